What follows belongs to an exercise in optimizing a design on an open flow for small area, a short achievable clock period and few clock cycles per item; a production flow would make more cautious choices. The RTL was checked by simulation tests, not by an equivalence proof against the original design. The runs stand in the order in which they began. Some may have run side by side, so a run need not build on the results above it, and the first need not be the original design. The series may have gaps, and a smaller design here may also do less where the tests do not look. The clock cells of runs 10 and 12 to 18 come from the design's own scripts or RTL, not from TritonCTS. The flow treats the clock pin as an ideal source. Dropping or thinning the clock tree relies on that and would not hold on a real chip. Power is estimated from default activity; no workload was simulated.

[flow/design.v]
module ppu_render (
    input  wire         clk,
    input  wire         rst,
    input  wire         start,
    output wire         busy,
    output reg          done,
    input  wire         pal_we,
    input  wire [1:0]   pal_idx,
    input  wire [23:0]  pal_rgb,
    output reg          vram_re,
    output reg  [14:0]  vram_addr,
    input  wire [7:0]   vram_rdata,
    output reg          fb_we,
    output reg  [7:0]   fb_y,
    output reg  [4:0]   fb_col,
    output reg  [7:0]   fb_paint,
    output reg  [191:0] fb_rgb
);
    localparam [14:0] TILEMAP_BASE = 15'h1000;
    localparam [2:0] S_IDLE = 3'd0,
                     S_MAP  = 3'd1,   
                     S_TILE = 3'd2,   
                     S_P0   = 3'd3,   
                     S_P1   = 3'd4,   
                     S_WR   = 3'd5,   
                     S_FIN  = 3'd6;   
    reg [2:0]  state;
    reg [4:0]  cell_row;    
    reg [4:0]  cell_col;    
    reg [2:0]  tile_row;    
    reg [7:0]  tile;
    reg [7:0]  plane0;
    reg [23:0] pal [0:3];
    always @(posedge clk) begin
        if (pal_we)
            pal[pal_idx] <= pal_rgb;
    end
    assign busy = (state != S_IDLE);
    always @(*) begin
        vram_re   = 1'b0;
        vram_addr = 15'd0;
        case (state)
            S_MAP: begin
                vram_re   = 1'b1;
                vram_addr = TILEMAP_BASE + {5'd0, cell_row, cell_col};
            end
            S_P0: begin
                vram_re   = 1'b1;
                vram_addr = {3'd0, tile, tile_row, 1'b0};
            end
            S_P1: begin
                vram_re   = 1'b1;
                vram_addr = {3'd0, tile, tile_row, 1'b1};
            end
            default: ;
        endcase
    end
    reg [7:0]   span_paint;
    reg [191:0] span_rgb;
    reg [1:0]   ci;
    integer     c;
    always @(*) begin
        for (c = 0; c < 8; c = c + 1) begin
            ci = {vram_rdata[7-c], plane0[7-c]};
            span_paint[c]        = (ci != 2'd0);
            span_rgb[24*c +: 24] = pal[ci];
        end
    end
    always @(posedge clk) begin
        if (rst) begin
            state <= S_IDLE;
            done  <= 1'b0;
            fb_we <= 1'b0;
        end else begin
            done  <= 1'b0;
            fb_we <= 1'b0;
            case (state)
                S_IDLE: begin
                    if (start) begin
                        cell_row <= 5'd0;
                        cell_col <= 5'd0;
                        state    <= S_MAP;
                    end
                end
                S_MAP: begin
                    state <= S_TILE;
                end
                S_TILE: begin
                    tile     <= vram_rdata;
                    tile_row <= 3'd0;
                    state    <= S_P0;
                end
                S_P0: begin
                    state <= S_P1;
                end
                S_P1: begin
                    plane0 <= vram_rdata;
                    state  <= S_WR;
                end
                S_WR: begin
                    fb_we    <= 1'b1;
                    fb_y     <= {cell_row, tile_row};
                    fb_col   <= cell_col;
                    fb_paint <= span_paint;
                    fb_rgb   <= span_rgb;
                    if (tile_row != 3'd7) begin
                        tile_row <= tile_row + 3'd1;
                        state    <= S_P0;
                    end else if (cell_col != 5'd31) begin
                        cell_col <= cell_col + 5'd1;
                        state    <= S_MAP;
                    end else if (cell_row != 5'd27) begin
                        cell_col <= 5'd0;
                        cell_row <= cell_row + 5'd1;
                        state    <= S_MAP;
                    end else begin
                        state    <= S_FIN;
                    end
                end
                S_FIN: begin
                    done  <= 1'b1;
                    state <= S_IDLE;
                end
                default: state <= S_IDLE;
            endcase
        end
    end
endmodule
[flow/run.sh]
#!/bin/bash
# synth_recipe.tcl (not shown) runs the flow's synth.tcl, then flattens the netlist and writes it again
# the make line also repeats each setting of config.mk as NAME=value (left out here)
make -C /OpenROAD-flow-scripts/flow DESIGN_CONFIG=/design/flow/config.mk WORK_HOME=/design/flow/orfs CLKGATE_MAP_FILE= SYNTH_SCRIPT=/design/flow/synth_recipe.tcl finish
[flow/config.mk]
export PLATFORM = sky130hd
export DESIGN_NAME = ppu_render
export DESIGN_NICKNAME = ppu_render
export VERILOG_FILES = /design/flow/design.v
export SDC_FILE = /design/flow/constraint.sdc
export NUM_CORES = 4
export LEC_CHECK = 0
export CAP_MARGIN = 20
export CORE_MARGIN = 2
export CORE_UTILIZATION = 40
export PLACE_DENSITY = 0.6
export SLEW_MARGIN = 20
[flow/constraint.sdc]
create_clock -name core_clock -period 5.0 [get_ports {clk}]
set_input_delay 1.0000 -clock core_clock [delete_from_list [all_inputs] [get_ports {clk}]]
set_output_delay 1.0000 -clock core_clock [all_outputs]
set_load 0.01 [all_outputs]
==> impl_metrics.ini, run 1 <==
[run_status]
status = finished clean

[yosys]
ys_seq_area_frac = 0.6506
ys.flop_type = edfxtp_1
synth_seq_cells = 343
synth_top_area_frac = 0.6443
yosysTopAreaCell = edfxtp_1
synth_warnings = 1
synthTopCellsByArea = edfxtp_1, mux4_2, buf_6
async_flop_share = 0
ys_types = 39
synthCells = 705
synth_edf_count = 338
postSynthAreaPerCell_um2 = 22.35
syn_area_mm2 = 0.01575

[worst_hold_path]
hp-class = reg -> reg
min-delay-start = tile_row[2]$_SDFFCE_PN0P_

[clock_network]
clk_latency_ns = 0.52
clkTransAtPathRegs_ns = 0.06
numCtsBuffers = 39
h-tree-depth = 2
post-cts-setup-buffers = 0
tritoncts = built
numClockSinks = 343
cts-resized-gates = 0
root_buffer = clkbuf_16
cts.hold.buffers_added = 0
cts_buffer_depth = 3

[timing]
fin_skew_ns = 0.01361
rsz0062_at_grt = no
hold_viol_final = 0
relSlewSlack = 0.2841
fmax_mhz = 262.8
period_share = 0.7610
tightest_slew_ns = 1.074
finalSetupViolCount = 0
slew_viol_final = 0
tns_ns = 0
fin_hold_ws_ns = 0.5358
min_period_ns = 3.805

[critical_path]
startpoint = state[1]$_SDFFE_PP0N_
required_ns = 4.00
r2r-start = state[1]$_SDFFE_PP0N_
crit_arrival_ns = 2.81
worst-path-buf-inv = 1
path_cells = nor3b_2 > a21oi_1 > nor2b_1 > clkdlybuf4s50_1
r2r_slack_ns = 2.13
max_stage_delay_ns = 0.69
cp-end-kind = primary output
worstPathMaxFanout = 24
crit_type = reg -> out
cpLargestDelayFamily = simple AND/OR/NAND/NOR gates
start_kind = flip-flop
cpMaxStageDelayCell = nor3b_2

[floorplanning]
start_util = 0.4067
die_area_mm2 = 0.04099
placementRows = 72
design.core.area_mm2 = 0.03874
pin_count = 270
die_x_um = 202.5
fp.dieH_um = 202.5

[placed_design]
numPlacedInstances = 1448
gp_congestion = 0.7541
io_buffer_count = 267
hpwl_mm = 25.58

[power]
p_leak_nw = 6.351
total_power_mw = 6.555
p_per_area_mw_per_mm2 = 327.6
peakVddDrop_v = 0.0002261

[run]
cap_violations = 0

[grt]
grt_pass1_vias = 8918
grt_util_all_layers = 0.2061
grt_max_degree = 76
grt_pass1_wl_mm = 61.04
overflow = 0
antenna_found_initial = 2

[cells_and_area]
layout_commonest_cell = edfxtp_1
area_growth_pct = 27.01
final_cell_mix = edfxtp_1, clkdlybuf4s50_1, mux4_2
filler_cell_count = 3101
fin_cells = 1514
multi_input_area_mm2 = 0.005075
drive_gt1_frac = 0.2935
fin_nets = 1015
final_util = 0.5165
seqCellArea_mm2 = 0.01025

[route]
num_vias = 8709
dr.first_iter.drc_count = 698
via_per_inst = 5.752
ant_nets = 0
dr.pass1.iters = 5
drc = 0
avgRoutedWirePerCell_um = 27.72
drt_wl_total_mm = 41.97
## where the power goes
part / switching [mW] / internal [mW]
Clock: 1.09 / 1.69
Combinational: 0.189 / 0.250
Sequential: 0.0962 / 3.24
## cell type report
cell class,count,area share
Clock inverter,16,0.008817
Multi-Input combinational cell,304,0.2536
Inverter,1,0.0001876
Timing Repair Buffer,283,0.1400
Antenna cell,1,0.0001251
Clock buffer,48,0.05259
Tap cell,518,0.03239
Sequential cell,343,0.5123
## final timing paths
kind                              end  cells after the start
setup / recovery        vram_addr[11]                      4
hold / removal      fb_y[2]$_DFFE_PP_                      0
setup reg to reg  fb_rgb[8]$_DFFE_PP_                      3
hold reg to reg     fb_y[2]$_DFFE_PP_                      0
## synth_stat cells, drive strengths merged, types with 9 or more instances
cell type and instances:
nand2 13, mux4 192, nor2 16, or2 9, o21ai 11, buf 55, edfxtp 338, mux2i 9
## per-stage QoR
stage,setup slack [ns],instance area [um^2]
global placement,1.789,18750
detailed placement,1.757,18770
global route,0.9545,20010
finish,1.195,20010
floorplan,0.1703,15770
CTS,1.183,20000
## routing by layer
layer	global-route usage	part of all wire
met4	0.05057	0.022
met5	0	0.00021
met3	0.04205	0.076
met1	0.2939	0.41
met2	0.3284	0.49
## state kept, by name (all words and copies together) (netlist names), 5 cells and up
signal and cells:
fb_y 8, plane0 8, fb_col 5, fb_paint 8, fb_rgb 192, tile 8, pal 96, cell_row 5
cell_col 5
## kinds of logic (layout without fill, tap and decap cells)
kind of cell               Yosys count  count (layout)  share of synthesized area
DFF                                343             343                     0.6506
muxes                              201             201                     0.2802
and+or+nand+nor                     69              69                    0.02399
buffers and inverters               59             348                    0.02923
AOI/OAI and AO/OA                   21              21                   0.008418
xor gates and xnor gates             6               6                   0.003336
adders and majority gates            5               5                   0.003971
other                                1               3                  0.0002380
Testbench counts, summed over its fixed seeds: cycles 372,772, frames 16.
==> run 2: changes to the inputs <==
==> flow/design.v (replaced) <==
module ppu_render (
    input  wire         clk,
    input  wire         rst,
    input  wire         start,
    output wire         busy,
    output reg          done,
    input  wire         pal_we,
    input  wire [1:0]   pal_idx,
    input  wire [23:0]  pal_rgb,
    output wire         vram_re,
    output wire [14:0]  vram_addr,
    input  wire [7:0]   vram_rdata,
    output reg          fb_we,
    output wire [7:0]   fb_y,
    output wire [4:0]   fb_col,
    output wire [7:0]   fb_paint,
    output wire [191:0] fb_rgb
);
    reg        run;         
    reg        startup;     
    reg        ph;          
    reg        mflag;       
    reg [2:0]  r;           
    reg [9:0]  cidx;        
    reg [7:0]  tile;
    reg [7:0]  plane0;
    reg [7:0]  plane1;
    reg [1:0]  rd;          
    reg [23:0] paln1, paln2, paln3;
    always @(posedge clk) begin
        if (pal_we) begin
            case (pal_idx)
                2'd1: paln1 <= ~pal_rgb;
                2'd2: paln2 <= ~pal_rgb;
                2'd3: paln3 <= ~pal_rgb;
                default: ;
            endcase
        end
    end
    wire [9:0] cidx_nx = cidx + 10'd1;
    wire       mslot   = ph & (r == 3'd7) & ~mflag;
    wire       p1slot  = ph & ~mslot;
    wire       idle    = startup & p1slot;
    assign vram_re   = run & ~idle;
    assign vram_addr = mslot ? {3'b001, 2'b00, cidx_nx}
                             : {3'b000, tile, r, ph};
    always @(posedge clk) begin
        if (rst) begin
            run   <= 1'b0;
            rd    <= 2'd0;
            fb_we <= 1'b0;
            done  <= 1'b0;
        end else begin
            done  <= fb_we & ~run & (rd == 2'd0);
            fb_we <= (rd == 2'd3);
            rd    <= 2'd0;
            if (run) begin
                if (!ph) begin
                    ph <= 1'b1;
                    rd <= 2'd2;
                end else if (mslot) begin
                    mflag <= 1'b1;
                    rd    <= 2'd1;
                end else begin
                    ph    <= 1'b0;
                    mflag <= 1'b0;
                    startup <= 1'b0;
                    r     <= r + 3'd1;
                    if (!startup)
                        rd <= 2'd3;
                    if (r == 3'd0)
                        cidx <= cidx_nx;
                    if (r == 3'd7 && cidx == 10'd895)
                        run <= 1'b0;
                end
            end else if (start) begin
                run   <= 1'b1;
                startup <= 1'b1;
                ph    <= 1'b1;
                mflag <= 1'b0;
                r     <= 3'd7;
                cidx  <= 10'h3ff;
            end
        end
    end
    always @(posedge clk) begin
        case (rd)
            2'd1: tile   <= vram_rdata;
            2'd2: plane0 <= vram_rdata;
            2'd3: plane1 <= vram_rdata;
            default: ;
        endcase
    end
    assign busy = run | (rd != 2'd0) | fb_we;
    assign fb_y   = {cidx[9:5], r - 3'd1};
    assign fb_col = cidx[4:0];
    genvar c;
    generate
        for (c = 0; c < 8; c = c + 1) begin : px
            wire b0 = plane0[7-c];
            wire b1 = plane1[7-c];
            wire s1 = b0 & ~b1;
            wire s2 = ~b0 & b1;
            wire s3 = b0 & b1;
            assign fb_paint[c] = b0 | b1;
            assign fb_rgb[24*c +: 24] = ~(({24{s1}} & paln1) |
                                          ({24{s2}} & paln2) |
                                          ({24{s3}} & paln3));
        end
    endgenerate
endmodule
==> run 2 against run 1 <==
Clock skew is 0.0058 ns lower. Critical path depth stayed put. Synthesized cell count is 5.7% higher. Via count is 11% lower. Area after synthesis is 47% lower. Largest cell class is now multi-input gates.
==> impl_metrics.ini, run 2 <==
[run_status]
status = finished clean

[critical_path]
path_cells = buf_4 > mux2_2 > a22oi_1 > clkdlybuf4s50_1
cp-end-kind = primary output
required_ns = 4.00
r2r-start = r[0]$_SDFFCE_PN1P_
startpoint = plane0[6]$_DFFE_PN_
r2r.worst_path.cells = 5
cpMaxStageDelayCell = edfxtp_1
crit_arrival_ns = 2.84
cpLargestDelayFamily = buffers and inverters
r2r_end = cidx[7]$_SDFFCE_PN1P_
start_kind = flip-flop
worst-path-buf-inv = 2
crit_type = reg -> out
worstPathMaxFanout = 14
r2r_slack_ns = 2.70
max_stage_delay_ns = 0.88

[clock_network]
clkTransAtPathRegs_ns = 0.05
cts-resized-gates = 0
h-tree-depth = 4
numClockSinks = 117
numCtsBuffers = 17
cts_buffer_depth = 2
post-cts-setup-buffers = 0
clk_latency_ns = 0.41
root_buffer = clkbuf_16
cts.hold.buffers_added = 0
tritoncts = built

[cells_and_area]
fin_nets = 998
final_util = 0.5798
final_cell_mix = clkdlybuf4s50_1, mux2_2, a22oi_1
drive_gt1_frac = 0.2789
multi_input_area_mm2 = 0.004308
layout_commonest_cell = clkdlybuf4s50_1
top_regs = paln1: 24 flops, paln2: 24 flops, paln3: 24 flops
seqCellArea_mm2 = 0.003463
filler_cell_count = 1711
area_growth_pct = 41.97

[run]
cap_violations = 0

[worst_hold_path]
hold_depth = 1
min-delay-start = rd[0]$_SDFF_PP0_
hp-class = reg -> reg
min_to = done$_SDFF_PP0_

[timing]
period_share = 0.7681
relSlewSlack = 0.3176
hold_viol_final = 0
finalSetupViolCount = 0
fin_skew_ns = 0.007786
rsz0062_at_grt = no
slew_viol_final = 0
tightest_slew_ns = 1.024
fmax_mhz = 260.4
min_period_ns = 3.840
tns_ns = 0

[route]
wl_met1_mm = 13.21
via_per_inst = 6.226
drt_wl_total_mm = 32.89
drc = 0
dr.pass1.iters = 5
met2WireLength_mm = 16.06
dr_wl_met3_mm = 2.605
avgRoutedWirePerCell_um = 26.55
ant_nets = 0
highest_layer = met4
num_vias = 7714
dr.first_iter.drc_count = 793

[yosys]
syn_area_mm2 = 0.008290
ys_types = 36
synthTopCellsByArea = edfxtp_1, mux2_2, a22oi_1
synth_top_area_frac = 0.4057
synth_seq_cells = 117
synth_warnings = 1
async_flop_share = 0
synth_commonest_cells = a22oi_1, mux2_2, edfxtp_1
ys.flop_type = edfxtp_1
yosysTopAreaCell = edfxtp_1
postSynthAreaPerCell_um2 = 11.13
synth_edf_count = 112
synthCells = 745
ys_seq_area_frac = 0.4177

[placed_design]
io_buffer_count = 267
gp_congestion = 0.8726
hpwl_mm = 21.33

[power]
p_clk_frac = 0.455
internal_power_mw = 2.332
pwr-share-comb = 0.153
swShare = 0.2324
peakVddDrop_v = 0.0002345
p_per_area_mw_per_mm2 = 258.1
p_leak_nw = 4.225
p_sw_mw = 0.7059
pwr-share-seq = 0.391

[floorplanning]
placementRows = 52
die_x_um = 148.0
start_util = 0.4084
pin_count = 270
fp.dieH_um = 148.0
die_area_mm2 = 0.02189
design.core.area_mm2 = 0.02030

[grt]
grt_pass1_wl_mm = 47.78
grt_pass1_vias = 7781
antenna_found_initial = 1
overflow = 0
grt_max_degree = 27
grt_util_all_layers = 0.2914
[run 2: cell count changes after synthesis, sizes merged, moves of 13 or more]
cell / previous run / this run
a22oi: 0 / 192
buf: 55 / 68
clkbuf: 3 / 35
edfxtp: 338 / 112
inv: 1 / 32
mux2: 0 / 192
mux4: 192 / 0
[run 2: how the worst max path moves through the flow]
stage,to,slack (ns),cells past startpoint
finish,fb_rgb[24],1.16,4
detailed placement,vram_addr[8],1.67,7
floorplan,vram_addr[6],2.48,4
global route,vram_addr[9],1.07,7
global placement,fb_rgb[27],1.71,4
CTS,vram_addr[9],1.22,7
[run 2: power by group through the flow]
stage | Combinational, mW | Clock, mW | Sequential, mW
after floorplan | 0.251 | 0 | 1.17
after global placement | 0.460 | 0 | 1.20
after detailed placement | 0.463 | 0 | 1.20
after CTS | 0.466 | 1.39 | 1.19
after global routing | 0.492 | 1.44 | 1.19
final | 0.466 | 1.38 | 1.19
[run 2: kinds of logic after synthesis]
group,Yosys count,synth area share
other,1,0.0004523
adder cells (fa/ha/maj),5,0.007546
flip-flops,117,0.4177
AO/OA/AOI/OAI,214,0.1902
XOR/XNOR,4,0.004227
AND/OR/NAND/NOR,77,0.05177
buffers and inverters,135,0.06731
multiplexers,192,0.2608
[run 2: worst reg2reg max path, delay by kind of cell (launching register included)]
kind,cells,cell delay [ns]
AOI/OAI and AO/OA,1,0.85
adders and majority gates,2,0.45
DFF,1,0.42
and+or+nand+nor,2,0.20
[run 2: routing by layer]
layer / GRT usage / up-vias
li1: - / 3311
met3: 0.06019 / 82
met4: 0.1129 / 0
met5: 0 / -
met2: 0.4838 / 481
met1: 0.3740 / 3840
[run 2: through the flow]
| stage | setup WS [ns] | total power [mW] | cell area (um^2) | hold slack, ns | cells |
|---|---|---|---|---|---|
| after global routing | 1.066 | 3.124 | 11770 | 0.5296 | 1239 |
| after detailed placement | 1.673 | 1.667 | 11100 | 0.4850 | 1206 |
| final | 1.160 | 3.037 | 11770 | 0.4958 | 1239 |
| after CTS | 1.219 | 3.044 | 11770 | 0.4978 | 1238 |
| after floorplan | 2.480 | 1.419 | 8294 | 0.4401 | 746 |
| after global placement | 1.708 | 1.661 | 11100 | 0.4977 | 1206 |
[run 2: area by class of cell]
class,count,share of cell area
multi-input cells,494,0.3660
clock inverters,12,0.01903
repair buffers,293,0.2436
inverters,32,0.01021
well taps,270,0.02870
diodes,1,0.0002126
flip-flops and latches,117,0.2942
clock buffers,20,0.03795
Testbench counts for the RTL of run 2, summed over its fixed seeds: cycles 243,796, frames 16.
==> run 3: changes to the inputs <==
--- a/flow/design.v
+++ b/flow/design.v
@@ -25,5 +25,5 @@
     reg [7:0]  tile;
     reg [7:0]  plane0;
-    reg [7:0]  plane1;
+    reg [7:0]  sel1, sel2, sel3;    
     reg [1:0]  rd;          
     reg [23:0] paln1, paln2, paln3;
@@ -88,7 +88,11 @@
             2'd1: tile   <= vram_rdata;
             2'd2: plane0 <= vram_rdata;
-            2'd3: plane1 <= vram_rdata;
             default: ;
         endcase
+    end
+    always @(posedge clk) begin
+        sel1 <=  plane0 & ~vram_rdata;
+        sel2 <= ~plane0 &  vram_rdata;
+        sel3 <=  plane0 &  vram_rdata;
     end
     assign busy = run | (rd != 2'd0) | fb_we;
@@ -98,10 +102,8 @@
     generate
         for (c = 0; c < 8; c = c + 1) begin : px
-            wire b0 = plane0[7-c];
-            wire b1 = plane1[7-c];
-            wire s1 = b0 & ~b1;
-            wire s2 = ~b0 & b1;
-            wire s3 = b0 & b1;
-            assign fb_paint[c] = b0 | b1;
+            wire s1 = sel1[7-c];
+            wire s2 = sel2[7-c];
+            wire s3 = sel3[7-c];
+            assign fb_paint[c] = s1 | s2 | s3;
             assign fb_rgb[24*c +: 24] = ~(({24{s1}} & paln1) |
                                           ({24{s2}} & paln2) |
==> flow/flow/run.sh (new file) <==
#!/bin/bash
# The standard ORFS layout, with plain buf_1 cells as the port buffers
# instead of the delay buffers buffer_ports picks by default.
set -euo pipefail
export BUFFER_PORTS_ARGS="-buffer_cell sky130_fd_sc_hd__buf_1"
bash standard.sh finish > orfs_make.log 2>&1
==> flow/standard.sh (new file) <==
#!/bin/bash
# synth_recipe.tcl (not shown) runs the flow's synth.tcl, then flattens the netlist and writes it again
# the make line also repeats each setting of config.mk as NAME=value (left out here)
make -C /OpenROAD-flow-scripts/flow DESIGN_CONFIG=/design/flow/config.mk WORK_HOME=/design/flow/orfs CLKGATE_MAP_FILE= SYNTH_SCRIPT=/design/flow/synth_recipe.tcl "${@:-finish}"
removed: flow/run.sh
==> run 3 against run 2 <==
Wire length shrank 14%. Clock power about the same. Power is 1.9% higher. Fmax up 24%. Design area decreased by 28%. Critical path depth is 1 higher. Critical path type unchanged. Sequential power increased by 18%. Setup slack gained 0.73 ns. Highest routed layer unchanged. Still clean on timing, DRC and antenna. Synthesized cell count decreased by 15%.
==> impl_metrics.ini, run 3 <==
[yosys]
yosysTopAreaCell = edfxtp_1
synth_top_area_frac = 0.4396
yosysMostFrequentCell = a222oi_1
ys.flop_type = edfxtp_1
postSynthAreaPerCell_um2 = 11.24
ys_types = 39
synth_commonest_cells = a222oi_1, edfxtp_1, clkbuf_1
ys_seq_area_frac = 0.5213
synth_seq_cells = 133
synthTopCellsByArea = edfxtp_1, a222oi_1, dfxtp_1
syn_area_mm2 = 0.007104
synth_warnings = 1
async_flop_share = 0
synthCells = 632
synth_edf_count = 104

[power]
p_per_area_mw_per_mm2 = 362.9
p_leak_nw = 2.700
peakVddDrop_v = 0.0002273

[timing]
fmax_mhz = 321.7
fin_ws_ns = 1.892
hold_viol_final = 0
fin_skew_ns = 0.004800
rsz0062_at_grt = no
period_share = 0.6216
finalSetupViolCount = 0
min_period_ns = 3.108
relSlewSlack = 0.3412
slew_viol_final = 0
tns_ns = 0
tightest_slew_ns = 0.9882
fin_hold_ws_ns = 0.4406

[route]
drc = 0
dr.pass1.iters = 17
via_per_inst = 7.203
dr.first_iter.drc_count = 2058
drt_wl_total_mm = 28.37
avgRoutedWirePerCell_um = 28.06
ant_nets = 0
num_vias = 7282

[floorplanning]
design.core.area_mm2 = 0.01736
pin_count = 270
start_util = 0.4093
fp.dieH_um = 137.3
die_x_um = 137.3
die_area_mm2 = 0.01884
placementRows = 48

[clock_network]
h-tree-depth = 4
cts-resized-gates = 0
root_buffer = clkbuf_16
cts_buffer_depth = 2
cts.hold.buffers_added = 0
clk_latency_ns = 0.41
numCtsBuffers = 17
numClockSinks = 133
tritoncts = built
clkTransAtPathRegs_ns = 0.06
post-cts-setup-buffers = 0

[grt]
grt_max_degree = 26
antenna_found_initial = 0
grt_util_all_layers = 0.2886
overflow = 0
grt_pass1_vias = 6920
grt_pass1_wl_mm = 40.31

[cells_and_area]
final_cell_mix = buf_1, a222oi_1, edfxtp_1
fin_nets = 816
layout_commonest_cell = buf_1
fin_cells = 1011
filler_cell_count = 1637
drive_gt1_frac = 0.08270
area_growth_pct = 20.01
antennaDiodeCount = 0
final_util = 0.4912
top_regs = paln1: 24 flops, paln2: 24 flops, paln3: 24 flops

[critical_path]
cp-end-kind = primary output
crit_path_end = vram_addr[8]
r2r.worst_path.cells = 5
crit_type = reg -> out
r2r_slack_ns = 2.27
r2r_end = cidx[5]$_SDFFCE_PN1P_
required_ns = 4.00
crit_arrival_ns = 2.11
worstPathMaxFanout = 8
r2r-start = r[0]$_SDFFCE_PN1P_
start_kind = flip-flop
startpoint = cidx[0]$_SDFFCE_PN1P_

[placed_design]
numPlacedInstances = 979
gp_congestion = 0.8241
io_buffer_count = 267
dp_slack_ns = 2.247
hpwl_mm = 17.21

[worst_hold_path]
min-delay-start = plane0[3]$_DFFE_PN_
hp-class = reg -> reg

[run]
cap_violations = 0

[run_status]
status = finished clean
==> run 3: cell types whose count changed in the layout (fill, tap and decap cells not counted), moves of 7 or more <==
cell and change:
a222oi_1 +192, a22oi_1 -192, edfxtp_1 -8, buf_1 +267
buf_4 -22, clkdlybuf4s50_1 -267, mux2_2 -192, or3_1 +8
nor2b_2 -8, and2_1 +7, dfxtp_2 +22, or2_2 -9
nor2b_1 +14
==> run 3: worst max-delay path: stages, from the launching register on <==
cell and delay, ns:
edfxtp_1 0.49, ha_1 0.25, nand2_1 0.14, or4_1 0.45, a31oi_1 0.20, buf_1 0.17
==> run 3: final cells by class <==
class,instances,area (um^2),share of cell area
flip-flops and latches,133,3731,0.4376
repair buffers,272,1047,0.1228
multi-input cells,320,2711,0.3180
clock inverters,15,217.7,0.02554
inverters,29,111.4,0.01306
well taps,225,281.5,0.03302
clock buffers,17,425.4,0.04990
==> run 3: logic make-up (layout without fill, tap and decap cells) <==
kind of cell	count (synthesis)	in the layout	share of synthesized area
compound gates	214	214	0.2897
buf+inv	180	333	0.09827
flops	133	133	0.5213
simple gates	95	95	0.07644
fa+ha+maj	5	5	0.008806
xor+xnor	4	4	0.004932
other cells	1	2	0.0005278
==> run 3: worst min path at each step <==
| stage | to | slack [ns] | cells past startpoint |
|---|---|---|---|
| after detailed placement | sel2[5]$_DFF_P_ | 0.42 | 1 |
| after global routing | sel2[4]$_DFF_P_ | 0.46 | 1 |
| after global placement | sel2[5]$_DFF_P_ | 0.42 | 1 |
| final | sel2[3]$_DFF_P_ | 0.44 | 1 |
| after CTS | sel2[5]$_DFF_P_ | 0.44 | 1 |
| after floorplan | sel2[7]$_DFF_P_ | 0.42 | 1 |
==> run 3: metal layers <==
metal	routed length [um]	part of all wire	GRT usage
met5	0	0	0
met2	12570	0.44	0.4353
met4	1248	0.044	0.1403
met3	4371	0.15	0.09492
met1	10180	0.36	0.3729
==> run 3: metrics by stage <==
step	power, mW	area (um^2)
2_1_floorplan	1.581	7108
3_3_place_gp	1.746	7840
3_5_place_dp	1.755	7875
4_1_cts	3.104	8518
5_1_grt	3.196	8526
6_report	3.094	8526
==> run 3: where the power goes <==
group / switching, mW / leakage, nW / internal [mW] / total [mW]
Sequential: 0.153 / 1.19 / 1.25 / 1.40
Combinational: 0.207 / 1.21 / 0.141 / 0.348
Clock: 0.497 / 0.305 / 0.850 / 1.35
Total: 0.857 / 2.70 / 2.24 / 3.09
Testbench counts for the RTL of run 3, summed over its fixed seeds: cycles 243,796, frames 16.
==> run 4: changes to the inputs <==
==> flow/run.sh (new file) <==
#!/bin/bash
# synth_recipe.tcl (not shown) runs the flow's synth.tcl, then flattens the netlist and writes it again
# the make line also repeats each setting of config.mk as NAME=value (left out here)
make -C /OpenROAD-flow-scripts/flow DESIGN_CONFIG=/design/flow/config.mk WORK_HOME=/design/flow/orfs CLKGATE_MAP_FILE= SYNTH_SCRIPT=/design/flow/synth_recipe.tcl finish
removed: flow/flow/run.sh
removed: flow/standard.sh
==> run 4 against run 3 <==
Critical path type unchanged. Power up 2.9%. Utilization grew 9.5 points. Synthesized cell count unchanged. Critical path depth unchanged. Setup slack worse by 0.34 ns. Sequential cell count is the same. Largest cell class unchanged. Wire length increased by 3.4%. Final cell count about the same. Count of clock-buffer cells in the layout is 9 higher. Sequential share of layout area shrank 7.1 points.
==> impl_metrics.ini, run 4 <==
[floorplanning]
fp.dieH_um = 137.3
start_util = 0.4093
pin_count = 270
die_x_um = 137.3
placementRows = 48
design.core.area_mm2 = 0.01736
die_area_mm2 = 0.01884

[timing]
slew_viol_final = 0
tns_ns = 0
fmax_mhz = 289.7
fin_ws_ns = 1.548
period_share = 0.6904
finalSetupViolCount = 0
relSlewSlack = 0.3061
hold_viol_final = 0
tightest_slew_ns = 1.041
rsz0062_at_grt = no
min_period_ns = 3.452
fin_skew_ns = 0.007505

[placed_design]
io_buffer_count = 267
dp_slack_ns = 1.892
gp_congestion = 0.8716
hpwl_mm = 18.09

[critical_path]
r2r-start = r[0]$_SDFFCE_PN1P_
crit_arrival_ns = 2.45
r2r.worst_path.cells = 5
crit_type = reg -> out
required_ns = 4.00
start_kind = flip-flop
cp-end-kind = primary output
worstPathMaxFanout = 8
r2r_end = cidx[9]$_SDFFCE_PN1P_
r2r_slack_ns = 2.21

[clock_network]
root_buffer = clkbuf_16
cts-resized-gates = 0
clk_latency_ns = 0.41
cts_buffer_depth = 2
post-cts-setup-buffers = 0
cts.hold.buffers_added = 0
h-tree-depth = 4
clkTransAtPathRegs_ns = 0.05
tritoncts = built
numCtsBuffers = 17
numClockSinks = 133

[yosys]
yosys.area_share.adder = 0.008806
synth_warnings = 1
yosysTopAreaCell = edfxtp_1
yosysMostFrequentCell = a222oi_1
synthTopCellsByArea = edfxtp_1, a222oi_1, dfxtp_1
synth_compound_area_frac = 0.2897
async_flop_share = 0
ys.flop_type = edfxtp_1
syn_area_mm2 = 0.007104
ys_types = 39
synth_mux_area_frac = 0
ys_seq_area_frac = 0.5213
yosys.area_share.xor_xnor = 0.004931
synth_top_area_frac = 0.4396
synthCells = 632
synth_edf_count = 104
synth_simple_gate_area_frac = 0.07644
synth_comb_area_leader = compound AO/OA/AOI/OAI gates
synth_commonest_cells = a222oi_1, edfxtp_1, clkbuf_1
synth_seq_cells = 133
postSynthAreaPerCell_um2 = 11.24

[route]
drt_wl_total_mm = 29.34
avgRoutedWirePerCell_um = 29.00
ant_nets = 0
via_per_inst = 7.167
num_vias = 7253
dr.pass1.iters = 17
dr.first_iter.drc_count = 1850
drc = 0

[cells_and_area]
antennaDiodeCount = 0
area_growth_pct = 43.17
filler_cell_count = 1406
fin_nets = 817
layout_commonest_cell = clkdlybuf4s50_1
final_cell_mix = clkdlybuf4s50_1, a222oi_1, edfxtp_1
top_regs = paln1: 24 flops, paln2: 24 flops, paln3: 24 flops
drive_gt1_frac = 0.08005

[power]
p_leak_nw = 3.473
peakVddDrop_v = 0.0002504
p_per_area_mw_per_mm2 = 312.9

[grt]
overflow = 0
grt_util_all_layers = 0.3032
grt_pass1_vias = 7181
grt_pass1_wl_mm = 42.45
antenna_found_initial = 0
grt_max_degree = 26

[worst_hold_path]
min_to = sel2[3]$_DFF_P_
hp-class = reg -> reg
min-delay-start = plane0[3]$_DFFE_PN_
hold_depth = 1

[run_status]
status = finished clean

[run]
cap_violations = 0
==> run 4: cell families after synthesis <==
kind of cell / count (synthesis)
AOI/OAI and AO/OA: 214
buffers and inverters: 180
DFF: 133
and+or+nand+nor: 95
adders and majority gates: 5
xor gates and xnor gates: 4
other: 1
==> run 4: how the worst max path moves through the flow <==
stage                                startpoint  cells after the start      endpoint
after detailed placement        sel1[6]$_DFF_P_                      2    fb_rgb[47]
after floorplan           cidx[0]$_SDFFCE_PN1P_                      4  vram_addr[8]
after global placement          sel1[1]$_DFF_P_                      2   fb_rgb[167]
after global routing      cidx[0]$_SDFFCE_PN1P_                      5  vram_addr[8]
final                     cidx[0]$_SDFFCE_PN1P_                      5  vram_addr[8]
after CTS                       sel1[6]$_DFF_P_                      2    fb_rgb[47]
==> run 4: routing by layer <==
layer / global-route usage / up-vias / part of all wire
met5: 0 / - / 0
met4: 0.1409 / 0 / 0.033
met3: 0.08867 / 106 / 0.15
met2: 0.4746 / 741 / 0.46
met1: 0.3868 / 3431 / 0.36
li1: - / 2975 / -
==> run 4: cell type report <==
class,instances,area (um^2),area share
Timing Repair Buffer,273,2718,0.2672
Inverter,29,111.4,0.01095
Sequential cell,133,3730,0.3667
Clock inverter,6,56.30,0.005536
Clock buffer,26,563.0,0.05536
Tap cell,225,281.5,0.02768
Multi-Input combinational cell,320,2711,0.2666
==> run 4: per-stage QoR <==
| step | total power [mW] | hold WS, ns | area (um^2) | util | std cells |
|---|---|---|---|---|---|
| global placement | 1.927 | 0.4215 | 9525 | 0.5488 | 980 |
| CTS | 3.187 | 0.4360 | 10160 | 0.5856 | 1012 |
| global route | 3.283 | 0.4559 | 10170 | 0.5860 | 1012 |
| finish | 3.183 | 0.4350 | 10170 | 0.5860 | 1012 |
| detailed placement | 1.931 | 0.4276 | 9545 | 0.5500 | 980 |
| floorplan | 1.581 | 0.4169 | 7108 | - | 633 |
==> run 4: worst max-delay path, stage by stage, from the launching register on <==
cell	delay [ns]
edfxtp_1	0.49
ha_1	0.25
nand2_1	0.12
or4_1	0.44
a31oi_1	0.19
clkdlybuf4s50_1	0.56
==> run 4: power breakdown <==
| group | total [mW] | switching [mW] | internal, mW |
|---|---|---|---|
| Clock | 1.26 | 0.435 | 0.824 |
| Sequential | 1.40 | 0.151 | 1.25 |
| Combinational | 0.526 | 0.216 | 0.310 |
| Total | 3.18 | 0.802 | 2.38 |
==> run 5: changes to the inputs <==
--- a/flow/design.v
+++ b/flow/design.v
@@ -23,4 +23,5 @@
     reg [2:0]  r;           
     reg [9:0]  cidx;        
+    reg [9:0]  cnx;         
     reg [7:0]  tile;
     reg [7:0]  plane0;
@@ -38,10 +39,9 @@
         end
     end
-    wire [9:0] cidx_nx = cidx + 10'd1;
     wire       mslot   = ph & (r == 3'd7) & ~mflag;
     wire       p1slot  = ph & ~mslot;
     wire       idle    = startup & p1slot;
     assign vram_re   = run & ~idle;
-    assign vram_addr = mslot ? {3'b001, 2'b00, cidx_nx}
+    assign vram_addr = mslot ? {3'b001, 2'b00, cnx}
                              : {3'b000, tile, r, ph};
     always @(posedge clk) begin
@@ -70,5 +70,5 @@
                         rd <= 2'd3;
                     if (r == 3'd0)
-                        cidx <= cidx_nx;
+                        cidx <= cnx;
                     if (r == 3'd7 && cidx == 10'd895)
                         run <= 1'b0;
@@ -83,4 +83,10 @@
             end
         end
+    end
+    always @(posedge clk) begin
+        if (start && !run)
+            cnx <= 10'd0;
+        else
+            cnx <= cidx + 10'd1;
     end
     always @(posedge clk) begin
==> flow/flow/run.sh (new file) <==
#!/bin/bash
# The standard ORFS layout, with plain buf_1 cells as the port buffers
# instead of the delay buffers buffer_ports picks by default.
set -euo pipefail
export BUFFER_PORTS_ARGS="-buffer_cell sky130_fd_sc_hd__buf_1"
bash standard.sh finish > orfs_make.log 2>&1
==> flow/standard.sh (new file) <==
#!/bin/bash
# synth_recipe.tcl (not shown) runs the flow's synth.tcl, then flattens the netlist and writes it again
# the make line also repeats each setting of config.mk as NAME=value (left out here)
make -C /OpenROAD-flow-scripts/flow DESIGN_CONFIG=/design/flow/config.mk WORK_HOME=/design/flow/orfs CLKGATE_MAP_FILE= SYNTH_SCRIPT=/design/flow/synth_recipe.tcl "${@:-finish}"
--- a/flow/config.mk
+++ b/flow/config.mk
@@ -8,5 +8,5 @@
 export CAP_MARGIN = 20
 export CORE_MARGIN = 2
-export CORE_UTILIZATION = 40
-export PLACE_DENSITY = 0.6
+export CORE_UTILIZATION = 30
+export PLACE_DENSITY = 0.5
 export SLEW_MARGIN = 20
removed: flow/run.sh
==> run 5 against run 4 <==
Combinational power shrank 21%. Setup slack better by 0.069 ns. Non-clock buffer count grew 18. Critical path depth is 1 higher. Fmax is 2.0% higher. Clock power is 9% higher. Via count grew 0.52%. Wire length up 2.5%. Register-to-register slack better by 0.64 ns. Critical endpoint is now vram_addr[9]. Largest power group unchanged. Highest routed layer unchanged.
==> impl_metrics.ini, run 5 <==
[route]
drc = 0
dr_wl_met3_mm = 3.663
dr.first_iter.drc_count = 2407
highest_layer = met4
via_per_inst = 6.384
wl_met1_mm = 12.12
dr.pass1.iters = 19
drt_wl_total_mm = 30.08
avgRoutedWirePerCell_um = 26.34
ant_nets = 0
met2WireLength_mm = 13.30
num_vias = 7291

[yosys]
ys_types = 38
yosysTopAreaCell = edfxtp_1
postSynthAreaPerCell_um2 = 11.41
synth_warnings = 1
synth_commonest_cells = a222oi_1, edfxtp_1, clkbuf_1
synth_seq_cells = 143
synth_top_area_frac = 0.4236
synthCells = 646
async_flop_share = 0
synthTopCellsByArea = edfxtp_1, a222oi_1, dfxtp_1
synth_edf_count = 104
yosysMostFrequentCell = a222oi_1
ys_seq_area_frac = 0.5294
syn_area_mm2 = 0.007373
ys.flop_type = edfxtp_1

[grt]
grt_max_degree = 26
grt_util_all_layers = 0.2201
overflow = 0
grt_pass1_vias = 6890
grt_pass1_wl_mm = 42.70
antenna_found_initial = 0

[placed_design]
gp_congestion = 0.7642
numPlacedInstances = 1110
hpwl_mm = 19.39
dp_slack_ns = 2.066
io_buffer_count = 267

[cells_and_area]
fin_cells = 1142
fin_nets = 848
drive_gt1_frac = 0.08191
final_cell_mix = buf_1, a222oi_1, edfxtp_1
layout_commonest_cell = buf_1
top_regs = paln1: 24 flops, paln2: 24 flops, paln3: 24 flops
filler_cell_count = 2484
antennaDiodeCount = 0
area_growth_pct = 22.35

[clock_network]
numCtsBuffers = 17
root_buffer = clkbuf_16
post-cts-setup-buffers = 0
numClockSinks = 143
clkTransAtPathRegs_ns = 0.06
h-tree-depth = 4
cts.hold.buffers_added = 0
clk_latency_ns = 0.42
cts_buffer_depth = 2
tritoncts = built
cts-resized-gates = 0

[critical_path]
cp-end-kind = primary output
required_ns = 4.00
worstPathMaxFanout = 13
path_cells = ha_1 > ha_1 > nor2b_1 > nand2_1 > mux2_2 > buf_1
max_stage_delay_ns = 0.43
r2r_slack_ns = 2.85
cpMaxStageDelayCell = edfxtp_1
worst-path-buf-inv = 1
cpMostUsedCell = ha_1
crit_arrival_ns = 2.38
crit_type = reg -> out
start_kind = flip-flop
cpLargestDelayFamily = simple AND/OR/NAND/NOR gates

[timing]
fin_skew_ns = 0.005978
period_share = 0.6766
tns_ns = 0
fin_ws_ns = 1.617
relSlewSlack = 0.2597
finalSetupViolCount = 0
fmax_mhz = 295.6
tightest_slew_ns = 1.109
hold_viol_final = 0
rsz0062_at_grt = no
slew_viol_final = 0
min_period_ns = 3.383

[power]
p_leak_nw = 2.912
peakVddDrop_v = 0.0001561
total_power_mw = 3.226
p_per_area_mw_per_mm2 = 357.6

[floorplanning]
die_area_mm2 = 0.02585
die_x_um = 160.8
design.core.area_mm2 = 0.02425
start_util = 0.3041
pin_count = 270
placementRows = 57
fp.dieH_um = 160.8

[worst_hold_path]
hp-class = reg -> reg

[run_status]
status = finished clean

[run]
cap_violations = 0
==> run 5: cell count changes in the layout (fill, tap and decap cells not counted), moves of 9 or more <==
cell	previous run	this run
buf_1	0	267
buf_4	6	24
nand2_1	18	7
dfxtp_2	21	0
dfxtp_1	8	39
clkdlybuf4s50_1	267	0
mux2_2	0	9
==> run 5: cells by family after synthesis <==
logic type               synth area share
AND/OR/NAND/NOR                   0.07263
buffers and inverters             0.09537
AO/OA/AOI/OAI                      0.2751
other                           0.0005086
flip-flops                         0.5294
XOR/XNOR                         0.004752
adder cells (fa/ha/maj)          0.008485
multiplexers                      0.01375
==> run 5: through the flow <==
stage          area, um^2  hold WS, ns    util
2_1_floorplan        7377       0.4169       -
3_3_place_gp         8384       0.4365  0.3458
3_5_place_dp         8384       0.4385  0.3458
4_1_cts              9017       0.4475  0.3719
5_1_grt              9021       0.4650  0.3720
6_report             9021       0.4463  0.3720
==> run 5: area by class of cell <==
type                            count  area (um^2)  share of cell area
Clock buffer                       17        425.4             0.04716
Clock inverter                     15        207.7             0.02302
Inverter                           32        120.1             0.01331
Multi-Input combinational cell    320         2776              0.3078
Sequential cell                   143         3904              0.4327
Tap cell                          324        405.4             0.04494
Timing Repair Buffer              291         1182              0.1311
==> run 5: path summary, 6_finish.rpt <==
kind / startpoint / end / cells past startpoint
setup / recovery: r[0]$_SDFFCE_PN1P_ / vram_addr[9] / 6
hold / removal: plane0[5]$_DFFE_PN_ / sel2[5]$_DFF_P_ / 1
setup reg to reg: r[0]$_SDFFCE_PN1P_ / cidx[4]$_SDFFCE_PN1P_ / 5
hold reg to reg: plane0[5]$_DFFE_PN_ / sel2[5]$_DFF_P_ / 1
==> run 5: report_power, final <==
group | leakage (nW) | total (mW) | internal [mW] | switching, mW
clock | 0.305 | 1.37 | 0.843 | 0.528
sequential | 1.27 | 1.44 | 1.33 | 0.107
combinational | 1.34 | 0.416 | 0.153 | 0.263
total | 2.91 | 3.23 | 2.33 | 0.899
==> run 5: layer usage <==
layer,vias to the layer above,global-route usage
met3,92,0.05217
li1,3039,-
met2,682,0.3307
met5,-,0
met1,3478,0.3070
met4,0,0.08563
==> run 5: worst register-to-register path: stages, from the launching register on <==
cell and delay (ns):
edfxtp_1 0.43, ha_1 0.22, ha_1 0.22, nand2b_1 0.19, nand4_1 0.14, a21oi_2 0.58
Testbench counts for the RTL of run 5, summed over its fixed seeds: cycles 243,796, frames 16.
==> run 6: changes to the inputs <==
--- a/flow/config.mk
+++ b/flow/config.mk
@@ -10,3 +10,4 @@
 export CORE_UTILIZATION = 30
 export PLACE_DENSITY = 0.5
+export SETUP_SLACK_MARGIN = 2.5
 export SLEW_MARGIN = 20
==> run 6 against run 5 <==
Global-route usage up 1.1 points. First-iteration DRC count rose by 3.9%. Die area did not move. Count of clock-buffer cells in the layout did not move.
==> impl_metrics.ini, run 6 <==
[yosys]
synth_seq_cells = 143
yosys.area_share.xor_xnor = 0.004751
async_flop_share = 0
yosys.area_share.adder = 0.008485
synth_top_area_frac = 0.4236
synth_simple_gate_area_frac = 0.07263
yosysTopAreaCell = edfxtp_1
postSynthAreaPerCell_um2 = 11.41
synth_mux_area_frac = 0.01375
yosysMostFrequentCell = a222oi_1
synthTopCellsByArea = edfxtp_1, a222oi_1, dfxtp_1
syn_area_mm2 = 0.007373
synth_warnings = 1
synth_edf_count = 104
ys.flop_type = edfxtp_1
synth_commonest_cells = a222oi_1, edfxtp_1, clkbuf_1
synth_compound_area_frac = 0.2751
synthCells = 646
ys_seq_area_frac = 0.5294
synth_comb_area_leader = compound AO/OA/AOI/OAI gates
ys_types = 38

[timing]
min_period_ns = 2.969
finalSetupViolCount = 0
slew_viol_final = 0
tns_ns = 0
hold_viol_final = 0
rsz0062_at_grt = yes
fin_skew_ns = 0.01496
period_share = 0.5938
fin_ws_ns = 2.031
tightest_slew_ns = 0.9973
fmax_mhz = 336.8
relSlewSlack = 0.3337

[placed_design]
hpwl_mm = 19.19
io_buffer_count = 267
dp_slack_ns = 2.027
gp_congestion = 0.7843

[cells_and_area]
antennaDiodeCount = 0
drive_gt1_frac = 0.3476
area_growth_pct = 37.32
fin_nets = 897
filler_cell_count = 2368
top_regs = paln1: 24 flops, paln2: 24 flops, paln3: 24 flops
layout_commonest_cell = a222oi_1
final_cell_mix = a222oi_1, buf_2, buf_1

[clock_network]
root_buffer = clkbuf_16
clk_latency_ns = 0.42
numClockSinks = 143
clkTransAtPathRegs_ns = 0.06
cts_buffer_depth = 2
h-tree-depth = 4
numCtsBuffers = 17
cts.hold.buffers_added = 0
tritoncts = built

[run]
cap_violations = 0

[power]
p_per_area_mw_per_mm2 = 320.6
p_leak_nw = 3.699
peakVddDrop_v = 0.0001918

[floorplanning]
start_util = 0.3041
die_area_mm2 = 0.02585
design.core.area_mm2 = 0.02425
pin_count = 270
fp.dieH_um = 160.8
placementRows = 57
die_x_um = 160.8

[critical_path]
worstPathMaxFanout = 6
cp-end-kind = primary output
start_kind = flip-flop
required_ns = 4.00
crit_arrival_ns = 1.97
crit_type = reg -> out

[route]
dr.pass1.iters = 17
drc = 0
dr.first_iter.drc_count = 2501
drt_wl_total_mm = 31.63
num_vias = 7561
avgRoutedWirePerCell_um = 26.58
via_per_inst = 6.354
ant_nets = 0

[grt]
grt_max_degree = 26
grt_pass1_wl_mm = 44.41
grt_util_all_layers = 0.2315
overflow = 0
grt_pass1_vias = 6920
antenna_found_initial = 1

[worst_hold_path]
hp-class = reg -> reg

[run_status]
status = finished clean
==> run 6: worst max-delay path, cell delays in order (launching register included) <==
cell and delay (ns):
edfxtp_1 0.41, ha_2 0.22, ha_4 0.16, nor2b_4 0.15, nand2_4 0.15, mux2_2 0.35
buf_1 0.12
==> run 6: logic make-up (layout without fill, tap and decap cells) <==
group | after synthesis | in the layout
and+or+nand+nor | 91 | 92
AOI/OAI and AO/OA | 209 | 209
other | 1 | 2
adders and majority gates | 5 | 5
xor gates and xnor gates | 4 | 4
muxes | 9 | 9
buffers and inverters | 184 | 402
DFF | 143 | 143
==> run 6: routing by layer <==
metal  GRT usage  vias up  wire length (um)
met5           0        -                 0
met2      0.3570      714             14200
met3     0.05424       90              3966
li1            -     3145                 -
met1      0.3100     3612             12200
met4      0.1047        0              1261
==> run 6: area by class of cell <==
class                           count  area (um^2)  area share
Tap cell                          324        405.4     0.04004
Clock buffer                       17        425.4     0.04202
Clock inverter                     14        181.4     0.01792
Multi-Input combinational cell    321         2865      0.2830
Sequential cell                   143         3969      0.3920
Timing Repair Buffer              339         2158      0.2132
Inverter                           32        120.1     0.01186
==> run 6: final timing paths <==
kind / start / end / slack [ns] / depth (start not counted)
worst max-delay path: r[0]$_SDFFCE_PN1P_ / vram_addr[2] / 2.03 / 6
worst min-delay path: plane0[3]$_DFFE_PN_ / sel2[3]$_DFF_P_ / 0.44 / 1
worst max register to register: r[0]$_SDFFCE_PN1P_ / cidx[5]$_SDFFCE_PN1P_ / 2.86 / 7
worst min register to register: plane0[3]$_DFFE_PN_ / sel2[3]$_DFF_P_ / 0.44 / 1
==> run 6: what timing repair did <==
action                                  in CTS  in global routing
hold endpoints to repair                     0                  0
endpoints found under the setup margin     214                225
resized for setup                          213                100
pin swaps                                   60                 53
gates cloned                                 4                  0
setup buffers                               33                 12
==> run 6: power breakdown <==
part	total [mW]	internal, mW	switching [mW]
Sequential	1.42	1.33	0.0911
Combinational	0.520	0.225	0.296
Clock	1.31	0.793	0.515
==> run 6: stage by stage <==
| stage | hold WS [ns] | cells | power [mW] | area (um^2) | util |
|---|---|---|---|---|---|
| 2_1_floorplan | 0.4169 | 647 | 1.679 | 7411 | - |
| 3_3_place_gp | 0.4287 | 1110 | 1.874 | 8412 | 0.3469 |
| 3_5_place_dp | 0.4343 | 1110 | 1.867 | 8416 | 0.3471 |
| 4_1_cts | 0.4334 | 1178 | 3.247 | 9858 | 0.4066 |
| 5_1_grt | 0.4559 | 1190 | 3.361 | 10120 | 0.4175 |
| 6_report | 0.4397 | 1190 | 3.246 | 10120 | 0.4175 |
==> run 7: changes to the inputs <==
--- a/flow/design.v
+++ b/flow/design.v
@@ -27,4 +27,7 @@
     reg [7:0]  plane0;
     reg [7:0]  sel1, sel2, sel3;    
+    reg        ms;          
+    reg        re;          
+    reg        busy_r;
     reg [1:0]  rd;          
     reg [23:0] paln1, paln2, paln3;
@@ -39,49 +42,71 @@
         end
     end
-    wire       mslot   = ph & (r == 3'd7) & ~mflag;
-    wire       p1slot  = ph & ~mslot;
-    wire       idle    = startup & p1slot;
-    assign vram_re   = run & ~idle;
-    assign vram_addr = mslot ? {3'b001, 2'b00, cnx}
-                             : {3'b000, tile, r, ph};
-    always @(posedge clk) begin
-        if (rst) begin
-            run   <= 1'b0;
-            rd    <= 2'd0;
-            fb_we <= 1'b0;
-            done  <= 1'b0;
-        end else begin
-            done  <= fb_we & ~run & (rd == 2'd0);
-            fb_we <= (rd == 2'd3);
-            rd    <= 2'd0;
-            if (run) begin
-                if (!ph) begin
-                    ph <= 1'b1;
-                    rd <= 2'd2;
-                end else if (mslot) begin
-                    mflag <= 1'b1;
-                    rd    <= 2'd1;
-                end else begin
-                    ph    <= 1'b0;
-                    mflag <= 1'b0;
-                    startup <= 1'b0;
-                    r     <= r + 3'd1;
-                    if (!startup)
-                        rd <= 2'd3;
-                    if (r == 3'd0)
-                        cidx <= cnx;
-                    if (r == 3'd7 && cidx == 10'd895)
-                        run <= 1'b0;
-                end
-            end else if (start) begin
-                run   <= 1'b1;
-                startup <= 1'b1;
-                ph    <= 1'b1;
-                mflag <= 1'b0;
-                r     <= 3'd7;
-                cidx  <= 10'h3ff;
+    reg        run_n, startup_n, ph_n, mflag_n;
+    reg [2:0]  r_n;
+    reg [9:0]  cidx_n;
+    reg [1:0]  rd_n;
+    always @(*) begin
+        run_n     = run;
+        startup_n = startup;
+        ph_n      = ph;
+        mflag_n   = mflag;
+        r_n       = r;
+        cidx_n    = cidx;
+        rd_n      = 2'd0;
+        if (run) begin
+            if (!ph) begin
+                ph_n = 1'b1;
+                rd_n = 2'd2;
+            end else if (ms) begin
+                mflag_n = 1'b1;
+                rd_n    = 2'd1;
+            end else begin
+                ph_n      = 1'b0;
+                mflag_n   = 1'b0;
+                startup_n = 1'b0;
+                r_n       = r + 3'd1;
+                if (!startup)
+                    rd_n = 2'd3;
+                if (r == 3'd0)
+                    cidx_n = cnx;
+                if (r == 3'd7 && cidx == 10'd895)
+                    run_n = 1'b0;
             end
+        end else if (start) begin
+            run_n     = 1'b1;
+            startup_n = 1'b1;
+            ph_n      = 1'b1;
+            mflag_n   = 1'b0;
+            r_n       = 3'd7;
+            cidx_n    = 10'h3ff;
         end
     end
+    wire ms_n = ph_n & (r_n == 3'd7) & ~mflag_n;
+    always @(posedge clk) begin
+        startup <= startup_n;
+        ph      <= ph_n;
+        mflag   <= mflag_n;
+        r       <= r_n;
+        cidx    <= cidx_n;
+        ms      <= ms_n;
+        if (rst) begin
+            run    <= 1'b0;
+            re     <= 1'b0;
+            rd     <= 2'd0;
+            fb_we  <= 1'b0;
+            done   <= 1'b0;
+            busy_r <= 1'b0;
+        end else begin
+            run    <= run_n;
+            re     <= run_n & ~(startup_n & ph_n & ~ms_n);
+            rd     <= rd_n;
+            fb_we  <= (rd == 2'd3);
+            done   <= fb_we & ~run & (rd == 2'd0);
+            busy_r <= run_n | (rd_n != 2'd0) | (rd == 2'd3);
+        end
+    end
+    assign vram_re   = re;
+    assign vram_addr = ms ? {3'b001, 2'b00, cnx}
+                          : {3'b000, tile, r, ph};
     always @(posedge clk) begin
         if (start && !run)
@@ -102,5 +127,5 @@
         sel3 <=  plane0 &  vram_rdata;
     end
-    assign busy = run | (rd != 2'd0) | fb_we;
+    assign busy = busy_r;
     assign fb_y   = {cidx[9:5], r - 3'd1};
     assign fb_col = cidx[4:0];
--- a/flow/config.mk
+++ b/flow/config.mk
@@ -8,6 +8,5 @@
 export CAP_MARGIN = 20
 export CORE_MARGIN = 2
-export CORE_UTILIZATION = 30
-export PLACE_DENSITY = 0.5
-export SETUP_SLACK_MARGIN = 2.5
+export CORE_UTILIZATION = 40
+export PLACE_DENSITY = 0.6
 export SLEW_MARGIN = 20
==> run 7 against run 6 <==
Area after synthesis up 2.5%. Global-route usage up 4.6 points. Non-clock buffer count down 69. Critical endpoint is now fb_rgb[170]. Clock skew down 0.0057 ns. Utilization up 5.7 points. Critical path type unchanged. Count of clock-buffer cells in the layout unchanged. Fmax up 2.7%. Critical path depth down 4.
==> impl_metrics.ini, run 7 <==
[clock_network]
root_buffer = clkbuf_16
cts-resized-gates = 0
clkTransAtPathRegs_ns = 0.06
numClockSinks = 146
h-tree-depth = 4
numCtsBuffers = 17
cts_buffer_depth = 2
cts.hold.buffers_added = 0
clk_latency_ns = 0.42
post-cts-setup-buffers = 0
tritoncts = built

[timing]
tightest_slew_ns = 0.9864
min_period_ns = 2.892
period_share = 0.5784
finalSetupViolCount = 0
slew_viol_final = 0
rsz0062_at_grt = no
hold_viol_final = 0
relSlewSlack = 0.3410
fin_skew_ns = 0.009271
tns_ns = 0
fmax_mhz = 345.8
fin_hold_ws_ns = 0.4377

[route]
avgRoutedWirePerCell_um = 27.81
num_vias = 7510
dr.pass1.iters = 19
ant_nets = 0
via_per_inst = 7.166
dr.first_iter.drc_count = 1985
drc = 0
drt_wl_total_mm = 29.15

[yosys]
yosysTopAreaCell = edfxtp_1
async_flop_share = 0
ys_types = 49
synthCells = 664
synth_edf_count = 98
synth_warnings = 1
postSynthAreaPerCell_um2 = 11.39
synth_top_area_frac = 0.3893
yosysMostFrequentCell = a222oi_1
syn_area_mm2 = 0.007560
synthTopCellsByArea = edfxtp_1, a222oi_1, dfxtp_1
synth_commonest_cells = a222oi_1, edfxtp_1, clkbuf_1
ys_seq_area_frac = 0.5164
ys.flop_type = edfxtp_1
synth_seq_cells = 146

[cells_and_area]
drive_gt1_frac = 0.09705
filler_cell_count = 1725
seqCellArea_mm2 = 0.003934
antennaDiodeCount = 0
fin_nets = 844
final_cell_mix = buf_1, a222oi_1, edfxtp_1
area_growth_pct = 16.96
layout_commonest_cell = buf_1
top_regs = paln1: 24 flops, paln2: 24 flops, paln3: 24 flops
multi_input_area_mm2 = 0.002944
design_area_mm2 = 0.008842

[grt]
grt_pass1_vias = 7132
antenna_found_initial = 0
grt_util_all_layers = 0.2777
grt_max_degree = 27
overflow = 0
grt_pass1_wl_mm = 41.75

[placed_design]
gp_congestion = 0.9303
hpwl_mm = 17.60
place_area_mm2 = 0.008293
io_buffer_count = 267

[floorplanning]
die_area_mm2 = 0.02002
fp.dieH_um = 141.5
pin_count = 270
die_x_um = 141.5
design.core.area_mm2 = 0.01864
placementRows = 50
start_util = 0.4055

[run]
cap_violations = 0

[critical_path]
worstPathMaxFanout = 25
path_cells = a222oi_1 > buf_1
required_ns = 4.00
cpLargestDelayFamily = compound AO/OA/AOI/OAI gates
worst-path-buf-inv = 1
cpMaxStageDelayCell = a222oi_1
crit_arrival_ns = 1.89
cp-end-kind = primary output
crit_type = reg -> out
start_kind = flip-flop
max_stage_delay_ns = 0.66

[power]
peakVddDrop_v = 0.0002187
p_leak_nw = 2.866
p_per_area_mw_per_mm2 = 389.9

[worst_hold_path]
hp-class = reg -> reg

[run_status]
status = finished clean
run 7: changes by cell type after synthesis, moves of 3 or more:
| cell | before | now |
|---|---|---|
| a21oi_1 | 7 | 2 |
| buf_1 | 63 | 67 |
| buf_2 | 1 | 4 |
| clkbuf_1 | 85 | 77 |
| dfxtp_1 | 39 | 48 |
| edfxtp_1 | 104 | 98 |
| nand2b_1 | 10 | 13 |
| nor2_1 | 11 | 15 |
| or4_1 | 3 | 0 |
| xor2_1 | 2 | 8 |
run 7: metrics by stage:
stage,instances,power (mW),utilization,worst slack (ns)
global route,1048,3.579,0.4743,2.033
floorplan,665,2.028,-,2.521
detailed placement,1016,2.308,0.4448,2.105
finish,1048,3.448,0.4743,2.108
global placement,1016,2.297,0.4440,2.174
CTS,1048,3.453,0.4735,1.771
run 7: cells by family after synthesis:
| group | after synthesis | share of synthesized area |
|---|---|---|
| DFF | 146 | 0.5164 |
| and+or+nand+nor | 105 | 0.08458 |
| other | 1 | 0.0004960 |
| AOI/OAI and AO/OA | 207 | 0.2729 |
| adders and majority gates | 5 | 0.008275 |
| buffers and inverters | 183 | 0.09500 |
| muxes | 8 | 0.01192 |
| xor gates and xnor gates | 9 | 0.01043 |
run 7: worst reg2reg max path, cell delays in order, from the launching register on:
cell	delay (ns)
dfxtp_1	0.97
nand3b_4	0.21
o21bai_1	0.83
run 7: final timing paths:
check | start | endpoint | slack, ns | cells after the start
setup / recovery | sel1[0]$_DFF_P_ | fb_rgb[170] | 2.11 | 2
hold / removal | plane0[0]$_DFFE_PN_ | sel2[0]$_DFF_P_ | 0.44 | 1
setup reg to reg | run$_SDFF_PP0_ | cidx[9]$_SDFFCE_PN1P_ | 2.61 | 2
hold reg to reg | plane0[0]$_DFFE_PN_ | sel2[0]$_DFF_P_ | 0.44 | 1
run 7: final cells by class:
| class | instances | area share |
|---|---|---|
| clock buffer | 17 | 0.04811 |
| clock inverter | 15 | 0.01231 |
| inverter | 30 | 0.01274 |
| multi-input combinational | 336 | 0.3330 |
| sequential | 146 | 0.4449 |
| tap | 234 | 0.03311 |
| timing repair buffer | 270 | 0.1159 |
run 7: layer usage:
layer | GRT usage | up-vias | share of wire
met5 | 0 | - | 0
met4 | 0.1332 | 0 | 0.050
met3 | 0.06581 | 176 | 0.15
met2 | 0.4405 | 792 | 0.45
met1 | 0.3592 | 3494 | 0.35
li1 | - | 3048 | -
run 7: power breakdown:
| part | switching (mW) | internal, mW | total (mW) |
|---|---|---|---|
| clock | 0.509 | 0.636 | 1.14 |
| combinational | 0.373 | 0.290 | 0.663 |
| sequential | 0.251 | 1.39 | 1.64 |
| total | 1.13 | 2.32 | 3.45 |
Testbench counts for the RTL of run 7, summed over its fixed seeds: cycles 243,796, frames 16.
==> run 8: changes to the inputs <==
--- a/flow/config.mk
+++ b/flow/config.mk
@@ -7,6 +7,8 @@
 export LEC_CHECK = 0
 export CAP_MARGIN = 20
+export CELL_PAD_IN_SITES_DETAIL_PLACEMENT = 1
 export CORE_MARGIN = 2
 export CORE_UTILIZATION = 40
 export PLACE_DENSITY = 0.6
+export SETUP_SLACK_MARGIN = 2.5
 export SLEW_MARGIN = 20
==> run 8 against run 7 <==
Register-to-register slack better by 0.23 ns. Die area is the same. Area after synthesis unchanged.
==> impl_metrics.ini, run 8 <==
[route]
dr.first_iter.drc_count = 1978
via_per_inst = 7.358
drc = 0
dr.pass1.iters = 15
drt_wl_total_mm = 37.00
avgRoutedWirePerCell_um = 32.86
ant_nets = 0
num_vias = 8285

[grt]
grt_max_degree = 27
grt_pass1_vias = 8051
grt_use_met1 = 0.4040
grt_pass1_wl_mm = 50.60
grtUsageMet2 = 0.5450
antenna_found_initial = 2
overflow = 0
grt-busiest-layer = met2
grt_util_all_layers = 0.3413
groute.layer.met3.usage = 0.1006

[yosys]
yosysTopAreaCell = edfxtp_1
ys_types = 49
yosysMostFrequentCell = a222oi_1
async_flop_share = 0
synth_edf_count = 98
synth_seq_cells = 146
ys_seq_area_frac = 0.5164
ys.flop_type = edfxtp_1
synth_commonest_cells = a222oi_1, edfxtp_1, clkbuf_1
synthTopCellsByArea = edfxtp_1, a222oi_1, dfxtp_1
syn_area_mm2 = 0.007560
postSynthAreaPerCell_um2 = 11.39
synthCells = 664
synth_top_area_frac = 0.3893
synth_warnings = 1

[clock_network]
clk_latency_ns = 0.42
root_buffer = clkbuf_16
h-tree-depth = 4
cts_buffer_depth = 2
tritoncts = built
numCtsBuffers = 17
numClockSinks = 146
clkTransAtPathRegs_ns = 0.06

[placed_design]
gp_congestion = 0.9303
hpwl_mm = 18.98
io_buffer_count = 267
place_area_mm2 = 0.008293
numPlacedInstances = 1016

[floorplanning]
fp.dieH_um = 141.5
die_x_um = 141.5
design.core.area_mm2 = 0.01864
pin_count = 270
start_util = 0.4055
placementRows = 50
die_area_mm2 = 0.02002

[critical_path]
crit_arrival_ns = 1.84
r2r.worst_path.cells = 2
cpMaxStageDelayCell = a222oi_1
path_cells = a222oi_1 > buf_2
worstPathMaxFanout = 2
required_ns = 4.00
max_stage_delay_ns = 0.72
r2r_end = cidx[1]$_SDFFCE_PN1P_
crit_type = reg -> out
r2r_slack_ns = 2.84
crit_path_end = fb_rgb[170]
start_kind = flip-flop
startpoint = paln1[2]$_DFFE_PP_
cp-end-kind = primary output
r2r-start = run$_SDFF_PP0_

[timing]
slew_viol_final = 0
hold_viol_final = 0
fmax_mhz = 352.6
min_period_ns = 2.836
period_share = 0.5673
fin_hold_ws_ns = 0.4569
rsz0062_at_grt = yes
fin_skew_ns = 0.008985
tns_ns = 0
relSlewSlack = 0.3039
finalSetupViolCount = 0
tightest_slew_ns = 1.043

[cells_and_area]
top_regs = paln1: 24 flops, paln2: 24 flops, paln3: 24 flops
fin_cells = 1126
layout_commonest_cell = a222oi_1
fin_nets = 922
final_cell_mix = a222oi_1, buf_2, edfxtp_1
design_area_mm2 = 0.01024
area_growth_pct = 35.40
drive_gt1_frac = 0.3782

[run_status]
status = finished clean

[power]
p_per_area_mw_per_mm2 = 363.7
peakVddDrop_v = 0.0001692
p_leak_nw = 3.820
total_power_mw = 3.723

[worst_hold_path]
hp-class = reg -> reg

[run]
cap_violations = 0
run 8: kinds of logic after synthesis:
group                    after synthesis  synth area share
AO/OA/AOI/OAI                        207            0.2729
XOR/XNOR                               9           0.01043
adder cells (fa/ha/maj)                5          0.008275
buffers and inverters                183           0.09500
flip-flops                           146            0.5164
multiplexers                           8           0.01192
other                                  1         0.0004960
AND/OR/NAND/NOR                      105           0.08458
run 8: worst min-delay path by stage:
stage	startpoint	endpoint	slack (ns)	cells past startpoint
after floorplan	plane0[0]$_DFFE_PN_	sel2[0]$_DFF_P_	0.42	1
after global placement	plane0[5]$_DFFE_PN_	sel2[5]$_DFF_P_	0.42	1
after detailed placement	plane0[0]$_DFFE_PN_	sel2[0]$_DFF_P_	0.44	1
after CTS	plane0[0]$_DFFE_PN_	sel2[0]$_DFF_P_	0.45	1
after global routing	plane0[4]$_DFFE_PN_	sel2[4]$_DFF_P_	0.49	1
final	plane0[0]$_DFFE_PN_	sel2[0]$_DFF_P_	0.46	1
run 8: metrics by stage:
stage | utilization | worst slack (ns)
finish | 0.5491 | 2.164
global route | 0.5489 | 2.124
CTS | 0.5223 | 2.291
detailed placement | 0.4448 | 2.079
global placement | 0.4440 | 2.174
floorplan | - | 2.521
run 8: critical path: cells and delay by family (launching register included):
kind | cells | cell delay, ns
AOI/OAI and AO/OA | 1 | 0.72
buffers and inverters | 1 | 0.28
DFF | 1 | 0.41
run 8: layer usage:
| layer | routed length (um) | part of all wire |
|---|---|---|
| met3 | 5577 | 0.15 |
| met4 | 2607 | 0.070 |
| met2 | 16650 | 0.45 |
| met5 | 23 | 0.00062 |
| met1 | 12140 | 0.33 |
run 8: final cells by class:
cell class                      instances  area [um^2]
Sequential cell                       146         4004
Fill cell                            2003         8407
Clock buffer                           17        425.4
Clock inverter                         14        140.1
Antenna cell                            1        2.502
Inverter                               30        112.6
Tap cell                              234        292.8
Multi-Input combinational cell        336         2965
Timing Repair Buffer                  348         2293
run 8: timing repair:
action,4_1_cts,5_1_grt
pin swaps,78,103
endpoints found under the hold margin,0,0
cloned,3,5
setup endpoints to repair,215,212
setup buffers,52,18
hold buffers,0,0
gates resized for setup,187,127
run 8: power breakdown:
group	switching [mW]	total, mW	internal [mW]
combinational	0.481	0.883	0.402
sequential	0.217	1.61	1.39
clock	0.506	1.23	0.728
total	1.20	3.72	2.52
==> run 9: changes to the inputs <==
--- a/flow/config.mk
+++ b/flow/config.mk
@@ -7,8 +7,9 @@
 export LEC_CHECK = 0
 export CAP_MARGIN = 20
-export CELL_PAD_IN_SITES_DETAIL_PLACEMENT = 1
 export CORE_MARGIN = 2
 export CORE_UTILIZATION = 40
+export CTS_BUF_LIST = sky130_fd_sc_hd__clkbuf_8
+export CTS_CLUSTER_DIAMETER = 100
+export CTS_CLUSTER_SIZE = 30
 export PLACE_DENSITY = 0.6
-export SETUP_SLACK_MARGIN = 2.5
 export SLEW_MARGIN = 20
==> run 9 against run 8 <==
Still clean on timing, DRC and antenna. Final cell count is 6.9% lower. Wire length is 21% lower. Synthesized cell count stayed put. Sequential cell count stayed put. Via count is 9.4% lower. Non-clock buffer count is 78 lower. Clock power is 34% lower. Critical path type unchanged.
==> impl_metrics.ini, run 9 <==
[placed_design]
io_buffer_count = 267
hpwl_mm = 17.60
gp_congestion = 0.9303
dp_slack_ns = 2.105
place_area_mm2 = 0.008293

[clock_network]
cts.hold.buffers_added = 0
numCtsBuffers = 17
cts-resized-gates = 0
cts_buffer_depth = 2
h-tree-depth = 4
tritoncts = built
clk_latency_ns = 0.43
numClockSinks = 146
clkTransAtPathRegs_ns = 0.08
post-cts-setup-buffers = 0
root_buffer = clkbuf_8

[power]
p_per_area_mw_per_mm2 = 359.2
total_power_mw = 3.107
p_leak_nw = 2.779
peakVddDrop_v = 0.0001470

[grt]
overflow = 0
grt_pass1_wl_mm = 41.56
grt_pass1_vias = 7139
grt_util_all_layers = 0.2753
antenna_found_initial = 0
grtUsageMet2 = 0.4328
groute.layer.met3.usage = 0.07290
grt_max_degree = 27
grt_use_met1 = 0.3596
grt-busiest-layer = met2

[timing]
hold_viol_final = 0
relSlewSlack = 0.1607
fin_hold_ws_ns = 0.4439
finalSetupViolCount = 0
period_share = 0.6290
fin_ws_ns = 1.855
min_period_ns = 3.145
fmax_mhz = 318.0
rsz0062_at_grt = no
tns_ns = 0
tightest_slew_ns = 1.257
slew_viol_final = 0
fin_skew_ns = 0.01106

[worst_hold_path]
hp-class = reg -> reg
hold_depth = 1
min_to = sel2[1]$_DFF_P_
min-delay-start = plane0[1]$_DFFE_PN_

[floorplanning]
placementRows = 50
pin_count = 270
fp.dieH_um = 141.5
design.core.area_mm2 = 0.01864
die_x_um = 141.5
start_util = 0.4055
die_area_mm2 = 0.02002

[yosys]
yosysMostFrequentCell = a222oi_1
synth_warnings = 1
synth_comb_area_leader = compound AO/OA/AOI/OAI gates
synth_mux_area_frac = 0.01192
synth_commonest_cells = a222oi_1, edfxtp_1, clkbuf_1
ys_types = 49
yosysTopAreaCell = edfxtp_1
ys_seq_area_frac = 0.5164
postSynthAreaPerCell_um2 = 11.39
yosys.area_share.xor_xnor = 0.01043
ys.flop_type = edfxtp_1
synth_seq_cells = 146
synth_simple_gate_area_frac = 0.08457
synth_compound_area_frac = 0.2729
async_flop_share = 0
synth_edf_count = 98
yosys.area_share.adder = 0.008275
syn_area_mm2 = 0.007560
synth_top_area_frac = 0.3893
synthCells = 664
synthTopCellsByArea = edfxtp_1, a222oi_1, dfxtp_1

[run]
cap_violations = 0

[critical_path]
cp-end-kind = primary output
cpMaxStageDelayCell = dfxtp_1
max_stage_delay_ns = 1.16
worstPathMaxFanout = 25
startpoint = sel3[7]$_DFF_P_
path_cells = a222oi_1 > buf_1
r2r_slack_ns = 2.60
required_ns = 4.00
r2r_end = cidx[5]$_SDFFCE_PN1P_
r2r-start = run$_SDFF_PP0_
crit_arrival_ns = 2.15
cpLargestDelayFamily = flip-flops
worst-path-buf-inv = 1
crit_type = reg -> out
start_kind = flip-flop
r2r.worst_path.cells = 2

[route]
dr.pass1.iters = 15
ant_nets = 0
num_vias = 7505
avgRoutedWirePerCell_um = 27.82
dr.first_iter.drc_count = 2020
via_per_inst = 7.161
drc = 0
drt_wl_total_mm = 29.16

[cells_and_area]
layout_commonest_cell = buf_1
drive_gt1_frac = 0.09582
antennaDiodeCount = 0
design_area_mm2 = 0.008650
area_growth_pct = 14.42
fin_nets = 844
final_cell_mix = buf_1, a222oi_1, edfxtp_1
top_regs = paln1: 24 flops, paln2: 24 flops, paln3: 24 flops

[run_status]
status = finished clean
run 9: cell counts after synthesis:
Identical to the previous run, type by type.
run 9: kinds of logic (layout without fill, tap and decap cells):
kind of cell / Yosys count / after routing
flops: 146 / 146
buf+inv: 183 / 332
mux: 8 / 8
compound gates: 207 / 207
fa+ha+maj: 5 / 5
xor+xnor: 9 / 9
other cells: 1 / 2
simple gates: 105 / 105
run 9: cell type report:
type                            count  area, um^2
Timing Repair Buffer              270        1025
Sequential cell                   146        3933
Clock buffer                       17       234.0
Multi-Input combinational cell    336        2944
Clock inverter                     15       108.9
Tap cell                          234       292.8
Inverter                           30       112.6
Fill cell                        1744        9993
run 9: through the flow:
step	cells	utilization
2_1_floorplan	665	-
3_3_place_gp	1016	0.4440
3_5_place_dp	1016	0.4448
4_1_cts	1048	0.4632
5_1_grt	1048	0.4640
6_report	1048	0.4640
run 9: worst max-delay path by stage:
stage	to	cells past startpoint	slack, ns
after floorplan	paln2[0]$_DFFE_PP_	2	2.52
after global placement	cidx[7]$_SDFFCE_PN1P_	3	2.17
after detailed placement	cidx[5]$_SDFFCE_PN1P_	3	2.11
after CTS	fb_rgb[157]	2	1.74
after global routing	fb_rgb[3]	2	1.88
final	fb_rgb[3]	2	1.85
run 9: power breakdown:
group,internal [mW],switching (mW)
clock network,0.346,0.460
registers,1.39,0.251
logic,0.290,0.372
total,2.02,1.08
run 9: worst register-to-register path, cell delays in order, from the launching register on:
cell and delay (ns):
dfxtp_1 0.97, nand3b_4 0.21, o21bai_1 0.84
run 9: layer usage:
layer	vias up	wire (um)
met2	793	13170
met1	3517	10530
met5	-	0
li1	3043	-
met4	0	1277
met3	152	4178
==> run 10: changes to the inputs <==
==> flow/flow/run.sh (replaced) <==
#!/bin/bash
# The standard ORFS layout, with two changes:
#  - plain buf_1 cells as the port buffers instead of the delay buffers
#    buffer_ports picks by default;
#  - after CTS, the clock tree is rebuilt as one balanced level of clkbuf_16
#    cells driven by the clock port (flow/post_cts.tcl), which cuts the clock
#    latency every register sees by the same amount.
set -euo pipefail
export BUFFER_PORTS_ARGS="-buffer_cell sky130_fd_sc_hd__buf_1"
export POST_CTS_TCL="$PWD/flow/post_cts.tcl"
bash standard.sh finish > orfs_make.log 2>&1
==> flow/flow/post_cts.tcl (new file) <==
# Replace the clock tree that CTS built with a shallow balanced one: the
# clock port drives 4 buffers, one at the centre of each of 4 clusters of
# flip-flops (k-means on their positions); each drives 2 leaf buffers, one
# per half of its cluster, and the leaves drive the clock pins. Every
# flip-flop sees two buffers between the port and its clock pin.
set l1_master sky130_fd_sc_hd__clkbuf_8
set leaf_master sky130_fd_sc_hd__clkbuf_16
set block [ord::get_db_block]
set clk [$block findNet clk]

# the clock tree: every buffer reached from the port through buffers
set tree {}
set todo [list $clk]
set sinks {}
while {[llength $todo]} {
  set net [lindex $todo 0]
  set todo [lrange $todo 1 end]
  foreach it [$net getITerms] {
    if {![$it isInputSignal] && [[$it getMTerm] getSigType] ne "CLOCK" && [$it getIoType] ne "INPUT"} { continue }
    if {[$it getIoType] ne "INPUT"} { continue }
    set inst [$it getInst]
    set m [[$inst getMaster] getName]
    if {[string match "sky130_fd_sc_hd__clkbuf_*" $m] || [string match "sky130_fd_sc_hd__buf_*" $m] || [string match "sky130_fd_sc_hd__clkinv*" $m] || [string match "sky130_fd_sc_hd__inv_*" $m]} {
      set onet [[$inst findITerm [expr {[string match "*inv*" $m] ? "Y" : "X"}]] getNet]
      set used 0
      if {$onet ne "NULL" && $onet ne ""} { set used [llength [$onet getITerms]] }
      if {[string match "*inv*" $m] && $used > 1} { error "inverter in the clock tree: [$inst getName]" }
      lappend tree $inst
      if {$used > 1} { lappend todo $onet }
    } elseif {[[$inst getMaster] isSequential]} {
      lappend sinks $it
    } else {
      error "unexpected clock load [$inst getName] $m"
    }
  }
}
puts "post_cts: [llength $tree] tree buffers, [llength $sinks] clock pins"

# positions
proc kmeans {pts k iters} {
  # seeds: points spread along x+y (k=2: ends; k=4: quartiles of x and y)
  set n [llength $pts]
  set xs [lsort -real [lmap p $pts {lindex $p 0}]]
  set ys [lsort -real [lmap p $pts {lindex $p 1}]]
  if {$k == 4} {
    set x1 [lindex $xs [expr {$n / 4}]]
    set x3 [lindex $xs [expr {3 * $n / 4}]]
    set y1 [lindex $ys [expr {$n / 4}]]
    set y3 [lindex $ys [expr {3 * $n / 4}]]
    set cent [list [list $x1 $y1] [list $x3 $y1] [list $x1 $y3] [list $x3 $y3]]
  } else {
    set dx [expr {[lindex $xs end] - [lindex $xs 0]}]
    set dy [expr {[lindex $ys end] - [lindex $ys 0]}]
    if {$dx >= $dy} {
      set cent [list [list [lindex $xs [expr {$n / 4}]] [lindex $ys [expr {$n / 2}]]] [list [lindex $xs [expr {3 * $n / 4}]] [lindex $ys [expr {$n / 2}]]]]
    } else {
      set cent [list [list [lindex $xs [expr {$n / 2}]] [lindex $ys [expr {$n / 4}]]] [list [lindex $xs [expr {$n / 2}]] [lindex $ys [expr {3 * $n / 4}]]]]
    }
  }
  for {set iter 0} {$iter < $iters} {incr iter} {
    set asg {}
    foreach p $pts {
      set best 0; set bd 1e30
      for {set j 0} {$j < $k} {incr j} {
        set c [lindex $cent $j]
        set d [expr {abs([lindex $p 0] - [lindex $c 0]) + abs([lindex $p 1] - [lindex $c 1])}]
        if {$d < $bd} { set bd $d; set best $j }
      }
      lappend asg $best
    }
    set new {}
    for {set j 0} {$j < $k} {incr j} {
      set sx 0.0; set sy 0.0; set cnt 0
      foreach p $pts a $asg { if {$a == $j} { set sx [expr {$sx + [lindex $p 0]}]; set sy [expr {$sy + [lindex $p 1]}]; incr cnt } }
      if {$cnt} { lappend new [list [expr {$sx / $cnt}] [expr {$sy / $cnt}]] } else { lappend new [lindex $cent $j] }
    }
    set cent $new
  }
  return [list $cent $asg]
}

set pts {}
foreach it $sinks {
  set b [[$it getInst] getBBox]
  lappend pts [list [expr {([$b xMin] + [$b xMax]) / 2.0}] [expr {([$b yMin] + [$b yMax]) / 2.0}]]
}
lassign [kmeans $pts 4 50] cent asg

# tear down the old tree
foreach it $sinks { $it disconnect }
foreach inst $tree {
  set m [[$inst getMaster] getName]
  set onet [[$inst findITerm [expr {[string match "*inv*" $m] ? "Y" : "X"}]] getNet]
  odb::dbInst_destroy $inst
  if {$onet ne "NULL" && $onet ne ""} { odb::dbNet_destroy $onet }
}

# build the new tree: port -> 4 buffers -> 2 leaf buffers each -> clock pins
proc add_buf {block mname name x y in} {
  set inst [odb::dbInst_create $block [[ord::get_db] findMaster $mname] $name]
  $inst setLocation [expr {int($x) - 1500}] [expr {int($y) - 1360}]
  $inst setPlacementStatus PLACED
  set net [odb::dbNet_create $block "${name}_net"]
  $net setSigType CLOCK
  [$inst findITerm A] connect $in
  [$inst findITerm X] connect $net
  return $net
}
for {set k 0} {$k < 4} {incr k} {
  set c [lindex $cent $k]
  set mid [add_buf $block $l1_master "clkbuf_l1_$k" [lindex $c 0] [lindex $c 1] $clk]
  set sub {}; set subp {}
  foreach it $sinks p $pts a $asg { if {$a == $k} { lappend sub $it; lappend subp $p } }
  lassign [kmeans $subp 2 30] c2 a2
  for {set j 0} {$j < 2} {incr j} {
    set cc [lindex $c2 $j]
    set leaf [add_buf $block $leaf_master "clkbuf_l2_${k}_$j" [lindex $cc 0] [lindex $cc 1] $mid]
    set cnt 0
    foreach it $sub a $a2 { if {$a == $j} { $it connect $leaf; incr cnt } }
    puts "post_cts: clkbuf_l2_${k}_$j at $cc drives $cnt clock pins"
  }
}

detailed_placement
check_placement -verbose
estimate_parasitics -placement
report_clock_skew
report_clock_latency
--- a/flow/config.mk
+++ b/flow/config.mk
@@ -9,7 +9,4 @@
 export CORE_MARGIN = 2
 export CORE_UTILIZATION = 40
-export CTS_BUF_LIST = sky130_fd_sc_hd__clkbuf_8
-export CTS_CLUSTER_DIAMETER = 100
-export CTS_CLUSTER_SIZE = 30
 export PLACE_DENSITY = 0.6
 export SLEW_MARGIN = 20
==> run 10 against run 9 <==
Wire length decreased by 0.36%. Combinational power about the same. First-iteration DRC count increased by 0.99%. Critical endpoint is now fb_rgb[170]. Largest power group unchanged.
==> impl_metrics.ini, run 10 <==
[run_status]
status = finished clean

[placed_design]
io_buffer_count = 267
hpwl_mm = 17.60
numPlacedInstances = 1016
gp_congestion = 0.9303
place_area_mm2 = 0.008293
dp_slack_ns = 2.105

[power]
swShare = 0.3198
total_power_mw = 2.993
p_clk_frac = 0.231
pwr-share-seq = 0.547
internal_power_mw = 2.036
p_sw_mw = 0.9571
p_per_area_mw_per_mm2 = 349.5
pwr-share-comb = 0.221
p_leak_nw = 2.737
peakVddDrop_v = 0.0001656

[timing]
fin_ws_ns = 2.212
finalSetupViolCount = 0
fin_hold_ws_ns = 0.4202
fmax_mhz = 358.6
tightest_slew_ns = 1.015
hold_viol_final = 0
tns_ns = 0
fin_skew_ns = 0.03142
rsz0062_at_grt = no
period_share = 0.5577
relSlewSlack = 0.3222
slew_viol_final = 0
min_period_ns = 2.788

[yosys]
synth_seq_cells = 146
yosysTopAreaCell = edfxtp_1
synthCells = 664
yosysMostFrequentCell = a222oi_1
ys.flop_type = edfxtp_1
ys_seq_area_frac = 0.5164
syn_area_mm2 = 0.007560
async_flop_share = 0
synth_commonest_cells = a222oi_1, edfxtp_1, clkbuf_1
synth_top_area_frac = 0.3893
synth_edf_count = 98
synthTopCellsByArea = edfxtp_1, a222oi_1, dfxtp_1
ys_types = 49
synth_warnings = 1
postSynthAreaPerCell_um2 = 11.39

[critical_path]
max_stage_delay_ns = 0.66
crit_arrival_ns = 1.79
start_kind = flip-flop
cpLargestDelayFamily = compound AO/OA/AOI/OAI gates
cpMaxStageDelayCell = a222oi_1
r2r_end = cidx[2]$_SDFFCE_PN1P_
required_ns = 4.00
worstPathMaxFanout = 25
startpoint = sel2[0]$_DFF_P_
crit_type = reg -> out
path_depth = 2
r2r_slack_ns = 2.60
worst-path-buf-inv = 1
path_cells = a222oi_1 > buf_1
r2r.worst_path.cells = 2
r2r-start = run$_SDFF_PP0_
cp-end-kind = primary output
crit_path_end = fb_rgb[170]

[grt]
overflow = 0
antenna_found_initial = 0
grt_pass1_vias = 7061
grt_max_degree = 27
grt_pass1_wl_mm = 41.24
grt_util_all_layers = 0.2709

[cells_and_area]
seqCellArea_mm2 = 0.003934
final_util = 0.4593
design_area_mm2 = 0.008563
layout_commonest_cell = buf_1
final_cell_mix = buf_1, a222oi_1, edfxtp_1
area_growth_pct = 13.27
top_regs = paln1: 24 flops, paln2: 24 flops, paln3: 24 flops
fin_nets = 839
multi_input_area_mm2 = 0.002944
fin_cells = 1028
filler_cell_count = 1748
antennaDiodeCount = 0
drive_gt1_frac = 0.07683

[route]
drt_wl_total_mm = 29.05
ant_nets = 0
num_vias = 7383
via_per_inst = 7.182
drc = 0
dr.first_iter.drc_count = 2040
dr.pass1.iters = 19
avgRoutedWirePerCell_um = 28.26

[floorplanning]
start_util = 0.4055
die_x_um = 141.5
pin_count = 270
placementRows = 50
die_area_mm2 = 0.02002
fp.dieH_um = 141.5
design.core.area_mm2 = 0.01864

[run]
cap_violations = 0

[worst_hold_path]
hp-class = reg -> reg

[clock_network]
clk_latency_ns = 0.29
numClockSinks = 146
clkTransAtPathRegs_ns = 0.09
-- run 10: cell types whose count changed in the layout (fill, tap and decap cells not counted), moves of 2 or more --
cell and change:
inv_6 -3, clkinvlp_4 -3, clkinv_1 -2, clkinv_4 -3, clkbuf_16 +8, clkinv_2 -3
clkbuf_8 -13
-- run 10: worst min-delay path by stage --
| stage | startpoint | endpoint | slack [ns] | depth (start not counted) |
|---|---|---|---|---|
| 5_1_grt | plane0[0]$_DFFE_PN_ | sel2[0]$_DFF_P_ | 0.45 | 1 |
| 3_5_place_dp | plane0[3]$_DFFE_PN_ | sel2[3]$_DFF_P_ | 0.43 | 1 |
| 6_report | plane0[0]$_DFFE_PN_ | sel2[0]$_DFF_P_ | 0.42 | 1 |
| 2_1_floorplan | plane0[0]$_DFFE_PN_ | sel2[0]$_DFF_P_ | 0.42 | 1 |
| 3_3_place_gp | plane0[5]$_DFFE_PN_ | sel2[5]$_DFF_P_ | 0.42 | 1 |
-- run 10: kinds of logic (layout without fill, tap and decap cells) --
kind of cell    count (synthesis)  after routing  synth area share
compound gates                207            207            0.2729
buf+inv                       183            312           0.09500
flops                         146            146            0.5164
simple gates                  105            105           0.08458
xor+xnor                        9              9           0.01043
mux                             8              8           0.01192
fa+ha+maj                       5              5          0.008275
other cells                     1              2         0.0004960
-- run 10: layout make-up --
class | count | area share
repair buffers | 270 | 0.1197
well taps | 234 | 0.03419
multi-input cells | 336 | 0.3438
flip-flops and latches | 146 | 0.4594
plain buffers | 12 | 0.02981
inverters | 30 | 0.01315
-- run 10: routing by layer --
metal  track usage  routed length [um]  up-vias
met1        0.3531               10360     3471
li1              -                   -     3021
met2        0.4374               13240      743
met3       0.05535                4204      148
met4        0.1211                1253        0
met5             0                   0        -
-- run 10: power by group through the flow --
stage	registers, mW	logic [mW]	clock network, mW
detailed placement	1.65	0.659	0
finish	1.64	0.663	0.692
global route	1.65	0.721	0.748
global placement	1.64	0.659	0
floorplan	1.45	0.579	0
==> run 11: changes to the inputs <==
--- a/flow/design.v
+++ b/flow/design.v
@@ -23,5 +23,4 @@
     reg [2:0]  r;           
     reg [9:0]  cidx;        
-    reg [9:0]  cnx;         
     reg [7:0]  tile;
     reg [7:0]  plane0;
@@ -42,4 +41,15 @@
         end
     end
+    localparam [9:0] CELL_LAST = {5'd18, 5'd16};
+    wire [1:0] rl       = cidx[6:5];
+    wire [2:0] rh       = cidx[9:7];
+    wire [4:0] col      = cidx[4:0];
+    wire       rl_wrap  = (rl == 2'b10);
+    wire       row_last = rl_wrap & (rh == 3'b100);
+    wire [1:0] rl_nx    = {rl[0], ~rl[1]};
+    wire [2:0] rh_nx    = rl_wrap ? {rh[1:0], ~(rh[2] ^ rh[1])} : rh;
+    wire [4:0] col_nx   = row_last ? {col[3:0], col[4] ^ col[2] ^ (col[3:0] == 4'd0)}
+                                   : col;
+    wire [9:0] cell_nx  = {rh_nx, rl_nx, col_nx};
     reg        run_n, startup_n, ph_n, mflag_n;
     reg [2:0]  r_n;
@@ -69,6 +79,6 @@
                     rd_n = 2'd3;
                 if (r == 3'd0)
-                    cidx_n = cnx;
-                if (r == 3'd7 && cidx == 10'd895)
+                    cidx_n = cell_nx;
+                if (r == 3'd7 && !startup && cidx == CELL_LAST)
                     run_n = 1'b0;
             end
@@ -79,5 +89,5 @@
             mflag_n   = 1'b0;
             r_n       = 3'd7;
-            cidx_n    = 10'h3ff;
+            cidx_n    = CELL_LAST;   
         end
     end
@@ -107,12 +117,6 @@
     end
     assign vram_re   = re;
-    assign vram_addr = ms ? {3'b001, 2'b00, cnx}
+    assign vram_addr = ms ? {3'b001, 2'b00, cell_nx}
                           : {3'b000, tile, r, ph};
-    always @(posedge clk) begin
-        if (start && !run)
-            cnx <= 10'd0;
-        else
-            cnx <= cidx + 10'd1;
-    end
     always @(posedge clk) begin
         case (rd)
==> run 11 against run 10 <==
The flow now stops in 4_1_cts. Area after synthesis down 4.5%. Synthesized cell count down 2.6%.
==> impl_metrics.ini, run 11 <==
[run_status]
status = stopped before the end
stop_stage = 4_1_cts
error = Error: cts.tcl, 90 unexpected clock load clkload12 sky130_fd_sc_hd__bufinv_16

[yosys]
synth_commonest_cells = a222oi_1, edfxtp_1, clkbuf_1
synth_seq_cells = 136
yosysMostFrequentCell = a222oi_1
postSynthAreaPerCell_um2 = 11.16
synth_top_area_frac = 0.4076
synthCells = 647
syn_area_mm2 = 0.007219
synthTopCellsByArea = edfxtp_1, a222oi_1, dfxtp_1
synth_edf_count = 98
async_flop_share = 0
synth_warnings = 1
ys_seq_area_frac = 0.5130
yosysTopAreaCell = edfxtp_1
ys_types = 42
ys.flop_type = edfxtp_1

[clock_network]
numClockSinks = 136

[floorplanning]
die_x_um = 138.3
start_util = 0.4047
placementRows = 49
pin_count = 270
fp.dieH_um = 138.3

[placed_design]
hpwl_mm = 17.14
gp_congestion = 0.8721
dp_slack_ns = 2.281
io_buffer_count = 267
==> run 11: how the worst max path moves through the flow <==
stage | to | slack [ns]
2_1_floorplan | paln1[0]$_DFFE_PP_ | 2.52
3_3_place_gp | fb_rgb[147] | 2.34
3_5_place_dp | fb_rgb[100] | 2.28
==> run 11: per-stage QoR <==
step	std cells	cell area (um^2)
after floorplan	648	7223
after global placement	995	7940
after detailed placement	995	7946
==> run 11: cells by family after synthesis <==
| family | Yosys count | synth area share |
|---|---|---|
| fa+ha+maj | 5 | 0.008666 |
| xor+xnor | 1 | 0.001213 |
| flops | 136 | 0.5130 |
| mux | 10 | 0.01438 |
| compound gates | 217 | 0.2873 |
| buf+inv | 187 | 0.1017 |
| simple gates | 90 | 0.07314 |
| other cells | 1 | 0.0005194 |
==> run 11: power groups by stage <==
stage               clock [mW]  sequential, mW  combinational [mW]
floorplan                    0            1.35               0.492
global placement             0            1.52               0.556
detailed placement           0            1.53               0.563
Testbench counts for the RTL of run 11, summed over its fixed seeds: cycles 243,796, frames 16.
==> run 12: changes to the inputs <==
--- a/flow/flow/post_cts.tcl
+++ b/flow/flow/post_cts.tcl
@@ -7,4 +7,10 @@
 set leaf_master sky130_fd_sc_hd__clkbuf_16
 set block [ord::get_db_block]
+proc out_iterm {inst} {
+  foreach it [$inst getITerms] {
+    if {[$it getIoType] eq "OUTPUT" && ![$it isSpecial]} { return $it }
+  }
+  error "no output on [$inst getName]"
+}
 set clk [$block findNet clk]
 
@@ -21,9 +27,9 @@
     set inst [$it getInst]
     set m [[$inst getMaster] getName]
-    if {[string match "sky130_fd_sc_hd__clkbuf_*" $m] || [string match "sky130_fd_sc_hd__buf_*" $m] || [string match "sky130_fd_sc_hd__clkinv*" $m] || [string match "sky130_fd_sc_hd__inv_*" $m]} {
-      set onet [[$inst findITerm [expr {[string match "*inv*" $m] ? "Y" : "X"}]] getNet]
+    if {[regexp {^sky130_fd_sc_hd__(clkbuf|buf|clkinv|clkinvlp|inv|bufinv|clkdlybuf4s[0-9]+)_[0-9]+$} $m]} {
+      set onet [[out_iterm $inst] getNet]
       set used 0
       if {$onet ne "NULL" && $onet ne ""} { set used [llength [$onet getITerms]] }
-      if {[string match "*inv*" $m] && $used > 1} { error "inverter in the clock tree: [$inst getName]" }
+      if {[string match "*inv*" $m] && $used > 1} { error "inverting cell in the clock tree: [$inst getName]" }
       lappend tree $inst
       if {$used > 1} { lappend todo $onet }
@@ -91,5 +97,5 @@
 foreach inst $tree {
   set m [[$inst getMaster] getName]
-  set onet [[$inst findITerm [expr {[string match "*inv*" $m] ? "Y" : "X"}]] getNet]
+  set onet [[out_iterm $inst] getNet]
   odb::dbInst_destroy $inst
   if {$onet ne "NULL" && $onet ne ""} { odb::dbNet_destroy $onet }
==> run 12 against run 11 <==
Now clean on timing, DRC and antenna. Synthesized cell count did not move. Area after synthesis did not move.
==> impl_metrics.ini, run 12 <==
[critical_path]
crit_type = reg -> out
r2r_slack_ns = 3.25
r2r_end = cidx[0]$_SDFFCE_PN0P_
worstPathMaxFanout = 25
start_kind = flip-flop
cp-end-kind = primary output
r2r.worst_path.cells = 4
required_ns = 4.00
r2r-start = ms$_DFF_P_
crit_arrival_ns = 1.97

[cells_and_area]
fin_cells = 1007
design_area_mm2 = 0.008217
layout_commonest_cell = buf_1
drive_gt1_frac = 0.05270
top_regs = paln1: 24 flops, paln2: 24 flops, paln3: 24 flops
final_cell_mix = buf_1, a222oi_1, edfxtp_1
area_growth_pct = 13.81
antennaDiodeCount = 0
final_util = 0.4606
fin_nets = 823
filler_cell_count = 1707

[timing]
slew_viol_final = 0
period_share = 0.5946
tns_ns = 0
hold_viol_final = 0
min_period_ns = 2.973
rsz0062_at_grt = no
fin_skew_ns = 0.02300
finalSetupViolCount = 0
fin_hold_ws_ns = 0.4248
fmax_mhz = 336.4
relSlewSlack = 0.1668
tightest_slew_ns = 1.248

[route]
num_vias = 7192
avgRoutedWirePerCell_um = 27.79
drt_wl_total_mm = 27.99
dr.pass1.iters = 15
ant_nets = 0
dr.first_iter.drc_count = 1888
drc = 0
via_per_inst = 7.142

[yosys]
synthTopCellsByArea = edfxtp_1, a222oi_1, dfxtp_1
ys_types = 42
synth_top_area_frac = 0.4076
synth_seq_cells = 136
postSynthAreaPerCell_um2 = 11.16
synth_edf_count = 98
yosysMostFrequentCell = a222oi_1
yosysTopAreaCell = edfxtp_1
ys.flop_type = edfxtp_1
synth_warnings = 1
async_flop_share = 0
synth_commonest_cells = a222oi_1, edfxtp_1, clkbuf_1
syn_area_mm2 = 0.007219
synthCells = 647
ys_seq_area_frac = 0.5130

[placed_design]
gp_congestion = 0.8721
io_buffer_count = 267
place_area_mm2 = 0.007946
hpwl_mm = 17.14
numPlacedInstances = 995

[worst_hold_path]
hold_depth = 1
hp-class = reg -> reg
min-delay-start = plane0[0]$_DFFE_PN_
min_to = sel2[0]$_DFF_P_

[floorplanning]
die_area_mm2 = 0.01914
design.core.area_mm2 = 0.01784
start_util = 0.4047
fp.dieH_um = 138.3
die_x_um = 138.3
placementRows = 49
pin_count = 270

[clock_network]
clk_latency_ns = 0.28
clkTransAtPathRegs_ns = 0.07
numClockSinks = 136

[power]
p_leak_nw = 2.637
p_per_area_mw_per_mm2 = 336.7
peakVddDrop_v = 0.0002986

[grt]
grt_pass1_vias = 7110
grt_pass1_wl_mm = 41.01
grt_max_degree = 27
grt_util_all_layers = 0.2715
overflow = 0
antenna_found_initial = 0

[run]
cap_violations = 0

[run_status]
status = finished clean
## run 12: cell counts after synthesis
No cell type changed its count.
## run 12: area by class of cell
| class | instances | area (um^2) | area share |
|---|---|---|---|
| repair buffers | 271 | 1032 | 0.1256 |
| well taps | 229 | 286.5 | 0.03487 |
| multi-input cells | 325 | 2790 | 0.3396 |
| inverters | 34 | 127.6 | 0.01553 |
| flip-flops and latches | 136 | 3725 | 0.4533 |
| plain buffers | 12 | 255.2 | 0.03106 |
## run 12: critical path: stages (launching register included)
cell	delay [ns]
dfxtp_1	1.14
a222oi_1	0.33
buf_1	0.21
## run 12: worst max-delay path by stage
stage                                from                 end  slack [ns]  cells past startpoint
after global placement    sel1[1]$_DFF_P_         fb_rgb[147]        2.34                      2
final                     sel1[7]$_DFF_P_          fb_rgb[12]        2.03                      2
after global routing      sel1[6]$_DFF_P_          fb_rgb[31]        2.03                      2
after floorplan                    pal_we  paln1[0]$_DFFE_PP_        2.52                      2
after detailed placement  sel1[3]$_DFF_P_         fb_rgb[100]        2.28                      2
## run 12: power by group
part / total [mW] / switching [mW] / internal, mW
registers: 1.52 / 0.230 / 1.29
logic: 0.564 / 0.325 / 0.240
clock network: 0.679 / 0.322 / 0.357
total: 2.77 / 0.877 / 1.89
## run 12: logic make-up (layout without fill, tap and decap cells)
family,after synthesis,after routing,share of synthesized area
flip-flops,136,136,0.5130
XOR/XNOR,1,1,0.001213
other,1,2,0.0005194
multiplexers,10,10,0.01438
adder cells (fa/ha/maj),5,5,0.008666
AO/OA/AOI/OAI,217,217,0.2873
buffers and inverters,187,317,0.1017
AND/OR/NAND/NOR,90,90,0.07314
## run 12: per-layer routing
layer / vias up / global-route usage / share of wire
li1: 2959 / - / -
met1: 3372 / 0.3449 / 0.35
met2: 734 / 0.4263 / 0.46
met3: 127 / 0.06928 / 0.14
met4: 0 / 0.1477 / 0.050
met5: - / 0 / 0
## run 12: metrics by stage
step	setup slack, ns	power (mW)
final	2.027	2.767
after global routing	2.028	2.885
after detailed placement	2.281	2.092
after floorplan	2.521	1.842
after global placement	2.339	2.076
==> run 13: changes to the inputs <==
--- a/flow/design.v
+++ b/flow/design.v
@@ -23,4 +23,5 @@
     reg [2:0]  r;           
     reg [9:0]  cidx;        
+    reg [9:0]  cnx;         
     reg [7:0]  tile;
     reg [7:0]  plane0;
@@ -117,6 +118,12 @@
     end
     assign vram_re   = re;
-    assign vram_addr = ms ? {3'b001, 2'b00, cell_nx}
+    assign vram_addr = ms ? {3'b001, 2'b00, cnx}
                           : {3'b000, tile, r, ph};
+    always @(posedge clk) begin
+        if (start && !run)
+            cnx <= 10'd0;
+        else
+            cnx <= cell_nx;
+    end
     always @(posedge clk) begin
         case (rd)
==> flow/flow/run.sh (replaced) <==
#!/bin/bash
# The standard ORFS layout, with three changes:
#  - plain buf_1 cells as the port buffers instead of the delay buffers
#    buffer_ports picks by default;
#  - before detailed placement, each output port buffer is moved next to the
#    cell that drives it, and high-fanout flip-flops get their strongest
#    drive (flow/pre_dpl.tcl);
#  - after CTS, the clock tree is rebuilt as a shallow balanced tree of
#    clkbuf cells (flow/post_cts.tcl), which cuts the clock latency every
#    register sees by the same amount.
set -euo pipefail
export BUFFER_PORTS_ARGS="-buffer_cell sky130_fd_sc_hd__buf_1"
export PRE_DETAIL_PLACE_TCL="$PWD/flow/pre_dpl.tcl"
export POST_CTS_TCL="$PWD/flow/post_cts.tcl"
bash standard.sh finish > orfs_make.log 2>&1
==> flow/flow/pre_dpl.tcl (new file) <==
# Move each output port buffer onto the cell that drives it, before detailed
# placement legalizes the rows. Global placement leaves these buffers
# anywhere on the line between their driver and the port, which makes weak
# drivers (the colour gates) drive most of the wire; next to the driver, the
# port buffer drives the wire to the port instead.
set block [ord::get_db_block]
set moved 0
foreach inst [$block getInsts] {
  if {![string match "output*" [$inst getName]]} { continue }
  if {![string match "sky130_fd_sc_hd__buf_*" [[$inst getMaster] getName]]} { continue }
  set onet [[$inst findITerm X] getNet]
  if {$onet eq "NULL" || [llength [$onet getBTerms]] != 1} { continue }
  set anet [[$inst findITerm A] getNet]
  if {$anet eq "NULL"} { continue }
  set drv ""
  foreach it [$anet getITerms] {
    if {[$it getIoType] eq "OUTPUT"} { set drv [$it getInst] }
  }
  if {$drv eq ""} { continue }
  set b [$drv getBBox]
  $inst setLocation [$b xMin] [$b yMin]
  incr moved
}
puts "pre_dpl: moved $moved output buffers next to their drivers"

# Flip-flops that drive many loads (the per-pixel colour selects, 24 gates
# each) get the strongest drive of their own cell type.
set strong [[ord::get_db] findMaster sky130_fd_sc_hd__dfxtp_4]
set sized 0
foreach inst [$block getInsts] {
  if {![string match "sky130_fd_sc_hd__dfxtp_*" [[$inst getMaster] getName]]} { continue }
  set qnet [[$inst findITerm Q] getNet]
  if {$qnet eq "NULL"} { continue }
  if {[llength [$qnet getITerms]] - 1 >= 12} {
    $inst swapMaster $strong
    incr sized
  }
}
puts "pre_dpl: $sized high-fanout flip-flops set to dfxtp_4"
==> run 13 against run 12 <==
Still clean on timing, DRC and antenna. Design area is 4.2% higher. Critical path type unchanged. Largest cell class unchanged. Fmax is 17% higher. Highest routed layer unchanged. Final cell count is 1.4% higher. Setup slack better by 0.42 ns.
==> impl_metrics.ini, run 13 <==
[grt]
overflow = 0
grt_max_degree = 26
grt_pass1_vias = 7027
antenna_found_initial = 0
grt_util_all_layers = 0.2834
grt_pass1_wl_mm = 42.92

[power]
peakVddDrop_v = 0.0001982
p_per_area_mw_per_mm2 = 328.1
p_leak_nw = 2.770
pwr-share-seq = 0.556
total_power_mw = 2.808
p_clk_frac = 0.249
swShare = 0.3055
p_sw_mw = 0.8580
internal_power_mw = 1.950
pwr-share-comb = 0.195

[route]
avgRoutedWirePerCell_um = 29.29
dr.pass1.iters = 15
met2WireLength_mm = 13.36
drc = 0
via_per_inst = 7.293
dr.first_iter.drc_count = 2046
highest_layer = met4
num_vias = 7446
dr_wl_met3_mm = 5.188
drt_wl_total_mm = 29.91
ant_nets = 0
wl_met1_mm = 9.889

[worst_hold_path]
hold_depth = 1
hp-class = reg -> reg

[clock_network]
numClockSinks = 146
clkTransAtPathRegs_ns = 0.09
clk_latency_ns = 0.30

[floorplanning]
fp.dieH_um = 140.5
die_x_um = 140.5
start_util = 0.4107
placementRows = 49
pin_count = 270
die_area_mm2 = 0.01974
design.core.area_mm2 = 0.01815

[critical_path]
required_ns = 4.00
start_kind = flip-flop
cp-end-kind = primary output
worstPathMaxFanout = 24
r2r_slack_ns = 3.00
crit_arrival_ns = 1.55
r2r.worst_path.cells = 2
crit_type = reg -> out

[cells_and_area]
antennaDiodeCount = 0
layout_commonest_cell = buf_1
area_growth_pct = 14.82
fin_nets = 837
final_cell_mix = buf_1, a222oi_1, edfxtp_1
top_regs = paln1: 24 flops, paln2: 24 flops, paln3: 24 flops
drive_gt1_frac = 0.06944
design_area_mm2 = 0.008558

[timing]
fmax_mhz = 392.3
fin_skew_ns = 0.03106
tns_ns = 0
hold_viol_final = 0
rsz0062_at_grt = no
period_share = 0.5099
fin_hold_ws_ns = 0.4350
finalSetupViolCount = 0
fin_ws_ns = 2.451
slew_viol_final = 0
tightest_slew_ns = 0.9051
min_period_ns = 2.549
relSlewSlack = 0.3954

[placed_design]
io_buffer_count = 267
place_area_mm2 = 0.008303
gp_congestion = 0.8597
hpwl_mm = 18.55
dp_slack_ns = 2.280

[yosys]
yosys.area_share.adder = 0.008393
ys.flop_type = edfxtp_1
yosysMostFrequentCell = a222oi_1
synth_warnings = 1
synthTopCellsByArea = edfxtp_1, a222oi_1, dfxtp_1
async_flop_share = 0
synth_simple_gate_area_frac = 0.07302
synth_top_area_frac = 0.3948
yosysTopAreaCell = edfxtp_1
synth_edf_count = 98
synth_seq_cells = 146
ys_seq_area_frac = 0.5238
synth_comb_area_leader = compound AO/OA/AOI/OAI gates
synth_mux_area_frac = 0.02149
synth_commonest_cells = a222oi_1, edfxtp_1, clkbuf_1
syn_area_mm2 = 0.007453
ys_types = 41
yosys.area_share.xor_xnor = 0.001175
synthCells = 660
synth_compound_area_frac = 0.2765
postSynthAreaPerCell_um2 = 11.29

[run_status]
status = finished clean

[run]
cap_violations = 0
## run 13: changes by cell type after synthesis, moves of 6 or more
cell | before | now
a21oi_1 | 11 | 4
buf_2 | 10 | 0
clkbuf_1 | 78 | 84
dfxtp_1 | 38 | 48
buf_1 | 59 | 65
## run 13: path summary, 6_finish.rpt
check                            from               endpoint
setup / recovery      sel1[5]$_DFF_P_             fb_rgb[51]
hold / removal    plane0[3]$_DFFE_PN_        sel2[3]$_DFF_P_
setup reg to reg       run$_SDFF_PP0_  cidx[1]$_SDFFCE_PN0P_
hold reg to reg   plane0[3]$_DFFE_PN_        sel2[3]$_DFF_P_
## run 13: kinds of logic after synthesis
| group | after synthesis |
|---|---|
| flip-flops | 146 |
| multiplexers | 15 |
| AO/OA/AOI/OAI | 211 |
| buffers and inverters | 185 |
| adder cells (fa/ha/maj) | 5 |
| AND/OR/NAND/NOR | 96 |
| other | 1 |
| XOR/XNOR | 1 |
## run 13: per-layer routing
metal / global-route usage / up-vias
li1: - / 3010
met1: 0.3395 / 3498
met2: 0.4438 / 791
met3: 0.1043 / 147
met4: 0.1568 / 0
met5: 0 / -
## run 13: final cells by class
class,count,area [um^2]
Timing Repair Buffer,272,1047
Buffer,12,255.2
Inverter,32,120.1
Fill cell,1728,9589
Sequential cell,146,3990
Tap cell,229,286.5
Multi-Input combinational cell,330,2859
## run 13: metrics by stage
stage	std cells	utilization
after global routing	1021	0.4716
after global placement	1008	0.4519
final	1021	0.4716
after detailed placement	1009	0.4575
after floorplan	661	-
## run 13: power by group through the flow
stage	combinational [mW]	clock (mW)	sequential (mW)
floorplan	0.450	0	1.43
global placement	0.531	0	1.57
detailed placement	0.541	0	1.58
global route	0.592	0.765	1.57
finish	0.547	0.699	1.56
## run 13: critical path, stage by stage, from the launching register on
cell	delay, ns
dfxtp_1	0.32
buf_4	0.25
a222oi_1	0.40
buf_1	0.27
Testbench counts for the RTL of run 13, summed over its fixed seeds: cycles 243,796, frames 16.
==> run 14: changes to the inputs <==
--- a/flow/config.mk
+++ b/flow/config.mk
@@ -10,3 +10,4 @@
 export CORE_UTILIZATION = 40
 export PLACE_DENSITY = 0.6
+export SETUP_SLACK_MARGIN = 2.7
 export SLEW_MARGIN = 20
==> run 14 against run 13 <==
Fmax grew 2.5%. Synthesized cell count is the same. Design area grew 15%. Hold slack gained 0.0054 ns. Wire length grew 19%. Sequential share of layout area shrank 6.1 points. Sequential cell count is the same. Critical endpoint is now fb_rgb[172]. Area after synthesis is the same.
==> impl_metrics.ini, run 14 <==
[power]
peakVddDrop_v = 0.0001662
total_power_mw = 3.034
p_per_area_mw_per_mm2 = 307.3
p_leak_nw = 3.714

[floorplanning]
placementRows = 49
pin_count = 270
fp.dieH_um = 140.5
start_util = 0.4107
die_x_um = 140.5
die_area_mm2 = 0.01974
design.core.area_mm2 = 0.01815

[grt]
grt_pass1_wl_mm = 45.48
overflow = 0
grt_util_all_layers = 0.3057
antenna_found_initial = 0
grt_pass1_vias = 7174
grt_max_degree = 30

[placed_design]
io_buffer_count = 267
gp_congestion = 0.9025
dp_slack_ns = 2.313
hpwl_mm = 17.98

[route]
avgRoutedWirePerCell_um = 32.79
drc = 0
dr.first_iter.drc_count = 2667
num_vias = 7889
dr.pass1.iters = 19
via_per_inst = 7.271
drt_wl_total_mm = 35.58
ant_nets = 0

[yosys]
synth_edf_count = 98
yosysTopAreaCell = edfxtp_1
synth_warnings = 1
synthTopCellsByArea = edfxtp_1, a222oi_1, dfxtp_1
synth_seq_cells = 146
ys_types = 41
async_flop_share = 0
synth_top_area_frac = 0.3948
syn_area_mm2 = 0.007453
synth_commonest_cells = a222oi_1, edfxtp_1, clkbuf_1
synthCells = 660
yosysMostFrequentCell = a222oi_1
ys_seq_area_frac = 0.5238
postSynthAreaPerCell_um2 = 11.29
ys.flop_type = edfxtp_1

[cells_and_area]
final_cell_mix = a222oi_1, buf_2, edfxtp_1
fin_nets = 901
top_regs = paln1: 24 flops, paln2: 24 flops, paln3: 24 flops
antennaDiodeCount = 0
layout_commonest_cell = a222oi_1
filler_cell_count = 1625
area_growth_pct = 32.47
drive_gt1_frac = 0.3820

[clock_network]
numClockSinks = 146
clk_latency_ns = 0.30
clkTransAtPathRegs_ns = 0.08

[timing]
hold_viol_final = 0
fmax_mhz = 402.0
fin_skew_ns = 0.02635
min_period_ns = 2.488
relSlewSlack = 0.3915
rsz0062_at_grt = yes
tightest_slew_ns = 0.9109
period_share = 0.4976
fin_hold_ws_ns = 0.4405
slew_viol_final = 0
finalSetupViolCount = 0
tns_ns = 0
fin_ws_ns = 2.512

[critical_path]
startpoint = paln1[4]$_DFFE_PP_
crit_type = reg -> out
crit_arrival_ns = 1.49
r2r-start = ms$_DFF_P_
worstPathMaxFanout = 8
cp-end-kind = primary output
required_ns = 4.00
start_kind = flip-flop

[worst_hold_path]
min-delay-start = plane0[4]$_DFFE_PN_
hp-class = reg -> reg

[run]
cap_violations = 0

[run_status]
status = finished clean
==> run 14: cell count changes in the layout (fill, tap and decap cells not counted), moves of 6 or more <==
cell,change
buf_2,+184
buf_1,-196
buf_12,+25
clkbuf_2,+6
buf_4,+21
clkbuf_16,+6
buf_8,+8
buf_6,+10
==> run 14: worst paths after layout <==
path | endpoint | slack [ns] | depth (start not counted)
worst max register to register | cidx[2]$_SDFFCE_PN0P_ | 2.85 | 4
worst max-delay path | fb_rgb[172] | 2.51 | 2
worst min-delay path | sel2[4]$_DFF_P_ | 0.44 | 1
worst min register to register | sel2[4]$_DFF_P_ | 0.44 | 1
==> run 14: cell families after synthesis <==
kind of cell,count (synthesis),synth area share
flip-flops,146,0.5238
other,1,0.0005031
XOR/XNOR,1,0.001175
AO/OA/AOI/OAI,211,0.2765
adder cells (fa/ha/maj),5,0.008393
multiplexers,15,0.02149
buffers and inverters,185,0.09518
AND/OR/NAND/NOR,96,0.07303
==> run 14: power by group <==
| part | leakage (nW) | switching (mW) | internal (mW) |
|---|---|---|---|
| registers | 1.31 | 0.151 | 1.37 |
| logic | 2.27 | 0.422 | 0.373 |
| clock network | 0.127 | 0.360 | 0.359 |
==> run 14: cell type report <==
cell class	count	area [um^2]	area share
Multi-Input combinational cell	330	2902	0.2939
Buffer	12	255.2	0.02585
Timing Repair Buffer	336	2303	0.2333
Inverter	32	122.6	0.01242
Tap cell	229	286.5	0.02902
Sequential cell	146	4004	0.4055
==> run 14: worst max-delay path, stage by stage, from the launching register on <==
cell	delay, ns
edfxtp_1	0.54
a222oi_1	0.46
buf_2	0.21
==> run 14: stage by stage <==
step / instances / utilization / cell area, um^2
after detailed placement: 1005 / 0.4561 / 8277
after global placement: 1005 / 0.4507 / 8179
after global routing: 1085 / 0.5441 / 9873
after floorplan: 661 / - / 7462
final: 1085 / 0.5441 / 9873
==> run 14: per-layer routing <==
metal | GRT usage | share of wire | vias to the layer above
li1 | - | - | 3141
met1 | 0.3810 | 0.35 | 3724
met2 | 0.4876 | 0.44 | 886
met3 | 0.1029 | 0.16 | 138
met4 | 0.1305 | 0.044 | 0
met5 | 0 | 0 | -
==> run 15: changes to the inputs <==
--- a/flow/config.mk
+++ b/flow/config.mk
@@ -8,6 +8,5 @@
 export CAP_MARGIN = 20
 export CORE_MARGIN = 2
-export CORE_UTILIZATION = 40
-export PLACE_DENSITY = 0.6
-export SETUP_SLACK_MARGIN = 2.7
+export CORE_UTILIZATION = 50
+export PLACE_DENSITY = 0.65
 export SLEW_MARGIN = 20
==> run 15 against run 14 <==
Setup slack got worse by 0.038 ns. Utilization rose by 4.0 points. Sequential cell count unchanged. Wire length shrank 19%. Highest routed layer unchanged. Sequential share of layout area is 6.5 points higher. Largest power group unchanged. Critical endpoint is now fb_rgb[160].
==> impl_metrics.ini, run 15 <==
[run]
cap_violations = 0

[cells_and_area]
design_area_mm2 = 0.008496
final_util = 0.5845
top_regs = paln1: 24 flops, paln2: 24 flops, paln3: 24 flops
area_growth_pct = 13.98
final_cell_mix = buf_1, a222oi_1, edfxtp_1
filler_cell_count = 1253
fin_cells = 976
drive_gt1_frac = 0.07323
layout_commonest_cell = buf_1
fin_nets = 837
antennaDiodeCount = 0

[grt]
grt_pass1_wl_mm = 41.57
grt_util_all_layers = 0.3361
antenna_found_initial = 0
grt_pass1_vias = 7038
grt_max_degree = 26
overflow = 0

[route]
via_per_inst = 7.628
dr.pass1.iters = 19
drc = 0
ant_nets = 0
drt_wl_total_mm = 28.84
num_vias = 7445
avgRoutedWirePerCell_um = 29.55
dr.first_iter.drc_count = 1948

[power]
p_leak_nw = 2.769
p_per_area_mw_per_mm2 = 329.9
total_power_mw = 2.802
peakVddDrop_v = 0.0002218

[critical_path]
cp-end-kind = primary output
worstPathMaxFanout = 16
r2r.worst_path.cells = 2
r2r_slack_ns = 3.04
r2r_end = cidx[5]$_SDFFCE_PN0P_
r2r-start = run$_SDFF_PP0_
crit_type = reg -> out
crit_arrival_ns = 1.53
required_ns = 4.00
start_kind = flip-flop

[yosys]
synth_seq_cells = 146
yosysMostFrequentCell = a222oi_1
postSynthAreaPerCell_um2 = 11.29
synthTopCellsByArea = edfxtp_1, a222oi_1, dfxtp_1
yosys.area_share.adder = 0.008393
synth_comb_area_leader = compound AO/OA/AOI/OAI gates
ys.flop_type = edfxtp_1
yosysTopAreaCell = edfxtp_1
synth_edf_count = 98
ys_seq_area_frac = 0.5238
yosys.area_share.xor_xnor = 0.001175
syn_area_mm2 = 0.007453
synth_simple_gate_area_frac = 0.07302
ys_types = 41
synth_compound_area_frac = 0.2765
synth_commonest_cells = a222oi_1, edfxtp_1, clkbuf_1
synth_mux_area_frac = 0.02149
synthCells = 660
async_flop_share = 0
synth_warnings = 1
synth_top_area_frac = 0.3948

[floorplanning]
pin_count = 270
placementRows = 44
design.core.area_mm2 = 0.01453
die_area_mm2 = 0.01590
fp.dieH_um = 126.1
start_util = 0.5128
die_x_um = 126.1

[timing]
relSlewSlack = 0.4087
fmax_mhz = 396.0
slew_viol_final = 0
tns_ns = 0
fin_ws_ns = 2.474
fin_skew_ns = 0.02151
rsz0062_at_grt = no
tightest_slew_ns = 0.8852
fin_hold_ws_ns = 0.4381
finalSetupViolCount = 0
hold_viol_final = 0
min_period_ns = 2.526
period_share = 0.5051

[run_status]
status = finished clean

[clock_network]
clkTransAtPathRegs_ns = 0.09
numClockSinks = 146
clk_latency_ns = 0.29

[placed_design]
io_buffer_count = 267
hpwl_mm = 17.63
gp_congestion = 0.8795
dp_slack_ns = 2.333
place_area_mm2 = 0.008240
numPlacedInstances = 964

[worst_hold_path]
hp-class = reg -> reg
hold_depth = 1
min_to = sel2[0]$_DFF_P_
min-delay-start = plane0[0]$_DFFE_PN_
-- run 15: worst max path at each step --
stage                            end  cells after the start             from  slack, ns
2_1_floorplan     paln1[0]$_DFFE_PP_                      2           pal_we       2.52
3_3_place_gp             fb_rgb[144]                      2  sel1[1]$_DFF_P_       2.30
3_5_place_dp   cidx[5]$_SDFFCE_PN0P_                      3            start       2.33
5_1_grt                   fb_rgb[60]                      3  sel3[5]$_DFF_P_       2.44
6_report                 fb_rgb[160]                      3  sel2[1]$_DFF_P_       2.47
-- run 15: layer usage --
metal	GRT usage	vias up	part of all wire
li1	-	3014	-
met1	0.4238	3459	0.35
met2	0.5326	814	0.45
met3	0.09133	158	0.15
met4	0.1726	0	0.049
met5	0	-	0
-- run 15: report_power, final --
part | leakage, nW | internal [mW] | total [mW] | switching [mW]
logic | 1.33 | 0.222 | 0.525 | 0.303
clock network | 0.127 | 0.358 | 0.707 | 0.348
registers | 1.31 | 1.37 | 1.57 | 0.203
-- run 15: layout make-up --
cell class | count | area, um^2 | area share
Buffer | 12 | 255.2 | 0.03004
Inverter | 32 | 120.1 | 0.01414
Multi-Input combinational cell | 330 | 2849 | 0.3353
Sequential cell | 146 | 4001 | 0.4710
Tap cell | 184 | 230.2 | 0.02710
Timing Repair Buffer | 272 | 1040 | 0.1224
-- run 15: kinds of logic (layout without fill, tap and decap cells) --
logic type                 after synthesis  in the layout
adders and majority gates                5              5
and+or+nand+nor                         96             96
xor gates and xnor gates                 1              1
other                                    1              2
muxes                                   15             15
AOI/OAI and AO/OA                      211            211
DFF                                    146            146
buffers and inverters                  185            316
-- run 15: worst max-delay path: stages (launching register included) --
cell	delay [ns]
dfxtp_4	0.45
buf_4	0.23
a222oi_1	0.34
buf_1	0.21
==> run 16: changes to the inputs <==
==> flow/flow/run.sh (replaced) <==
#!/bin/bash
# The standard ORFS layout, with these changes:
#  - plain buf_1 cells as the port buffers instead of the delay buffers
#    buffer_ports picks by default;
#  - before the placement repair, high-fanout flip-flops get their strongest
#    drive (flow/pre_rsz.tcl);
#  - before detailed placement, each output port buffer is moved next to the
#    cell that drives it (flow/pre_dpl.tcl);
#  - after CTS, the clock tree is rebuilt as a shallow balanced tree of
#    clkbuf cells (flow/post_cts.tcl), which cuts the clock latency every
#    register sees by the same amount.
set -euo pipefail
export BUFFER_PORTS_ARGS="-buffer_cell sky130_fd_sc_hd__buf_1"
export PRE_RESIZE_TCL="$PWD/flow/pre_rsz.tcl"
export PRE_DETAIL_PLACE_TCL="$PWD/flow/pre_dpl.tcl"
export POST_CTS_TCL="$PWD/flow/post_cts.tcl"
bash standard.sh finish > orfs_make.log 2>&1
--- a/flow/flow/pre_dpl.tcl
+++ b/flow/flow/pre_dpl.tcl
@@ -23,17 +23,2 @@
 }
 puts "pre_dpl: moved $moved output buffers next to their drivers"
-
-# Flip-flops that drive many loads (the per-pixel colour selects, 24 gates
-# each) get the strongest drive of their own cell type.
-set strong [[ord::get_db] findMaster sky130_fd_sc_hd__dfxtp_4]
-set sized 0
-foreach inst [$block getInsts] {
-  if {![string match "sky130_fd_sc_hd__dfxtp_*" [[$inst getMaster] getName]]} { continue }
-  set qnet [[$inst findITerm Q] getNet]
-  if {$qnet eq "NULL"} { continue }
-  if {[llength [$qnet getITerms]] - 1 >= 12} {
-    $inst swapMaster $strong
-    incr sized
-  }
-}
-puts "pre_dpl: $sized high-fanout flip-flops set to dfxtp_4"
==> flow/flow/pre_rsz.tcl (new file) <==
# Before the placement repair: flip-flops that drive many loads get the
# strongest drive of their own cell type, so that repair need not buffer them.
set block [ord::get_db_block]
# (the per-pixel colour selects drive 24 gates each)
set strong [[ord::get_db] findMaster sky130_fd_sc_hd__dfxtp_4]
set sized 0
foreach inst [$block getInsts] {
  if {![string match "sky130_fd_sc_hd__dfxtp_*" [[$inst getMaster] getName]]} { continue }
  set qnet [[$inst findITerm Q] getNet]
  if {$qnet eq "NULL"} { continue }
  if {[llength [$qnet getITerms]] - 1 >= 12} {
    $inst swapMaster $strong
    incr sized
  }
}
puts "pre_rsz: $sized high-fanout flip-flops set to dfxtp_4"
--- a/flow/config.mk
+++ b/flow/config.mk
@@ -8,5 +8,5 @@
 export CAP_MARGIN = 20
 export CORE_MARGIN = 2
-export CORE_UTILIZATION = 50
-export PLACE_DENSITY = 0.65
+export CORE_UTILIZATION = 60
+export PLACE_DENSITY = 0.75
 export SLEW_MARGIN = 20
==> run 16 against run 15 <==
Power hardly changed. Still clean. First-iteration DRC count up 27%. Highest routed layer unchanged. Clock skew down 0.0097 ns. Synthesized cell count unchanged. Combinational power rose by 2%. Fmax is 0.13% lower. Global-route usage increased by 6.5 points.
==> impl_metrics.ini, run 16 <==
[run_status]
status = finished clean

[grt]
grt_util_all_layers = 0.4016
grt_max_degree = 26
grt_pass1_wl_mm = 40.69
overflow = 0
antenna_found_initial = 0
grt_pass1_vias = 7071

[placed_design]
place_area_mm2 = 0.008205
io_buffer_count = 267
numPlacedInstances = 946
gp_congestion = 0.9424
hpwl_mm = 16.62
dp_slack_ns = 2.325

[yosys]
ys.flop_type = edfxtp_1
async_flop_share = 0
synth_commonest_cells = a222oi_1, edfxtp_1, clkbuf_1
synth_top_area_frac = 0.3948
synth_seq_cells = 146
postSynthAreaPerCell_um2 = 11.29
yosysMostFrequentCell = a222oi_1
ys_seq_area_frac = 0.5238
yosysTopAreaCell = edfxtp_1
synth_edf_count = 98
synthTopCellsByArea = edfxtp_1, a222oi_1, dfxtp_1
synthCells = 660
ys_types = 41
syn_area_mm2 = 0.007453
synth_warnings = 1

[critical_path]
crit_arrival_ns = 1.53
crit_type = reg -> out
worstPathMaxFanout = 8
required_ns = 4.00
start_kind = flip-flop
cp-end-kind = primary output

[route]
num_vias = 7572
drc = 0
via_per_inst = 7.904
drt_wl_total_mm = 28.13
dr.pass1.iters = 21
avgRoutedWirePerCell_um = 29.36
dr.first_iter.drc_count = 2472
ant_nets = 0

[cells_and_area]
fin_nets = 835
fin_cells = 958
drive_gt1_frac = 0.07089
design_area_mm2 = 0.008461
filler_cell_count = 915
final_cell_mix = buf_1, a222oi_1, edfxtp_1
layout_commonest_cell = buf_1
area_growth_pct = 13.51
final_util = 0.7015
top_regs = paln1: 24 flops, paln2: 24 flops, paln3: 24 flops
antennaDiodeCount = 0

[timing]
tightest_slew_ns = 1.001
period_share = 0.5058
fin_hold_ws_ns = 0.4404
fin_ws_ns = 2.471
finalSetupViolCount = 0
tns_ns = 0
fmax_mhz = 395.4
hold_viol_final = 0
slew_viol_final = 0
rsz0062_at_grt = no
fin_skew_ns = 0.01178
min_period_ns = 2.529
relSlewSlack = 0.3314

[floorplanning]
start_util = 0.6179
design.core.area_mm2 = 0.01206
die_x_um = 115.5
fp.dieH_um = 115.5
pin_count = 270
placementRows = 40
die_area_mm2 = 0.01333

[clock_network]
numClockSinks = 146
clkTransAtPathRegs_ns = 0.08
clk_latency_ns = 0.28

[run]
cap_violations = 0

[worst_hold_path]
hp-class = reg -> reg

[power]
p_leak_nw = 2.758
total_power_mw = 2.804
p_per_area_mw_per_mm2 = 331.4
peakVddDrop_v = 0.0003427
[run 16: logic make-up after synthesis]
kind of cell	count (synthesis)	share of synthesized area
xor+xnor	1	0.001175
flops	146	0.5238
mux	15	0.02149
fa+ha+maj	5	0.008393
simple gates	96	0.07303
buf+inv	185	0.09518
other cells	1	0.0005031
compound gates	211	0.2765
[run 16: path summary, 6_finish.rpt]
| kind | start | endpoint | slack, ns | cells past startpoint |
|---|---|---|---|---|
| setup / recovery | paln1[19]$_DFFE_PP_ | fb_rgb[19] | 2.47 | 2 |
| hold / removal | plane0[0]$_DFFE_PN_ | sel2[0]$_DFF_P_ | 0.44 | 1 |
| setup reg to reg | ms$_DFF_P_ | cidx[2]$_SDFFCE_PN0P_ | 2.99 | 2 |
| hold reg to reg | plane0[0]$_DFFE_PN_ | sel2[0]$_DFF_P_ | 0.44 | 1 |
[run 16: power breakdown]
group / internal, mW / switching (mW) / leakage, nW
Sequential: 1.37 / 0.202 / 1.31
Combinational: 0.224 / 0.310 / 1.32
Clock: 0.358 / 0.342 / 0.127
Total: 1.95 / 0.854 / 2.76
[run 16: area by class of cell]
class | instances | area [um^2] | share of cell area
well taps | 168 | 210.2 | 0.02484
multi-input cells | 330 | 2849 | 0.3367
flip-flops and latches | 146 | 4001 | 0.4729
plain buffers | 12 | 255.2 | 0.03017
inverters | 32 | 120.1 | 0.01420
repair buffers | 270 | 1025 | 0.1211
[run 16: per-layer routing]
metal | vias up | part of all wire | GRT usage
met4 | 0 | 0.064 | 0.2281
met2 | 906 | 0.45 | 0.6300
met3 | 220 | 0.16 | 0.1119
met5 | - | 0 | 0.007407
met1 | 3440 | 0.32 | 0.5030
li1 | 3006 | - | -
[run 16: critical path: stages (launching register included)]
cell	delay (ns)
edfxtp_1	0.52
a222oi_1	0.46
buf_1	0.27
==> run 17: changes to the inputs <==
--- a/flow/config.mk
+++ b/flow/config.mk
@@ -8,5 +8,5 @@
 export CAP_MARGIN = 20
 export CORE_MARGIN = 2
-export CORE_UTILIZATION = 60
-export PLACE_DENSITY = 0.75
+export CORE_UTILIZATION = 50
+export PLACE_DENSITY = 0.65
 export SLEW_MARGIN = 20
==> run 17 against run 16 <==
First-iteration DRC count down 21%. Wire length increased by 2.5%. Power hardly changed. Largest power group unchanged.
==> impl_metrics.ini, run 17 <==
[power]
p_per_area_mw_per_mm2 = 329.9
p_leak_nw = 2.769
peakVddDrop_v = 0.0002218

[floorplanning]
die_x_um = 126.1
pin_count = 270
fp.dieH_um = 126.1
design.core.area_mm2 = 0.01453
placementRows = 44
start_util = 0.5128
die_area_mm2 = 0.01590

[route]
via_per_inst = 7.628
drc = 0
ant_nets = 0
num_vias = 7445
dr.pass1.iters = 19
avgRoutedWirePerCell_um = 29.55
drt_wl_total_mm = 28.84
dr.first_iter.drc_count = 1948

[timing]
relSlewSlack = 0.4087
finalSetupViolCount = 0
hold_viol_final = 0
rsz0062_at_grt = no
fin_hold_ws_ns = 0.4381
tightest_slew_ns = 0.8852
tns_ns = 0
period_share = 0.5051
fin_skew_ns = 0.02151
slew_viol_final = 0
fmax_mhz = 396.0
min_period_ns = 2.526

[placed_design]
gp_congestion = 0.8795
io_buffer_count = 267
hpwl_mm = 17.63
place_area_mm2 = 0.008240

[cells_and_area]
design_area_mm2 = 0.008496
top_regs = paln1: 24 flops, paln2: 24 flops, paln3: 24 flops
final_cell_mix = buf_1, a222oi_1, edfxtp_1
filler_cell_count = 1253
antennaDiodeCount = 0
drive_gt1_frac = 0.07323
final_util = 0.5845
fin_nets = 837
layout_commonest_cell = buf_1
area_growth_pct = 13.98

[yosys]
ys.flop_type = edfxtp_1
syn_area_mm2 = 0.007453
ys_seq_area_frac = 0.5238
ys_types = 41
synth_seq_cells = 146
yosysMostFrequentCell = a222oi_1
synthTopCellsByArea = edfxtp_1, a222oi_1, dfxtp_1
yosysTopAreaCell = edfxtp_1
synth_warnings = 1
synthCells = 660
synth_commonest_cells = a222oi_1, edfxtp_1, clkbuf_1
postSynthAreaPerCell_um2 = 11.29
synth_top_area_frac = 0.3948
async_flop_share = 0
synth_edf_count = 98

[critical_path]
crit_type = reg -> out
r2r-start = run$_SDFF_PP0_
crit_arrival_ns = 1.53
required_ns = 4.00
r2r_slack_ns = 3.04
start_kind = flip-flop
r2r.worst_path.cells = 2
crit_path_end = fb_rgb[160]
worstPathMaxFanout = 16
r2r_end = cidx[5]$_SDFFCE_PN0P_
startpoint = sel2[1]$_DFF_P_
cp-end-kind = primary output

[grt]
overflow = 0
grt_util_all_layers = 0.3361
grt_pass1_vias = 7038
grt_pass1_wl_mm = 41.57
grt_max_degree = 26
antenna_found_initial = 0

[clock_network]
numClockSinks = 146
clkTransAtPathRegs_ns = 0.09
clk_latency_ns = 0.29

[worst_hold_path]
hp-class = reg -> reg

[run_status]
status = finished clean

[run]
cap_violations = 0
-- run 17: cell families (layout without fill, tap and decap cells) --
| group | Yosys count | in the layout | synth area share |
|---|---|---|---|
| AO/OA/AOI/OAI | 211 | 211 | 0.2765 |
| flip-flops | 146 | 146 | 0.5238 |
| XOR/XNOR | 1 | 1 | 0.001175 |
| buffers and inverters | 185 | 316 | 0.09518 |
| adder cells (fa/ha/maj) | 5 | 5 | 0.008393 |
| other | 1 | 2 | 0.0005031 |
| AND/OR/NAND/NOR | 96 | 96 | 0.07303 |
| multiplexers | 15 | 15 | 0.02149 |
-- run 17: power by group --
part	internal [mW]	switching, mW
clock	0.358	0.348
sequential	1.37	0.203
combinational	0.222	0.303
total	1.95	0.854
-- run 17: worst max-delay path: stages, from the launching register on --
cell	delay (ns)
dfxtp_4	0.45
buf_4	0.23
a222oi_1	0.34
buf_1	0.21
-- run 17: worst min path at each step --
| stage | startpoint | end | slack [ns] | cells past startpoint |
|---|---|---|---|---|
| after floorplan | plane0[0]$_DFFE_PN_ | sel2[0]$_DFF_P_ | 0.42 | 1 |
| after global placement | plane0[6]$_DFFE_PN_ | sel2[6]$_DFF_P_ | 0.42 | 1 |
| after detailed placement | plane0[0]$_DFFE_PN_ | sel2[0]$_DFF_P_ | 0.42 | 1 |
| after global routing | plane0[0]$_DFFE_PN_ | sel2[0]$_DFF_P_ | 0.45 | 1 |
| final | plane0[0]$_DFFE_PN_ | sel2[0]$_DFF_P_ | 0.44 | 1 |
-- run 17: area by class of cell --
| class | instances | area [um^2] | area share |
|---|---|---|---|
| Buffer | 12 | 255.2 | 0.03004 |
| Tap cell | 184 | 230.2 | 0.02710 |
| Multi-Input combinational cell | 330 | 2849 | 0.3353 |
| Timing Repair Buffer | 272 | 1040 | 0.1224 |
| Sequential cell | 146 | 4001 | 0.4710 |
| Inverter | 32 | 120.1 | 0.01414 |
-- run 17: per-stage QoR --
step | setup slack [ns] | instances | total power, mW
detailed placement | 2.333 | 964 | 2.104
floorplan | 2.521 | 661 | 1.878
finish | 2.474 | 976 | 2.802
global placement | 2.300 | 964 | 2.092
global route | 2.437 | 976 | 2.904
-- run 17: metal layers --
layer / routed length [um] / GRT usage / part of all wire / up-vias
met4: 1404 / 0.1726 / 0.049 / 0
met5: 0 / 0 / 0 / -
li1: - / - / - / 3014
met1: 9985 / 0.4238 / 0.35 / 3459
met3: 4398 / 0.09133 / 0.15 / 158
met2: 13050 / 0.5326 / 0.45 / 814
==> run 18: changes to the inputs <==
--- a/flow/flow/run.sh
+++ b/flow/flow/run.sh
@@ -3,6 +3,6 @@
 #  - plain buf_1 cells as the port buffers instead of the delay buffers
 #    buffer_ports picks by default;
-#  - before the placement repair, high-fanout flip-flops get their strongest
-#    drive (flow/pre_rsz.tcl);
+#  - before global placement, high-fanout flip-flops get their strongest
+#    drive (flow/pre_gpl.tcl);
 #  - before detailed placement, each output port buffer is moved next to the
 #    cell that drives it (flow/pre_dpl.tcl);
@@ -12,5 +12,5 @@
 set -euo pipefail
 export BUFFER_PORTS_ARGS="-buffer_cell sky130_fd_sc_hd__buf_1"
-export PRE_RESIZE_TCL="$PWD/flow/pre_rsz.tcl"
+export PRE_GLOBAL_PLACE_TCL="$PWD/flow/pre_gpl.tcl"
 export PRE_DETAIL_PLACE_TCL="$PWD/flow/pre_dpl.tcl"
 export POST_CTS_TCL="$PWD/flow/post_cts.tcl"
==> flow/flow/pre_gpl.tcl (new file) <==
# Before global placement: flip-flops that drive many loads get the
# strongest drive of their own cell type, so that the timing-driven
# placement need not buffer them. The synthesis buffers are removed first
# (global placement removes them next anyway) so the fanout is seen.
remove_buffers
set block [ord::get_db_block]
# (the per-pixel colour selects drive 24 gates each)
set strong [[ord::get_db] findMaster sky130_fd_sc_hd__dfxtp_4]
set sized 0
foreach inst [$block getInsts] {
  if {![string match "sky130_fd_sc_hd__dfxtp_*" [[$inst getMaster] getName]]} { continue }
  set qnet [[$inst findITerm Q] getNet]
  if {$qnet eq "NULL"} { continue }
  if {[llength [$qnet getITerms]] - 1 >= 12} {
    $inst swapMaster $strong
    incr sized
  }
}
puts "pre_gpl: $sized high-fanout flip-flops set to dfxtp_4"
removed: flow/flow/pre_rsz.tcl
==> run 18 against run 17 <==
First-iteration DRC count up 11%. Global-route usage increased by 0.25 points. Clock skew shrank 0.0034 ns. Final cell count shrank 0.10%. Die area unchanged. Sequential cell count unchanged. Fmax is 0.47% higher. Critical endpoint is now fb_rgb[95].
==> impl_metrics.ini, run 18 <==
[placed_design]
io_buffer_count = 267
dp_slack_ns = 2.277
gp_congestion = 0.8630
hpwl_mm = 17.22

[timing]
fin_skew_ns = 0.01809
hold_viol_final = 0
min_period_ns = 2.514
finalSetupViolCount = 0
period_share = 0.5027
tightest_slew_ns = 0.9658
rsz0062_at_grt = no
fmax_mhz = 397.8
fin_ws_ns = 2.486
tns_ns = 0
slew_viol_final = 0
relSlewSlack = 0.3548
fin_hold_ws_ns = 0.4320

[critical_path]
crit_arrival_ns = 1.51
r2r.worst_path.cells = 2
start_kind = flip-flop
r2r-start = run$_SDFF_PP0_
required_ns = 4.00
cpMaxStageDelayCell = edfxtp_1
r2r_slack_ns = 2.99
path_cells = a222oi_1 > buf_1
crit_type = reg -> out
max_stage_delay_ns = 0.53
r2r_end = cidx[3]$_SDFFCE_PN0P_
cp-end-kind = primary output
worstPathMaxFanout = 8

[floorplanning]
fp.dieH_um = 126.1
die_area_mm2 = 0.01590
placementRows = 44
pin_count = 270
start_util = 0.5128
design.core.area_mm2 = 0.01453
die_x_um = 126.1

[run_status]
status = finished clean

[power]
p_per_area_mw_per_mm2 = 330.4
peakVddDrop_v = 0.0002426
p_leak_nw = 2.758
total_power_mw = 2.803

[worst_hold_path]
min_to = sel2[5]$_DFF_P_
hold_depth = 1
min-delay-start = plane0[5]$_DFFE_PN_
hp-class = reg -> reg

[yosys]
ys_seq_area_frac = 0.5238
ys_types = 41
synthCells = 660
ys.flop_type = edfxtp_1
synth_warnings = 1
postSynthAreaPerCell_um2 = 11.29
synth_edf_count = 98
async_flop_share = 0
synthTopCellsByArea = edfxtp_1, a222oi_1, dfxtp_1
synth_seq_cells = 146
yosysTopAreaCell = edfxtp_1
syn_area_mm2 = 0.007453
yosysMostFrequentCell = a222oi_1
synth_top_area_frac = 0.3948
synth_commonest_cells = a222oi_1, edfxtp_1, clkbuf_1

[grt]
grt_pass1_vias = 7074
grt_pass1_wl_mm = 41.98
grt_max_degree = 26
antenna_found_initial = 1
overflow = 0
grt_util_all_layers = 0.3386

[cells_and_area]
layout_commonest_cell = buf_1
top_regs = paln1: 24 flops, paln2: 24 flops, paln3: 24 flops
final_cell_mix = buf_1, a222oi_1, edfxtp_1
drive_gt1_frac = 0.07089
fin_nets = 835
area_growth_pct = 13.82

[route]
via_per_inst = 7.633
ant_nets = 0
num_vias = 7442
drt_wl_total_mm = 28.59
avgRoutedWirePerCell_um = 29.33
dr.first_iter.drc_count = 2163
dr.pass1.iters = 20
drc = 0

[clock_network]
numClockSinks = 146
clk_latency_ns = 0.30
clkTransAtPathRegs_ns = 0.09

[run]
cap_violations = 0
[run 18: critical path, delay by kind of cell (launching register included)]
family	cells	cell delay, ns
AO/OA/AOI/OAI	1	0.50
flip-flops	1	0.53
buffers and inverters	1	0.20
[run 18: layout make-up]
type                            instances  area [um^2]
Inverter                               32        120.1
Tap cell                              184        230.2
Sequential cell                       146         4001
Fill cell                            1255         6051
Antenna cell                            1        2.502
Timing Repair Buffer                  270         1025
Buffer                                 12        255.2
Multi-Input combinational cell        330         2849
[run 18: how the worst max path moves through the flow]
stage	from	to	slack, ns	depth (start not counted)
after floorplan	pal_we	paln1[0]$_DFFE_PP_	2.52	2
after global placement	start	cidx[4]$_SDFFCE_PN1P_	2.39	3
after detailed placement	start	cidx[5]$_SDFFCE_PN0P_	2.28	3
after global routing	start	cidx[3]$_SDFFCE_PN0P_	2.43	3
final	paln1[23]$_DFFE_PP_	fb_rgb[95]	2.49	2
[run 18: cells by family after synthesis]
family | Yosys count | synth area share
AND/OR/NAND/NOR | 96 | 0.07303
flip-flops | 146 | 0.5238
XOR/XNOR | 1 | 0.001175
AO/OA/AOI/OAI | 211 | 0.2765
multiplexers | 15 | 0.02149
buffers and inverters | 185 | 0.09518
adder cells (fa/ha/maj) | 5 | 0.008393
other | 1 | 0.0005031
[run 18: power by group]
group / switching, mW / leakage [nW] / internal [mW] / total, mW
Sequential: 0.204 / 1.31 / 1.37 / 1.57
Combinational: 0.302 / 1.32 / 0.221 / 0.523
Clock: 0.350 / 0.127 / 0.358 / 0.708
Total: 0.855 / 2.76 / 1.95 / 2.80
[run 18: routing by layer]
metal | part of all wire | wire [um] | vias up | track usage
li1 | - | - | 3009 | -
met1 | 0.35 | 9959 | 3468 | 0.4279
met2 | 0.46 | 13090 | 793 | 0.5449
met3 | 0.14 | 4142 | 172 | 0.09048
met4 | 0.049 | 1403 | 0 | 0.1564
met5 | 0 | 0 | - | 0
[run 18: per-stage QoR]
stage | cells | utilization | area [um^2]
5_1_grt | 974 | 0.5835 | 8481
3_3_place_gp | 962 | 0.5659 | 8225
3_5_place_dp | 962 | 0.5659 | 8225
2_1_floorplan | 661 | - | 7457
6_report | 975 | 0.5837 | 8483

[separate check: timing with driven ports]
The results above use ideal ports. As a check the final layouts listed here were re-extracted and re-timed, cells and wires unchanged.
Step 1 assumes that a clkbuf_16 drives the clock port and a buf_2 every other input.
Step 2 moves the port delays by t, midway between the first and last clock arrival at a register: inputs arrive t later, outputs are due t later. That takes back most of the time a late clock gives input paths.
Slacks: no drivers / after step 1 / after step 2; pairs: no drivers / after step 1.
run	t, ns	slack for setup (ns)	hold slack, ns	worst setup path at the end	clock arrival spread, ns
run 1	0.564	1.195 / 1.144 / 1.708	0.536 / 0.536 / 0.536	register to output	0.015 / 0.014
run 2	0.452	1.160 / 1.113 / 1.565	0.496 / 0.496 / 0.496	register to output	0.010 / 0.011
run 3	0.448	1.892 / 1.849 / 2.270	0.441 / 0.441 / 0.441	register to register	0.011 / 0.011
run 4	0.446	1.548 / 1.507 / 1.953	0.435 / 0.435 / 0.435	register to output	0.008 / 0.008
run 5	0.465	1.617 / 1.570 / 2.035	0.446 / 0.446 / 0.446	register to output	0.012 / 0.012
run 6	0.465	2.031 / 1.982 / 2.447	0.440 / 0.440 / 0.440	register to output	0.023 / 0.022
run 7	0.469	2.108 / 2.061 / 2.076	0.438 / 0.438 / 0.438	input to register	0.015 / 0.015
run 8	0.473	2.164 / 2.111 / 2.472	0.457 / 0.457 / 0.457	input to register	0.014 / 0.015
run 9	0.469	1.855 / 1.811 / 2.090	0.444 / 0.444 / 0.444	input to register	0.014 / 0.013
run 10	0.350	2.212 / 2.140 / 2.089	0.420 / 0.420 / 0.420	input to register	0.032 / 0.031
run 12	0.344	2.027 / 1.956 / 2.299	0.425 / 0.425 / 0.425	register to output	0.024 / 0.023
run 13	0.354	2.451 / 2.377 / 2.282	0.435 / 0.435 / 0.435	input to register	0.034 / 0.034
run 14	0.361	2.512 / 2.437 / 2.549	0.440 / 0.440 / 0.440	input to register	0.035 / 0.035
run 15	0.350	2.474 / 2.405 / 2.299	0.438 / 0.438 / 0.438	input to register	0.030 / 0.030
run 16	0.348	2.471 / 2.401 / 2.270	0.440 / 0.440 / 0.440	input to register	0.013 / 0.013
run 17	0.350	2.474 / 2.405 / 2.299	0.438 / 0.438 / 0.438	input to register	0.030 / 0.030
run 18	0.354	2.486 / 2.413 / 2.261	0.432 / 0.432 / 0.432	input to register	0.034 / 0.034
After both steps every run listed still meets setup and hold. For run 18, which loses most, drivers alone change the setup slack by -0.073 ns; drivers and shift together by -0.225 ns.
